From an optimization exercise on the open Yosys and OpenROAD flow, aimed at small area and few clock cycles; shortcuts taken in it are not production practice. Function was checked by simulation only, so behaviour that the tests miss may differ from the original. Order is by start time. A run may have started before the one above it ended, and the first run may already hold edits. Not every run is shown, and edits may drop behaviour that the tests do not exercise. Power figures rest on the tool's default switching activity, not on a simulated workload.

`flow/config.mk`:
```
export PLATFORM = sky130hd
export DESIGN_NAME = l2c_hdlc
export DESIGN_NICKNAME = l2c_hdlc
export VERILOG_FILES = /design/flow/design.v
export SDC_FILE = /design/flow/constraint.sdc
export NUM_CORES = 4
export LEC_CHECK = 0
export CAP_MARGIN = 20
export CORE_MARGIN = 2
export CORE_UTILIZATION = 40
export SLEW_MARGIN = 20
```
`flow/constraint.sdc`:
```
create_clock -name core_clock -period 5.0 [get_ports {clk}]
set_input_delay 1.0000 -clock core_clock [delete_from_list [all_inputs] [get_ports {clk}]]
set_output_delay 1.0000 -clock core_clock [all_outputs]
set_load 0.01 [all_outputs]
```
`flow/design.v`:
```
module l2c_hdlc (
    input  wire       clk,
    input  wire       rst,
    input  wire       tx_valid,
    input  wire [7:0] tx_data,
    input  wire       tx_last,
    input  wire       tx_bad_fcs,
    output wire       tx_ready,
    output reg        line_valid,
    output reg        line_level,
    input  wire       rx_valid,
    input  wire       rx_level,
    output reg        rx_byte_valid,
    output reg  [7:0] rx_byte,
    output reg        rx_end_valid,
    output reg        rx_end_ok
);
    localparam [7:0]  FLAG       = 8'h7E;
    localparam [14:0] RX_MAX_ACC = 15'd16390;    
    function [15:0] crc_byte;
        input [15:0] c;
        input [7:0]  b;
        integer i;
        reg [15:0] t;
        begin
            t = c ^ {8'h00, b};
            for (i = 0; i < 8; i = i + 1)
                t = t[0] ? ((t >> 1) ^ 16'h8408) : (t >> 1);
            crc_byte = t;
        end
    endfunction
    localparam [2:0] T_IDLE  = 3'd0,
                     T_SFLAG = 3'd1,
                     T_LOAD  = 3'd2,
                     T_DATA  = 3'd3,
                     T_EFLAG = 3'd4;
    localparam [1:0] P_DATA   = 2'd0,
                     P_FCS_LO = 2'd1,
                     P_FCS_HI = 2'd2;
    reg [2:0]  t_state;
    reg [1:0]  t_phase;      
    reg [7:0]  t_shift;      
    reg [3:0]  t_bit;        
    reg [2:0]  t_stuff;      
    reg [15:0] t_crc;
    reg        t_last;
    reg        t_bad;
    wire [15:0] t_fcs = t_bad ? t_crc : ~t_crc;
    assign tx_ready = (t_state == T_LOAD);
    task send_bit;
        input b;
        begin
            line_valid <= 1'b1;
            line_level <= b ? line_level : ~line_level;
        end
    endtask
    always @(posedge clk) begin
        if (rst) begin
            t_state    <= T_IDLE;
            t_phase    <= P_DATA;
            t_shift    <= 8'h00;
            t_bit      <= 4'd0;
            t_stuff    <= 3'd0;
            t_crc      <= 16'hFFFF;
            t_last     <= 1'b0;
            t_bad      <= 1'b0;
            line_valid <= 1'b0;
            line_level <= 1'b0;
        end else begin
            line_valid <= 1'b0;
            case (t_state)
                T_IDLE: begin
                    if (tx_valid) begin
                        t_state <= T_SFLAG;
                        t_bit   <= 4'd0;
                        t_crc   <= 16'hFFFF;
                    end
                end
                T_SFLAG: begin
                    send_bit(FLAG[t_bit[2:0]]);
                    t_stuff <= 3'd0;
                    if (t_bit == 4'd7)
                        t_state <= T_LOAD;
                    else
                        t_bit <= t_bit + 4'd1;
                end
                T_LOAD: begin
                    if (tx_valid) begin
                        t_shift <= tx_data;
                        t_last  <= tx_last;
                        t_bad   <= tx_bad_fcs;
                        t_crc   <= crc_byte(t_crc, tx_data);
                        t_phase <= P_DATA;
                        t_bit   <= 4'd0;
                        t_state <= T_DATA;
                    end
                end
                T_DATA: begin
                    if (t_stuff == 3'd5) begin
                        send_bit(1'b0);
                        t_stuff <= 3'd0;
                    end else begin
                        send_bit(t_shift[t_bit[2:0]]);
                        t_stuff <= t_shift[t_bit[2:0]] ? t_stuff + 3'd1 : 3'd0;
                        t_bit   <= t_bit + 4'd1;
                    end
                    if ((t_stuff == 3'd5 && t_bit == 4'd8) ||
                        (t_stuff != 3'd5 && t_bit == 4'd7 &&
                         !(t_shift[7] && t_stuff == 3'd4))) begin
                        t_bit <= 4'd0;
                        case (t_phase)
                            P_DATA: begin
                                if (t_last) begin
                                    t_shift <= t_fcs[7:0];
                                    t_phase <= P_FCS_LO;
                                end else begin
                                    t_state <= T_LOAD;
                                end
                            end
                            P_FCS_LO: begin
                                t_shift <= t_fcs[15:8];
                                t_phase <= P_FCS_HI;
                            end
                            default: begin
                                t_state <= T_EFLAG;
                            end
                        endcase
                    end
                end
                T_EFLAG: begin
                    send_bit(FLAG[t_bit[2:0]]);
                    t_stuff <= 3'd0;
                    if (t_bit == 4'd7)
                        t_state <= T_IDLE;
                    else
                        t_bit <= t_bit + 4'd1;
                end
                default: t_state <= T_IDLE;
            endcase
        end
    end
    reg        r_lvl;        
    reg [2:0]  r_ones;       
    reg        r_sync;       
    reg [14:0] r_len;        
    reg [7:0]  r_shift;      
    reg [7:0]  r_y0;         
    reg [7:0]  r_y1;         
    reg [15:0] r_crc;        
    wire        r_bit   = (rx_level == r_lvl);       
    wire [2:0]  r_ones1 = (r_ones == 3'd7) ? 3'd7 : r_ones + 3'd1;
    wire [14:0] r_len1  = r_len + 15'd1;
    wire [7:0]  r_byte1 = {r_bit, r_shift[7:1]};
    wire        r_aligned = (r_len[2:0] == 3'd6);
    wire        r_enough  = (r_len[14:3] >= 12'd3);
    wire        r_fcs_ok  = ((r_crc ^ 16'hFFFF) == {r_y1, r_y0});
    wire        r_have    = (r_len >= 15'd8);        
    always @(posedge clk) begin
        if (rst) begin
            r_lvl         <= 1'b0;
            r_ones        <= 3'd0;
            r_sync        <= 1'b0;
            r_len         <= 15'd0;
            r_shift       <= 8'h00;
            r_y0          <= 8'h00;
            r_y1          <= 8'h00;
            r_crc         <= 16'hFFFF;
            rx_byte_valid <= 1'b0;
            rx_byte       <= 8'h00;
            rx_end_valid  <= 1'b0;
            rx_end_ok     <= 1'b0;
        end else begin
            rx_byte_valid <= 1'b0;
            rx_end_valid  <= 1'b0;
            if (rx_valid) begin
                r_lvl <= rx_level;
                if (r_bit) begin
                    r_ones <= r_ones1;
                    if (r_ones1 == 3'd7) begin
                        if (r_sync && r_have) begin
                            rx_end_valid <= 1'b1;
                            rx_end_ok    <= 1'b0;
                        end
                        r_sync <= 1'b0;
                        r_len  <= 15'd0;
                        r_crc  <= 16'hFFFF;
                    end else if (r_ones1 != 3'd6 && r_sync) begin
                        r_len   <= r_len1;
                        r_shift <= r_byte1;
                    end
                end else begin
                    r_ones <= 3'd0;
                    if (r_ones == 3'd6) begin
                        if (r_sync && r_have) begin
                            rx_end_valid <= 1'b1;
                            rx_end_ok    <= r_aligned && r_enough && r_fcs_ok;
                        end
                        r_sync <= 1'b1;
                        r_len  <= 15'd0;
                        r_crc  <= 16'hFFFF;
                    end else if (r_ones != 3'd5 && r_sync) begin
                        r_len   <= r_len1;
                        r_shift <= r_byte1;
                    end
                end
                if (r_sync && ((r_bit && r_ones1 < 3'd6) ||
                               (!r_bit && r_ones != 3'd6 && r_ones != 3'd5))) begin
                    if (r_len1[2:0] == 3'd0) begin
                        rx_byte_valid <= 1'b1;
                        rx_byte       <= r_byte1;
                        r_y0          <= r_y1;
                        r_y1          <= r_byte1;
                        if (r_len1 >= 15'd24)
                            r_crc <= crc_byte(r_crc, r_y0);
                    end
                    if (r_len1 > RX_MAX_ACC) begin
                        rx_end_valid <= 1'b1;
                        rx_end_ok    <= 1'b0;
                        r_sync       <= 1'b0;
                        r_len        <= 15'd0;
                        r_crc        <= 16'hFFFF;
                    end
                end
            end
        end
    end
endmodule
```
`flow/run.sh`:
```
#!/bin/bash
# synth_recipe.tcl (not shown) runs the flow's synth.tcl, then flattens the netlist and writes it again
# the make line also repeats each setting of config.mk as NAME=value (left out here)
make -C /OpenROAD-flow-scripts/flow DESIGN_CONFIG=/design/flow/config.mk WORK_HOME=/design/flow/orfs CLKGATE_MAP_FILE= SYNTH_SCRIPT=/design/flow/synth_recipe.tcl finish
```
==> summary.md, run 1 <==
| Metric | Value |
|---|---|
| Worst-path clk slew | 0.07 ns |
| Pin count of the biggest net entering global routing | 44 |
| Cell count after synthesis | 662 |
| Slew of the pin with the lowest slew margin | 0.9342 ns |
| Initial Utilization | 40.75% |
| Layout area overhead | 12.66% |
| Top cell family by delay on the critical path | compound AO/OA/AOI/OAI gates |
| Most frequent cells in the layout | dfxtp_1 (102), nor2_1 (72), xnor2_1 (56), nand2_1 (40), mux2i_1 (34) |
| Seq/Total Area, Yosys | 36.24% |
| Final Skew | 0.005798 ns |
| Max Clock Freq | 283.3 MHz |
| Die X | 122.7 microns |
| Average size of a mapped cell | 8.511 sq um |
| Fraction of layout cells with a size suffix above 1 | 6.119% |
| Mapped cell area | 5634 sq um |
| Setup TNS | 0 ns |
| Global-route wire length before repair | 20.96 mm |
| Die footprint | 15,050 sq um |
| Post-layout nets | 694 |
| Count of input and output buffers | 28 |
| CTS tree | done |
| Layout fillers | 1,341 |
| Cts hold-fix bufs | 0 |
| Vias in the first global route | 4,325 |
| CP Depth | 9 |
| Std cell rows | 43 |
| RSZ-0062 raised after global routing | no |
| End of the worst register-to-register path | r_crc[15]$_SDFFE_PP1P_ |
| Post-Route Utilization | 45.91% |
| Unique masters post-synth | 64 |
| FF/Latch Area | 2042 sq um |
| Arrival time worst endpoint | 3.82 ns |
| Crit path cell chain | clkdlybuf4s50_1 > xnor2_1 > o21ai_0 > a21oi_2 > nand3_1 > buf_4 > a31oi_1 > mux2_2 > nand2_1 |
| Placed cells | 835 |
| Period minus WS final | 3.530 ns |
| Reg2reg setup slack | 1.78 ns |
| PD cells | 279.5 nW/um^2 |
| Crit. End Element | flop |
| Initial antenna violation count | 0 |
| Critical Path RT | 5.29 ns |
| VDD IR max | 176.1 uV |
| Max-slew violations | 0 |
| Residual DRC | 0 |
| Worst min-delay path class | flop to flop |
| HPWL after DPL | 8.812 mm |
| Crit-path slowest cell | a31oi_1 |
| Top_reg_cell synth | dfxtp_1 |
| Non-Filler Instances | 850 |
| Final setup viols | 0 |
| Via count | 4,565 |
| Startpoint Class | primary input |
| ANT nets after route | 0 |
| Drt wl/cell | 14.86 microns |
| H-tree levels | 3 |
| Fin. Hold Viols | 0 |
| Area of the multi-input gates | 3324 sq um |
| Max Root-Sink Buffers | 2 |
| Synth Net Count | 690 |
| Diode count | 0 |
| Crit path launch | rx_level |
| Synth warn | 1 |
| Inserted Clock Buffers | 9 |
| Crit Path Max Fanout | 19 |
| Post-CTS Resized | 0 |
| Gr usage total | 17.41% |
| Post-synth EDFFs | 0 |
| Gr ovfl total | 0 |
| Reg2Reg Depth | 9 |
| Setup bufs post-CTS | 0 |
| Latest clock arrival within the worst-skew pair | 0.35 ns |
| Part of the cycle the worst path needs | 70.61% |
| Status | no timing/DRC/antenna violations |
| Routability cong. | 0.8412 |
| Rel. slew slack | 37.43% |
| DRT Wirelength | 12.63 mm |
| Max Cap Violations | 0 |
| Yosys reg bits | 102 |
| Reg-to-Reg Start | r_len[1]$_SDFFE_PP0P_ |
| Clk sink count | 102 |
| Most common cell after layout, fill and taps aside | dfxtp_1 |
| Hold slack | 0.4624 ns |
| Worst setup path end | r_crc[1]$_SDFFE_PP1P_ |
| CP peak stage delay | 0.72 ns |
| Drt pass-1 iters | 5 |
| Leakage power | 2.391 nW |
| Post-synth ARST share | 0% |
| WS Path Type | primary input to flop |
| Iter 0 DRT Violations | 325 |
| WP buf/inv | 2 |
| Root buffer cell | clkbuf_16 |
| Chip height | 122.7 microns |
| Tot Pwr | 0.001774 W |
| Num ports | 29 |
| Vias per cell | 5.371 |
| Core ar. | 13,830 sq um |
## final cells by class
| class | instances | share of cell area (%) |
|---|---|---|
| multi-input cells | 494 | 52.38 |
| clock buffers | 10 | 3.765 |
| repair buffers | 33 | 4.928 |
| flip-flops and latches | 102 | 32.17 |
| inverters | 26 | 1.538 |
| clock inverters | 5 | 1.676 |
| well taps | 180 | 3.548 |
## per-stage QoR
step                      instance area [sq um]  setup slack, ns
after floorplan                            5634            2.165
after global placement                     6002            1.208
after detailed placement                   6002            1.138
after CTS                                  6347            1.505
after global routing                       6347            1.261
final                                      6347            1.470
## report_power, final
group	internal, W	switching, W
registers	0.000821	0.0000127
clock network	0.000502	0.000313
logic	0.0000557	0.0000695
total	0.00138	0.000395
## tightest hold or removal path: stages (launching register included)
cell     delay (ns)
dfxtp_1        0.31
nand2_1        0.05
a21oi_1        0.06
## layer usage
metal | GRT usage (%) | vias up | part of all wire [%]
met3 | 4.414 | 10 | 4.0
li1 | - | 2329 | -
met5 | 0 | - | 0
met4 | 4.741 | 0 | 0.92
met1 | 23.29 | 2142 | 49
met2 | 27.80 | 84 | 46
## cell families after synthesis
family / count (synthesis) / synth area share, %
XOR/XNOR: 75 / 11.66
buffers and inverters: 66 / 4.841
AO/OA/AOI/OAI: 134 / 16.14
flip-flops: 102 / 36.24
multiplexers: 39 / 7.439
adder cells (fa/ha/maj): 14 / 3.065
AND/OR/NAND/NOR: 232 / 20.61
## worst min-delay path by stage
stage | slack (ns) | from | to | cells after the start
2_1_floorplan | 0.44 | t_last$_SDFFE_PP0P_ | t_last$_SDFFE_PP0P_ | 2
3_3_place_gp | 0.45 | t_last$_SDFFE_PP0P_ | t_last$_SDFFE_PP0P_ | 2
3_5_place_dp | 0.45 | t_last$_SDFFE_PP0P_ | t_last$_SDFFE_PP0P_ | 2
4_1_cts | 0.46 | t_last$_SDFFE_PP0P_ | t_last$_SDFFE_PP0P_ | 2
5_1_grt | 0.51 | t_last$_SDFFE_PP0P_ | t_last$_SDFFE_PP0P_ | 2
6_report | 0.46 | t_last$_SDFFE_PP0P_ | t_last$_SDFFE_PP0P_ | 2
## state kept, by name, indices dropped and copies added, names as in the netlist, 2 cells and up
| register | count |
|---|---|
| r_y0 | 8 |
| r_shift | 7 |
| rx_byte | 8 |
| t_stuff | 3 |
| t_state | 3 |
| r_crc | 16 |
| t_bit | 4 |
| t_phase | 2 |
| t_crc | 16 |
| t_shift | 8 |
| r_len | 15 |
| r_ones | 3 |
## cell usage after synthesis (3+ instances only)
master	count	area [sq um]
nor4_1	4	25.02
nand3b_1	4	30.03
ha_1	13	162.7
xor2_1	19	166.4
nor2_1	72	270.3
a31oi_1	9	56.30
o22ai_1	15	93.84
o21ai_1	7	35.03
or3_1	4	25.02
and2_1	13	81.33
nand4_1	9	56.30
o21ai_0	19	95.09
buf_1	3	11.26
mux2i_1	34	340.3
nor3_1	17	85.08
o211ai_1	6	45.04
and3_1	3	18.77
inv_1	26	97.59
clkbuf_1	26	97.59
a22oi_1	7	52.55
a21oi_1	33	165.2
nand2b_1	22	137.6
nand3_1	23	115.1
xnor2_1	56	490.5
a211oi_1	11	82.58
o2111ai_1	3	26.28
nand2_1	40	150.1
a31o_2	4	35.03
nor3b_1	4	30.03
buf_2	8	40.04
nor2b_1	4	25.02
dfxtp_1	102	2042
and4_1	3	26.28
Testbench counts, summed over its fixed seeds: cycles 88,954.
==> run 2, diff against run 1 <==
==> flow/design.v (replaced) <==
module l2c_hdlc (
    input  wire       clk,
    input  wire       rst,
    input  wire       tx_valid,
    input  wire [7:0] tx_data,
    input  wire       tx_last,
    input  wire       tx_bad_fcs,
    output wire       tx_ready,
    output reg        line_valid,
    output reg        line_level,
    input  wire       rx_valid,
    input  wire       rx_level,
    output reg        rx_byte_valid,
    output wire [7:0] rx_byte,
    output reg        rx_end_valid,
    output reg        rx_end_ok
);
    localparam [14:0] RX_MAX_ACC = 15'd16390;    
    localparam [15:0] RES_Z = 16'h9F0B;
    localparam [15:0] RES_S = 16'hD92F;
    function [15:0] crc_bit;
        input [15:0] c;
        input        d;
        begin
            crc_bit = (c[0] ^ d) ? ((c >> 1) ^ 16'h8408) : (c >> 1);
        end
    endfunction
    localparam [1:0] T_SFLAG = 2'd0,     
                     T_DATA  = 2'd1,
                     T_FCS   = 2'd2,
                     T_EFLAG = 2'd3;
    reg [1:0]  t_state;
    reg [3:0]  t_cnt;        
    reg [2:0]  t_stuff;      
    reg [15:0] t_crc;
    reg        t_bad;
    wire t_owe  = (t_stuff == 3'd5);             
    wire t_dbit = tx_data[t_cnt[2:0]];
    wire t_fbit = t_crc[0] ^ ~t_bad;
    wire t_flagbit = (t_cnt[2:0] != 3'd0) && (t_cnt[2:0] != 3'd7);
    assign tx_ready = (t_state == T_DATA) && !t_owe && (t_cnt[2:0] == 3'd7);
    reg t_send, t_b;
    always @(*) begin
        t_send = 1'b0;
        t_b    = 1'b0;
        if (t_owe && (t_state == T_DATA || t_state == T_FCS || t_state == T_EFLAG)) begin
            t_send = 1'b1;
            t_b    = 1'b0;
        end else begin
            case (t_state)
                T_SFLAG: begin t_send = tx_valid || (t_cnt[2:0] != 3'd0); t_b = t_flagbit; end
                T_DATA:  begin t_send = tx_valid;                          t_b = t_dbit;    end
                T_FCS:   begin t_send = 1'b1;                              t_b = t_fbit;    end
                default: begin t_send = 1'b1;                              t_b = t_flagbit; end
            endcase
        end
    end
    always @(posedge clk) begin
        if (rst) begin
            t_state    <= T_SFLAG;
            t_cnt      <= 4'd0;
            t_stuff    <= 3'd0;
            line_valid <= 1'b0;
            line_level <= 1'b0;
        end else begin
            line_valid <= t_send;
            if (t_send && !t_b)
                line_level <= ~line_level;
            if (t_owe && t_state != T_SFLAG) begin
                t_stuff <= 3'd0;
            end else begin
                case (t_state)
                    T_SFLAG: begin
                        t_crc   <= 16'hFFFF;
                        t_stuff <= 3'd0;
                        if (t_send) begin
                            t_cnt <= {1'b0, t_cnt[2:0] + 3'd1};
                            if (t_cnt[2:0] == 3'd7)
                                t_state <= T_DATA;
                        end
                    end
                    T_DATA: begin
                        if (tx_valid) begin
                            t_crc   <= crc_bit(t_crc, t_dbit);
                            t_stuff <= t_dbit ? t_stuff + 3'd1 : 3'd0;
                            t_cnt   <= {1'b0, t_cnt[2:0] + 3'd1};
                            if (t_cnt[2:0] == 3'd7 && tx_last) begin
                                t_bad   <= tx_bad_fcs;
                                t_state <= T_FCS;
                            end
                        end
                    end
                    T_FCS: begin
                        t_crc   <= crc_bit(t_crc, t_crc[0]);    
                        t_stuff <= t_fbit ? t_stuff + 3'd1 : 3'd0;
                        t_cnt   <= t_cnt + 4'd1;
                        if (t_cnt == 4'd15)
                            t_state <= T_EFLAG;
                    end
                    default: begin
                        t_stuff <= 3'd0;
                        t_cnt   <= {1'b0, t_cnt[2:0] + 3'd1};
                        if (t_cnt[2:0] == 3'd7)
                            t_state <= T_SFLAG;
                    end
                endcase
            end
        end
    end
    reg        r_lvl;        
    reg [2:0]  r_ones;       
    reg        r_sync;       
    reg        r_stf;        
    reg [14:0] r_len;        
    reg [7:0]  r_shift;      
    reg [15:0] r_crc;        
    assign rx_byte = r_shift;
    wire        r_bit   = (rx_level == r_lvl);       
    wire [2:0]  r_ones1 = (r_ones == 3'd7) ? 3'd7 : r_ones + 3'd1;
    wire [14:0] r_len1  = r_len + 15'd1;
    wire r_abort = r_bit && (r_ones == 3'd6 || r_ones == 3'd7);
    wire r_flag  = !r_bit && (r_ones == 3'd6);
    wire r_app   = r_sync && (r_bit ? (r_ones < 3'd5) : (r_ones != 3'd6 && r_ones != 3'd5));
    wire        r_aligned = (r_len[2:0] == 3'd6);
    wire        r_enough  = (r_len[14:3] >= 12'd3);
    wire        r_fcs_ok  = (r_crc == (r_stf ? RES_S : RES_Z));
    wire        r_have    = (r_len >= 15'd8);        
    always @(posedge clk) begin
        if (rst) begin
            r_lvl         <= 1'b0;
            r_ones        <= 3'd0;
            r_sync        <= 1'b0;
            rx_byte_valid <= 1'b0;
            rx_end_valid  <= 1'b0;
        end else begin
            rx_byte_valid <= 1'b0;
            rx_end_valid  <= 1'b0;
            if (rx_valid) begin
                r_lvl  <= rx_level;
                r_ones <= r_bit ? r_ones1 : 3'd0;
                if (!r_bit)
                    r_stf <= (r_ones == 3'd5);
                if (r_abort || r_flag) begin
                    if (r_sync && r_have) begin
                        rx_end_valid <= 1'b1;
                        rx_end_ok    <= r_flag && r_aligned && r_enough && r_fcs_ok;
                    end
                    r_sync <= r_flag;
                end
                if (r_flag) begin
                    r_len  <= 15'd0;
                    r_crc  <= 16'hFFFF;
                end
                if (r_app) begin
                    r_len   <= r_len1;
                    r_shift <= {r_bit, r_shift[7:1]};
                    r_crc   <= crc_bit(r_crc, r_bit);
                    if (r_len1[2:0] == 3'd0)
                        rx_byte_valid <= 1'b1;
                    if (r_len1 > RX_MAX_ACC) begin
                        rx_end_valid <= 1'b1;
                        rx_end_ok    <= 1'b0;
                        r_sync       <= 1'b0;
                    end
                end
            end
        end
    end
endmodule
==> summary.md, run 2 <==
| Metric | Value |
|---|---|
| Gr ovfl total | 0 (unchanged) |
| Status | no timing/DRC/antenna violations (unchanged) |
| Layout fillers | 931 (was 1,341) |
| Critical Path RT | 5.01 ns (was 5.29 ns) |
| Post-CTS Resized | 0 (unchanged) |
| Count of input and output buffers | 28 (unchanged) |
| Initial Utilization | 40.68% (was 40.75%) |
| Biggest registers after layout | r_crc: 16 flops, t_crc: 16 flops, r_len: 15 flops (unchanged) |
| FF/Latch Area | 2102 sq um (was 2042 sq um) |
| Top-count cell post-synth | edfxtp_1 (was dfxtp_1) |
| Fraction of layout cells with a size suffix above 1 | 6.948% (was 6.119%) |
| GR Util met2 | 21.13% (was 27.80%) |
| VDD IR max | 165.4 uV (was 176.1 uV) |
| Global-route wire length before repair | 12.13 mm (was 20.96 mm) |
| Reg2Reg Depth | 7 (was 9) |
| Worst setup path end | r_crc[0]$_SDFFCE_PN1P_ (was r_crc[1]$_SDFFE_PP1P_) |
| Commonest cells post-synth | edfxtp_1 (58), nand2_1 (57), nor2_1 (34) (was dfxtp_1 (102), nor2_1 (72), xnor2_1 (56)) |
| Met3 Use GR | 3.051% (was 4.414%) |
| Largest cells by area after synthesis | edfxtp_1 (44%), dfxtp_1 (9.2%), nand2_1 (5.5%) (was dfxtp_1 (36%), xnor2_1 (8.7%), mux2i_1 (6.0%)) |
| Final Skew | 0.01244 ns (was 0.005798 ns) |
| Worst min-delay path class | flop to flop (unchanged) |
| Root buffer cell | clkbuf_8 (was clkbuf_16) |
| Fin. Hold Viols | 0 (unchanged) |
| Routability cong. | 0.8013 (was 0.8412) |
| Drt wl/cell | 13.65 microns (was 14.86 microns) |
| Met1 Track Usage GR | 21.56% (was 23.29%) |
| Yosys reg bits | 76 (was 102) |
| DRT Wirelength | 7.314 mm (was 12.63 mm) |
| Reg-to-Reg Start | r_lvl$_SDFFE_PP0P_ (was r_len[1]$_SDFFE_PP0P_) |
| Residual DRC | 0 (unchanged) |
| Crit path top cell by count | buf_4 |
| Arrival time worst endpoint | 3.28 ns (was 3.82 ns) |
| Post-synth EDFFs | 58 (was 0) |
| Pin count of the biggest net entering global routing | 26 (was 44) |
| Max Cap Violations | 0 (unchanged) |
| Worst-path clk slew | 0.08 ns (was 0.07 ns) |
| End of the worst register-to-register path | r_crc[0]$_SDFFCE_PN1P_ (was r_crc[15]$_SDFFE_PP1P_) |
| Average size of a mapped cell | 10.57 sq um (was 8.511 sq um) |
| Period minus WS final | 3.270 ns (was 3.530 ns) |
| Via count | 2,747 (was 4,565) |
| Part of the cycle the worst path needs | 65.41% (was 70.61%) |
| Diode count | 0 (unchanged) |
| ANT nets after route | 0 (unchanged) |
| Vias in the first global route | 2,534 (was 4,325) |
| Chip height | 103.0 microns (was 122.7 microns) |
| Setup bufs post-CTS | 0 (unchanged) |
| Most Crowded Layer GR | met1 (was met2) |
| Die X | 103.0 microns (was 122.7 microns) |
| Startpoint Class | primary input (unchanged) |
| Slew of the pin with the lowest slew margin | 0.7083 ns (was 0.9342 ns) |
| Layout area overhead | 15.28% (was 12.66%) |
| Max Root-Sink Buffers | 2 (unchanged) |
| WS Path Type | primary input to flop (unchanged) |
| Crit-path slowest cell | clkdlybuf4s50_1 (was a31oi_1) |
| CTS tree | done (unchanged) |
| Final setup viols | 0 (unchanged) |
| Max-slew violations | 0 (unchanged) |
| Crit path launch | rx_level (unchanged) |
| Leakage power | 1.494 nW (was 2.391 nW) |
| Top cell type's share of synthesized area | 44.42% (was 36.24%) |
| Num ports | 29 (unchanged) |
| Clk sink count | 76 (was 102) |
| Post-synth top area cell | edfxtp_1 (was dfxtp_1) |
| Seq/Total Area, Yosys | 53.61% (was 36.24%) |
| Initial antenna violation count | 0 (unchanged) |
| Post-layout nets | 430 (was 694) |
| Setup WS pre-CTS | 1.390 ns (was 1.138 ns) |
| Drt pass-1 iters | 4 (was 5) |
| Final WS setup | 1.730 ns (was 1.470 ns) |
| Mapped cell area | 3921 sq um (was 5634 sq um) |
| Max Clock Freq | 305.8 MHz (was 283.3 MHz) |
| PD cells | 299.4 nW/um^2 (was 279.5 nW/um^2) |
| Cell count after synthesis | 371 (was 662) |
| Post-synth ARST share | 0% (unchanged) |
| Latest clock arrival within the worst-skew pair | 0.34 ns (was 0.35 ns) |
| Gr usage total | 14.64% (was 17.41%) |
| Iter 0 DRT Violations | 113 (was 325) |
| Inserted Clock Buffers | 9 (unchanged) |
| Crit. End Element | flop (unchanged) |
| Setup TNS | 0 ns (unchanged) |
| Unique masters post-synth | 53 (was 64) |
| Crit Path Max Fanout | 25 (was 19) |
| Rel. slew slack | 52.60% (was 37.43%) |
| Reg2reg setup slack | 2.54 ns (was 1.78 ns) |
| Vias per cell | 5.125 (was 5.371) |
| HPWL after DPL | 5.170 mm (was 8.812 mm) |
| Core ar. | 9639 sq um (was 13,830 sq um) |
| Top_reg_cell synth | edfxtp_1 (was dfxtp_1) |
| CP peak stage delay | 0.52 ns (was 0.72 ns) |
| Synth warn | 1 (unchanged) |
| Most frequent cells in the layout | edfxtp_1 (58), nand2_1 (57), nor2_1 (34), clkdlybuf4s50_1 (28) (was dfxtp_1 (102), nor2_1 (72), xnor2_1 (56), nand2_1 (40), mux2i_1 (34)) |
| Die footprint | 10,610 sq um (was 15,050 sq um) |
| Area of the multi-input gates | 1678 sq um (was 3324 sq um) |
| Cts hold-fix bufs | 0 (unchanged) |
| RSZ-0062 raised after global routing | no (unchanged) |
| H-tree levels | 3 (unchanged) |
| Std cell rows | 36 (was 43) |
| Most common cell after layout, fill and taps aside | edfxtp_1 (was dfxtp_1) |
| Crit path cell chain | clkdlybuf4s50_1 > xor2_2 > inv_1 > nor3_2 > o31ai_2 > buf_4 > a21oi_2 > buf_4 (was clkdlybuf4s50_1 > xnor2_1 > o21ai_0 > a21oi_2 > nand3_1 > buf_4 > a31oi_1 > mux2_2 > nand2_1) |
| Synth Net Count | 403 (was 690) |
[run 2: cell types whose count changed in the layout (fill, tap and decap cells not counted), moves of 13 or more]
cell / delta
mux2i_1: -26
edfxtp_1: +58
o21ai_0: -13
o22ai_1: -15
xnor2_1: -45
nor2_1: -38
dfxtp_1: -84
nand2_1: +17
a21oi_1: -17
[run 2: how the worst min path moves through the flow]
stage                     depth (start not counted)  slack (ns)                 endpoint                     from
after floorplan                                   2        0.46  t_state[0]$_SDFFE_PP0P_  t_state[0]$_SDFFE_PP0P_
after global placement                            0        0.43     r_shift[5]$_DFFE_PP_     r_shift[6]$_DFFE_PP_
after detailed placement                          0        0.44     r_shift[5]$_DFFE_PP_     r_shift[6]$_DFFE_PP_
after CTS                                         0        0.45     r_shift[5]$_DFFE_PP_     r_shift[6]$_DFFE_PP_
after global routing                              0        0.48     r_shift[5]$_DFFE_PP_     r_shift[6]$_DFFE_PP_
final                                             0        0.45     r_shift[5]$_DFFE_PP_     r_shift[6]$_DFFE_PP_
[run 2: area by class of cell]
| cell class | instances | area share [%] |
|---|---|---|
| multi-input combinational | 261 | 37.12 |
| clock buffer | 10 | 2.823 |
| timing repair buffer | 32 | 6.947 |
| sequential | 76 | 46.50 |
| tap | 133 | 3.681 |
| clock inverter | 6 | 1.439 |
| inverter | 18 | 1.495 |
[run 2: worst max-delay path, delay by kind of cell]
family                 cells  cell delay, ns
buffers and inverters      4            1.27
AO/OA/AOI/OAI              2            0.43
XOR/XNOR                   1            0.38
AND/OR/NAND/NOR            1            0.18
[run 2: kinds of logic (layout without fill, tap and decap cells)]
family	after synthesis	count (layout)	synth area share, %
xor gates and xnor gates	21	21	4.882
AOI/OAI and AO/OA	45	45	7.690
buffers and inverters	34	66	3.829
and+or+nand+nor	167	167	20.61
muxes	11	11	3.957
DFF	76	76	53.61
adders and majority gates	17	17	5.424
[run 2: stage by stage]
step	instance area (sq um)	std cells	total power (W)	hold WS [ns]	util [%]
after detailed placement	4328	520	0.0009136	0.4425	44.90
final	4521	536	0.001353	0.4540	46.90
after floorplan	3921	371	0.0008633	0.4598	-
after global placement	4317	519	0.0009093	0.4339	44.78
after CTS	4521	536	0.001369	0.4539	46.90
after global routing	4521	536	0.001424	0.4785	46.90
[run 2: per-layer routing]
layer,vias to the layer above,wire length (microns)
met3,10,319
met5,-,0
li1,1359,-
met1,1326,3612
met4,0,116
met2,52,3265
[run 2: power breakdown]
part | internal (W) | switching, W
clock network | 0.000231 | 0.000223
logic | 0.0000972 | 0.0000913
registers | 0.000689 | 0.0000219
total | 0.00102 | 0.000336
Testbench counts for the RTL of run 2, summed over its fixed seeds: cycles 79,843.
==> run 3, diff against run 2 <==
--- a/flow/design.v
+++ b/flow/design.v
@@ -15,7 +15,6 @@
     output reg        rx_end_valid,
     output reg        rx_end_ok
 );
-    localparam [14:0] RX_MAX_ACC = 15'd16390;    
     localparam [15:0] RES_Z = 16'h9F0B;
     localparam [15:0] RES_S = 16'hD92F;
     function [15:0] crc_bit;
@@ -23,6 +22,12 @@
         input        d;
         begin
             crc_bit = (c[0] ^ d) ? ((c >> 1) ^ 16'h8408) : (c >> 1);
+        end
+    endfunction
+    function [2:0] inc3;
+        input [2:0] x;
+        begin
+            inc3 = {x[2] ^ (x[1] & x[0]), x[1] ^ x[0], ~x[0]};
         end
     endfunction
     localparam [1:0] T_SFLAG = 2'd0,     
@@ -74,7 +79,7 @@
                         t_crc   <= 16'hFFFF;
                         t_stuff <= 3'd0;
                         if (t_send) begin
-                            t_cnt <= {1'b0, t_cnt[2:0] + 3'd1};
+                            t_cnt <= {1'b0, inc3(t_cnt[2:0])};
                             if (t_cnt[2:0] == 3'd7)
                                 t_state <= T_DATA;
                         end
@@ -82,8 +87,8 @@
                     T_DATA: begin
                         if (tx_valid) begin
                             t_crc   <= crc_bit(t_crc, t_dbit);
-                            t_stuff <= t_dbit ? t_stuff + 3'd1 : 3'd0;
-                            t_cnt   <= {1'b0, t_cnt[2:0] + 3'd1};
+                            t_stuff <= t_dbit ? inc3(t_stuff) : 3'd0;
+                            t_cnt   <= {1'b0, inc3(t_cnt[2:0])};
                             if (t_cnt[2:0] == 3'd7 && tx_last) begin
                                 t_bad   <= tx_bad_fcs;
                                 t_state <= T_FCS;
@@ -92,14 +97,14 @@
                     end
                     T_FCS: begin
                         t_crc   <= crc_bit(t_crc, t_crc[0]);    
-                        t_stuff <= t_fbit ? t_stuff + 3'd1 : 3'd0;
-                        t_cnt   <= t_cnt + 4'd1;
+                        t_stuff <= t_fbit ? inc3(t_stuff) : 3'd0;
+                        t_cnt   <= {t_cnt[3] ^ (t_cnt[2:0] == 3'd7), inc3(t_cnt[2:0])};
                         if (t_cnt == 4'd15)
                             t_state <= T_EFLAG;
                     end
                     default: begin
                         t_stuff <= 3'd0;
-                        t_cnt   <= {1'b0, t_cnt[2:0] + 3'd1};
+                        t_cnt   <= {1'b0, inc3(t_cnt[2:0])};
                         if (t_cnt[2:0] == 3'd7)
                             t_state <= T_SFLAG;
                     end
@@ -111,20 +116,23 @@
     reg [2:0]  r_ones;       
     reg        r_sync;       
     reg        r_stf;        
-    reg [14:0] r_len;        
+    reg [2:0]  r_bits;       
+    reg [11:0] r_nb;         
     reg [7:0]  r_shift;      
     reg [15:0] r_crc;        
     assign rx_byte = r_shift;
     wire        r_bit   = (rx_level == r_lvl);       
-    wire [2:0]  r_ones1 = (r_ones == 3'd7) ? 3'd7 : r_ones + 3'd1;
-    wire [14:0] r_len1  = r_len + 15'd1;
+    wire [2:0]  r_ones1 = (r_ones == 3'd7) ? 3'd7 : inc3(r_ones);
+    wire [2:0]  r_bits1 = inc3(r_bits);
+    wire [11:0] r_nb1   = {r_nb[10:0], ~(r_nb[11] ^ r_nb[10])};
     wire r_abort = r_bit && (r_ones == 3'd6 || r_ones == 3'd7);
     wire r_flag  = !r_bit && (r_ones == 3'd6);
-    wire r_app   = r_sync && (r_bit ? (r_ones < 3'd5) : (r_ones != 3'd6 && r_ones != 3'd5));
-    wire        r_aligned = (r_len[2:0] == 3'd6);
-    wire        r_enough  = (r_len[14:3] >= 12'd3);
+    wire r_app   = r_sync && (r_bit ? (r_ones[2] == 1'b0 || r_ones == 3'd4) : (r_ones != 3'd6 && r_ones != 3'd5));
+    wire        r_aligned = (r_bits == 3'd6);
+    wire        r_enough  = (r_nb[11:2] != 10'd0) || (r_nb[1:0] == 2'b10);
     wire        r_fcs_ok  = (r_crc == (r_stf ? RES_S : RES_Z));
-    wire        r_have    = (r_len >= 15'd8);        
+    wire        r_have    = (r_nb != 12'd0);          
+    wire        r_long    = (r_nb == 12'hF75) && (r_bits == 3'd6);
     always @(posedge clk) begin
         if (rst) begin
             r_lvl         <= 1'b0;
@@ -148,16 +156,19 @@
                     r_sync <= r_flag;
                 end
                 if (r_flag) begin
-                    r_len  <= 15'd0;
+                    r_bits <= 3'd0;
+                    r_nb   <= 12'd0;
                     r_crc  <= 16'hFFFF;
                 end
                 if (r_app) begin
-                    r_len   <= r_len1;
+                    r_bits  <= r_bits1;
+                    if (r_bits == 3'd7)
+                        r_nb <= r_nb1;
                     r_shift <= {r_bit, r_shift[7:1]};
                     r_crc   <= crc_bit(r_crc, r_bit);
-                    if (r_len1[2:0] == 3'd0)
+                    if (r_bits == 3'd7)
                         rx_byte_valid <= 1'b1;
-                    if (r_len1 > RX_MAX_ACC) begin
+                    if (r_long) begin
                         rx_end_valid <= 1'b1;
                         rx_end_ok    <= 1'b0;
                         r_sync       <= 1'b0;
==> summary.md, run 3 <==
| Metric | Value |
|---|---|
| Status | no timing/DRC/antenna violations (unchanged) |
| WP buf/inv | 1 (was 4) |
| Seq/Total Area, Yosys | 56.49% (was 53.61%) |
| HPWL after DPL | 4.848 mm (was 5.170 mm) |
| Top cell family by delay on the critical path | simple AND/OR/NAND/NOR gates (was buffers and inverters) |
| Post-Route Utilization | 47.20% (was 46.90%) |
| Max-slew violations | 0 (unchanged) |
| Crit. End Element | flop (unchanged) |
| End of the worst register-to-register path | line_level$_SDFFE_PP0P_ (was r_crc[0]$_SDFFCE_PN1P_) |
| Multiplexer share of the synthesized area | 2.824% (was 3.957%) |
| Pin count of the biggest net entering global routing | 25 (was 26) |
| Fraction of layout cells with a size suffix above 1 | 6.933% (was 6.948%) |
| Crit path cell chain | clkdlybuf4s50_1 > xor2_2 > nand3_2 > or4_1 > a2111o_1 > a21boi_1 (was clkdlybuf4s50_1 > xor2_2 > inv_1 > nor3_2 > o31ai_2 > buf_4 > a21oi_2 > buf_4) |
| Simple logic cell fraction of the synthesized area | 19.64% (was 20.61%) |
| Part of the cycle the worst path needs | 62.46% (was 65.41%) |
| Setup TNS | 0 ns (unchanged) |
| Crit path launch | rx_level (unchanged) |
| Fin. Hold Viols | 0 (unchanged) |
| Num ports | 29 (unchanged) |
| Worst setup path end | rx_end_ok$_DFFE_PP_ (was r_crc[0]$_SDFFCE_PN1P_) |
| Std cell rows | 35 (was 36) |
| Root buffer cell | clkbuf_8 (unchanged) |
| Startpoint Class | primary input (unchanged) |
| H-tree levels | 3 (unchanged) |
| Worst min-delay path class | flop to flop (unchanged) |
| Unique masters post-synth | 50 (was 53) |
| Post-CTS Resized | 0 (unchanged) |
| Most frequent cells in the layout | nand2_1 (63), edfxtp_1 (58), clkdlybuf4s50_1 (28), nor2_1 (22) (was edfxtp_1 (58), nand2_1 (57), nor2_1 (34), clkdlybuf4s50_1 (28)) |
| Drt pass-1 iters | 5 (was 4) |
| Largest cells by area after synthesis | edfxtp_1 (47%), dfxtp_1 (9.7%), nand2_1 (6.4%) (was edfxtp_1 (44%), dfxtp_1 (9.2%), nand2_1 (5.5%)) |
| Gr usage total | 14.84% (was 14.64%) |
| Count of input and output buffers | 28 (unchanged) |
| Critical Path RT | 5.20 ns (was 5.01 ns) |
| Inserted Clock Buffers | 9 (unchanged) |
| CP peak stage delay | 0.60 ns (was 0.52 ns) |
| Drt wl/cell | 14.26 microns (was 13.65 microns) |
| Slew of the pin with the lowest slew margin | 0.7217 ns (was 0.7083 ns) |
| Synth warn | 1 (unchanged) |
| Setup bufs post-CTS | 0 (unchanged) |
| Compound-Gate Fraction of Synth Area | 8.507% (was 7.690%) |
| Mapped cell area | 3721 sq um (was 3921 sq um) |
| Max Clock Freq | 320.2 MHz (was 305.8 MHz) |
| Most common cell after layout, fill and taps aside | nand2_1 (was edfxtp_1) |
| Vias per cell | 5.111 (was 5.125) |
| Period minus WS final | 3.123 ns (was 3.270 ns) |
| Final Skew | 0.01038 ns (was 0.01244 ns) |
| DRT Wirelength | 6.929 mm (was 7.314 mm) |
| Max Root-Sink Buffers | 2 (unchanged) |
| Chip height | 100.5 microns (was 103.0 microns) |
| Worst-path clk slew | 0.09 ns (was 0.08 ns) |
| Die footprint | 10,090 sq um (was 10,610 sq um) |
| Average size of a mapped cell | 10.85 sq um (was 10.57 sq um) |
| Leakage power | 1.481 nW (was 1.494 nW) |
| CTS tree | done (unchanged) |
| Latest clock arrival within the worst-skew pair | 0.34 ns (about the same) |
| RSZ-0062 raised after global routing | no (unchanged) |
| Global-route wire length before repair | 11.85 mm (was 12.13 mm) |
| Yosys reg bits | 76 (unchanged) |
| Diode count | 0 (unchanged) |
| Cell count after synthesis | 343 (was 371) |
| Layout area overhead | 16.11% (was 15.28%) |
| Top_reg_cell synth | edfxtp_1 (unchanged) |
| Reg2reg setup slack | 2.61 ns (was 2.54 ns) |
| Post-synth EDFFs | 58 (unchanged) |
| Residual DRC | 0 (unchanged) |
| Die X | 100.5 microns (was 103.0 microns) |
| Initial Utilization | 40.66% (was 40.68%) |
| XOR/XNOR Fraction of Synth Area | 3.060% (was 4.882%) |
| Tot Pwr | 0.001402 W (was 0.001353 W) |
| Main combinational cell family by area after synthesis | simple AND/OR/NAND/NOR gates (unchanged) |
| Reg-to-Reg Start | t_state[1]$_SDFFE_PP0P_ (was r_lvl$_SDFFE_PP0P_) |
| Biggest registers after layout | r_crc: 16 flops, t_crc: 16 flops, r_nb: 12 flops (was r_crc: 16 flops, t_crc: 16 flops, r_len: 15 flops) |
| Post-synth top area cell | edfxtp_1 (unchanged) |
| Clk sink count | 76 (unchanged) |
| Reg2Reg Depth | 6 (was 7) |
| Max Cap Violations | 0 (unchanged) |
| Arrival time worst endpoint | 3.32 ns (was 3.28 ns) |
| Final setup viols | 0 (unchanged) |
| Crit-path slowest cell | or4_1 (was clkdlybuf4s50_1) |
| Post-layout nets | 403 (was 430) |
| WS Path Type | primary input to flop (unchanged) |
| Gr ovfl total | 0 (unchanged) |
| CP Depth | 6 (was 8) |
| Cts hold-fix bufs | 0 (unchanged) |
| VDD IR max | 161.7 uV (was 165.4 uV) |
| Post-synth ARST share | 0% (unchanged) |
| Iter 0 DRT Violations | 157 (was 113) |
| Top cell type's share of synthesized area | 46.81% (was 44.42%) |
| Initial antenna violation count | 0 (unchanged) |
| ANT nets after route | 0 (unchanged) |
| Routability cong. | 0.7745 (was 0.8013) |
| Via count | 2,484 (was 2,747) |
| Adder-cell share of the synthesized area | 6.052% (was 5.424%) |
| Commonest cells post-synth | nand2_1 (63), edfxtp_1 (58), nor2_1 (22) (was edfxtp_1 (58), nand2_1 (57), nor2_1 (34)) |
| Top-count cell post-synth | nand2_1 (was edfxtp_1) |
| PD cells | 324.4 nW/um^2 (was 299.4 nW/um^2) |
| Core ar. | 9153 sq um (was 9639 sq um) |
| Crit Path Max Fanout | 13 (was 25) |
| Vias in the first global route | 2,349 (was 2,534) |
| Synth Net Count | 376 (was 403) |
| Rel. slew slack | 51.71% (was 52.60%) |
[run 3: how the worst min path moves through the flow]
stage                             to  depth (start not counted)                  start  slack, ns
2_1_floorplan  t_cnt[3]$_SDFFE_PP0P_                          2  t_cnt[3]$_SDFFE_PP0P_       0.44
3_3_place_gp    r_shift[6]$_DFFE_PP_                          0   r_shift[7]$_DFFE_PP_       0.43
3_5_place_dp    r_shift[4]$_DFFE_PP_                          0   r_shift[5]$_DFFE_PP_       0.44
4_1_cts         r_shift[4]$_DFFE_PP_                          0   r_shift[5]$_DFFE_PP_       0.46
5_1_grt         r_shift[4]$_DFFE_PP_                          0   r_shift[5]$_DFFE_PP_       0.47
6_report        r_shift[4]$_DFFE_PP_                          0   r_shift[5]$_DFFE_PP_       0.46
[run 3: cell families after synthesis]
kind of cell	Yosys count
xor gates and xnor gates	9
adders and majority gates	18
DFF	76
AOI/OAI and AO/OA	49
muxes	10
buffers and inverters	33
and+or+nand+nor	148
[run 3: final cells by class]
| class | count | area (sq um) |
|---|---|---|
| fillers | 841 | 4832 |
| flip-flops and latches | 76 | 2102 |
| multi-input cells | 234 | 1496 |
| repair buffers | 30 | 295.3 |
| well taps | 111 | 138.9 |
| clock buffers | 10 | 127.6 |
| clock inverters | 6 | 88.84 |
| inverters | 19 | 71.32 |
[run 3: per-layer routing]
layer,global-route usage [%],vias up,wire (microns)
met5,0,-,0
met4,5.058,0,57
met3,2.705,5,234
met2,20.44,43,2993
met1,23.31,1174,3644
li1,-,1262,-
[run 3: power breakdown]
group | switching (W) | internal (W)
registers | 0.0000254 | 0.000693
clock network | 0.000234 | 0.000282
logic | 0.0000804 | 0.0000870
total | 0.000340 | 0.00106
[run 3: through the flow]
step | hold slack [ns] | cell area [sq um] | cells | worst slack [ns]
after global routing | 0.4724 | 4320 | 486 | 1.767
after global placement | 0.4312 | 4104 | 470 | 1.621
after floorplan | 0.4399 | 3721 | 343 | 1.921
final | 0.4559 | 4320 | 486 | 1.877
after detailed placement | 0.4442 | 4104 | 470 | 1.534
after CTS | 0.4618 | 4320 | 486 | 1.877
Testbench counts for the RTL of run 3, summed over its fixed seeds: cycles 79,843.
==> run 4, diff against run 3 <==
--- a/flow/config.mk
+++ b/flow/config.mk
@@ -7,5 +7,7 @@
 export LEC_CHECK = 0
 export CAP_MARGIN = 20
 export CORE_MARGIN = 2
-export CORE_UTILIZATION = 40
+export CORE_UTILIZATION = 70
+export CTS_CLUSTER_DIAMETER = 100
+export CTS_CLUSTER_SIZE = 40
 export SLEW_MARGIN = 20
==> summary.md, run 4 <==
| Metric | Value |
|---|---|
| Max Cap Violations | 0 (unchanged) |
| Post-synth EDFFs | 58 (unchanged) |
| H-tree levels | 3 (unchanged) |
| Gr usage total | 24.66% (was 14.84%) |
| Crit path cell chain | clkdlybuf4s50_1 > xor2_2 > mux2_2 > o21ai_0 > nor2_1 (was clkdlybuf4s50_1 > xor2_2 > nand3_2 > or4_1 > a2111o_1 > a21boi_1) |
| Final Skew | 0.008573 ns (was 0.01038 ns) |
| Slew of the pin with the lowest slew margin | 0.7312 ns (was 0.7217 ns) |
| Rel. slew slack | 50.88% (was 51.71%) |
| Max-slew violations | 0 (unchanged) |
| Post-synth ARST share | 0% (unchanged) |
| WS Path Type | primary input to flop (unchanged) |
| Via count | 2,589 (was 2,484) |
| Count of input and output buffers | 28 (unchanged) |
| Post-CTS Resized | 0 (unchanged) |
| Drt wl/cell | 15.62 microns (was 14.26 microns) |
| CTS tree | done (unchanged) |
| PD cells | 320.6 nW/um^2 (was 324.4 nW/um^2) |
| Unique masters post-synth | 50 (unchanged) |
| Placed cells | 428 (was 470) |
| Num ports | 29 (unchanged) |
| Fraction of layout cells with a size suffix above 1 | 7.219% (was 6.933%) |
| Crit-path slowest cell | clkdlybuf4s50_1 (was or4_1) |
| Fin. Hold Viols | 0 (unchanged) |
| Drt pass-1 iters | 5 (unchanged) |
| Tot Pwr | 0.001363 W (was 0.001402 W) |
| Initial antenna violation count | 0 (unchanged) |
| Arrival time worst endpoint | 3.14 ns (was 3.32 ns) |
| Worst min-delay path class | flop to flop (unchanged) |
| Post-layout nets | 402 (was 403) |
| Startpoint Class | primary input (unchanged) |
| Vias in the first global route | 2,428 (was 2,349) |
| Leakage power | 1.473 nW (was 1.481 nW) |
| Placed cell area | 4045 sq um (was 4104 sq um) |
| Reg-to-Reg Start | t_state[0]$_SDFFE_PP0P_ (was t_state[1]$_SDFFE_PP0P_) |
| Residual DRC | 0 (unchanged) |
| Status | no timing/DRC/antenna violations (unchanged) |
| Reg2reg setup slack | 2.56 ns (was 2.61 ns) |
| ANT nets after route | 0 (unchanged) |
| Part of the cycle the worst path needs | 62.23% (was 62.46%) |
| Worst hold stages | 0 (unchanged) |
| Seq/Total Area, Yosys | 56.49% (unchanged) |
| End of the worst register-to-register path | line_level$_SDFFE_PP0P_ (unchanged) |
| Synth warn | 1 (unchanged) |
| Core ar. | 5107 sq um (was 9153 sq um) |
| CP peak stage delay | 0.53 ns (was 0.60 ns) |
| Top_reg_cell synth | edfxtp_1 (unchanged) |
| DRT Wirelength | 6.935 mm (was 6.929 mm) |
| Top cell family by delay on the critical path | buffers and inverters (was simple AND/OR/NAND/NOR gates) |
| Diode count | 0 (unchanged) |
| Crit Path Max Fanout | 8 (was 13) |
| Design area | 4253 sq um (was 4320 sq um) |
| Largest cells by area after synthesis | edfxtp_1 (47%), dfxtp_1 (9.7%), nand2_1 (6.4%) (unchanged) |
| Top-count cell post-synth | nand2_1 (unchanged) |
| Root buffer cell | clkbuf_8 (unchanged) |
| Post-synth top area cell | edfxtp_1 (unchanged) |
| Layout fillers | 298 (was 841) |
| Synth Net Count | 376 (unchanged) |
| Crit. End Element | flop (unchanged) |
| VDD IR max | 221.8 uV (was 161.7 uV) |
| Non-Filler Instances | 444 (was 486) |
| Inserted Clock Buffers | 9 (unchanged) |
| Std cell rows | 26 (was 35) |
| Setup bufs post-CTS | 0 (unchanged) |
| Latest clock arrival within the worst-skew pair | 0.35 ns (was 0.34 ns) |
| Clk sink count | 76 (unchanged) |
| Reg2Reg Depth | 6 (unchanged) |
| Most frequent cells in the layout | nand2_1 (63), edfxtp_1 (58), clkdlybuf4s50_1 (28), nor2_1 (22) (unchanged) |
| Global-route wire length before repair | 11.39 mm (was 11.85 mm) |
| Die footprint | 5915 sq um (was 10,090 sq um) |
| HPWL after DPL | 4.731 mm (was 4.848 mm) |
| Average size of a mapped cell | 10.85 sq um (unchanged) |
| Layout area overhead | 14.29% (was 16.11%) |
| Biggest registers after layout | r_crc: 16 flops, t_crc: 16 flops, r_nb: 12 flops (unchanged) |
| Cell count after synthesis | 343 (unchanged) |
| Setup WS pre-CTS | 1.570 ns (was 1.534 ns) |
| Chip height | 76.91 microns (was 100.5 microns) |
| Gr ovfl total | 0 (unchanged) |
| Worst-path clk slew | 0.07 ns (was 0.09 ns) |
| Min-delay src | r_shift[1]$_DFFE_PP_ (was r_shift[5]$_DFFE_PP_) |
| Final WS setup | 1.889 ns (was 1.877 ns) |
| Worst Hold End | r_shift[0]$_DFFE_PP_ (was r_shift[4]$_DFFE_PP_) |
| RSZ-0062 raised after global routing | no (unchanged) |
| Top cell type's share of synthesized area | 46.81% (unchanged) |
| Iter 0 DRT Violations | 228 (was 157) |
| Setup TNS | 0 ns (unchanged) |
| Vias per cell | 5.831 (was 5.111) |
| WP buf/inv | 1 (unchanged) |
| Mapped cell area | 3721 sq um (unchanged) |
| Yosys reg bits | 76 (unchanged) |
| Routability cong. | 0.8586 (was 0.7745) |
| Max Root-Sink Buffers | 2 (unchanged) |
| Max Clock Freq | 321.4 MHz (was 320.2 MHz) |
| Die X | 76.91 microns (was 100.5 microns) |
| Cts hold-fix bufs | 0 (unchanged) |
| Critical Path RT | 5.03 ns (was 5.20 ns) |
| Pin count of the biggest net entering global routing | 25 (unchanged) |
| Final setup viols | 0 (unchanged) |
| Most common cell after layout, fill and taps aside | nand2_1 (unchanged) |
| Period minus WS final | 3.111 ns (was 3.123 ns) |
| Commonest cells post-synth | nand2_1 (63), edfxtp_1 (58), nor2_1 (22) (unchanged) |
| Initial Utilization | 72.86% (was 40.66%) |
[run 4: kinds of logic after synthesis]
group | synth area share (%)
fa+ha+maj | 6.053
mux | 2.824
compound gates | 8.507
simple gates | 19.64
xor+xnor | 3.060
flops | 56.49
buf+inv | 3.430
[run 4: worst max path at each step]
stage	from	depth (start not counted)	slack, ns	to
6_report	rx_level	5	1.89	r_shift[0]$_DFFE_PP_
5_1_grt	t_cnt[0]$_SDFFE_PP0P_	4	1.79	tx_ready
4_1_cts	t_cnt[0]$_SDFFE_PP0P_	4	1.87	tx_ready
3_5_place_dp	rst	3	1.57	t_crc[6]$_DFFE_PP_
2_1_floorplan	rx_level	4	1.92	r_bits[0]$_SDFFCE_PP0P_
3_3_place_gp	rst	3	1.63	t_crc[11]$_DFFE_PP_
[run 4: power breakdown]
part | internal, W | switching, W | total, W
clock network | 0.000243 | 0.000229 | 0.000472
registers | 0.000694 | 0.0000247 | 0.000718
logic | 0.0000877 | 0.0000851 | 0.000173
[run 4: layout make-up]
class                   count  area, sq um  share of cell area (%)
multi-input cells         234         1503                   35.33
well taps                  70        87.58                   2.059
flip-flops and latches     76         2102                   49.43
clock inverters             6        63.81                   1.500
repair buffers             29        287.8                   6.767
inverters                  19        71.32                   1.677
clock buffers              10        137.6                   3.236
[run 4: metrics by stage]
step	util (%)	hold WS [ns]
floorplan	-	0.4399
global placement	79.20	0.4318
detailed placement	79.20	0.4332
CTS	83.15	0.4603
global route	83.27	0.4868
finish	83.27	0.4544
[run 4: layer usage]
| layer | vias up | global-route usage, % | wire, microns |
|---|---|---|---|
| li1 | 1256 | - | - |
| met1 | 1230 | 36.32 | 3213 |
| met2 | 93 | 36.40 | 3232 |
| met3 | 10 | 5.882 | 412 |
| met4 | 0 | 8.000 | 76 |
| met5 | - | 0 | 0 |
[run 4: worst reg2reg max path: cells and delay by family (launching register included)]
family | cells | cell delay, ns
adders and majority gates | 1 | 0.74
AOI/OAI and AO/OA | 2 | 0.54
and+or+nand+nor | 1 | 0.20
buffers and inverters | 1 | 0.08
DFF | 1 | 0.39
muxes | 1 | 0.38
==> run 5, diff against run 4 <==
==> flow/flow/run.sh (new file) <==
#!/bin/bash
# Standard ORFS layout, with the smallest buffer as each port's buffer.
set -euo pipefail
export BUFFER_PORTS_ARGS="-buffer_cell sky130_fd_sc_hd__buf_1"
bash standard.sh > standard_flow.log 2>&1
==> flow/standard.sh (new file) <==
#!/bin/bash
# synth_recipe.tcl (not shown) runs the flow's synth.tcl, then flattens the netlist and writes it again
# the make line also repeats each setting of config.mk as NAME=value (left out here)
make -C /OpenROAD-flow-scripts/flow DESIGN_CONFIG=/design/flow/config.mk WORK_HOME=/design/flow/orfs CLKGATE_MAP_FILE= SYNTH_SCRIPT=/design/flow/synth_recipe.tcl "${@:-finish}"
--- a/flow/config.mk
+++ b/flow/config.mk
@@ -7,7 +7,5 @@
 export LEC_CHECK = 0
 export CAP_MARGIN = 20
 export CORE_MARGIN = 2
-export CORE_UTILIZATION = 70
-export CTS_CLUSTER_DIAMETER = 100
-export CTS_CLUSTER_SIZE = 40
+export CORE_UTILIZATION = 40
 export SLEW_MARGIN = 20
removed: flow/run.sh
==> summary.md, run 5 <==
| Metric | Value |
|---|---|
| Status | no timing/DRC/antenna violations (unchanged) |
| Final setup viols | 0 (unchanged) |
| Cell count after synthesis | 343 (unchanged) |
| Chip height | 100.5 microns (was 76.91 microns) |
| Crit. End Element | flop (unchanged) |
| Top cell type's share of synthesized area | 46.81% (unchanged) |
| Top_reg_cell synth | edfxtp_1 (unchanged) |
| Worst-path clk slew | 0.08 ns (was 0.07 ns) |
| Final Skew | 0.005857 ns (was 0.008573 ns) |
| ANT nets after route | 0 (unchanged) |
| Final WS setup | 2.238 ns (was 1.889 ns) |
| WS Path Type | primary input to flop (unchanged) |
| Vias per cell | 5.167 (was 5.831) |
| PD cells | 319.7 nW/um^2 (was 320.6 nW/um^2) |
| Setup TNS | 0 ns (unchanged) |
| Via count | 2,506 (was 2,589) |
| Clk sink count | 76 (unchanged) |
| Max Cap Violations | 0 (unchanged) |
| Diode count | 0 (unchanged) |
| CTS tree | done (unchanged) |
| Initial antenna violation count | 0 (unchanged) |
| Drt wl/cell | 13.98 microns (was 15.62 microns) |
| Synth warn | 1 (unchanged) |
| Cts hold-fix bufs | 0 (unchanged) |
| Inserted Clock Buffers | 9 (unchanged) |
| Leakage power | 1.391 nW (was 1.473 nW) |
| Layout area overhead | 10.46% (was 14.29%) |
| Root buffer cell | clkbuf_8 (unchanged) |
| VDD IR max | 99.81 uV (was 221.8 uV) |
| Post-synth ARST share | 0% (unchanged) |
| Max Clock Freq | 362.0 MHz (was 321.4 MHz) |
| Vias in the first global route | 2,299 (was 2,428) |
| HPWL after DPL | 4.679 mm (was 4.731 mm) |
| Most common cell after layout, fill and taps aside | nand2_1 (unchanged) |
| Drt pass-1 iters | 4 (was 5) |
| Residual DRC | 0 (unchanged) |
| Crit path launch | rx_level (unchanged) |
| Most frequent cells in the layout | nand2_1 (63), edfxtp_1 (58), buf_1 (28), nor2_1 (22) (was nand2_1 (63), edfxtp_1 (58), clkdlybuf4s50_1 (28), nor2_1 (22)) |
| Critical Path RT | 5.20 ns (was 5.03 ns) |
| Fraction of layout cells with a size suffix above 1 | 6.417% (was 7.219%) |
| Post-CTS Resized | 0 (unchanged) |
| Largest cells by area after synthesis | edfxtp_1 (47%), dfxtp_1 (9.7%), nand2_1 (6.4%) (unchanged) |
| Post-layout nets | 402 (unchanged) |
| Reg-to-Reg Start | t_state[0]$_SDFFE_PP0P_ (unchanged) |
| Gr usage total | 14.23% (was 24.66%) |
| Reg2reg setup slack | 2.52 ns (was 2.56 ns) |
| Biggest registers after layout | r_crc: 16 flops, t_crc: 16 flops, r_nb: 12 flops (unchanged) |
| Startpoint Class | primary input (unchanged) |
| Min-delay src | r_shift[6]$_DFFE_PP_ (was r_shift[1]$_DFFE_PP_) |
| Mapped cell area | 3721 sq um (unchanged) |
| Setup bufs post-CTS | 0 (unchanged) |
| Unique masters post-synth | 50 (unchanged) |
| Commonest cells post-synth | nand2_1 (63), edfxtp_1 (58), nor2_1 (22) (unchanged) |
| Count of input and output buffers | 28 (unchanged) |
| Rel. slew slack | 48.37% (was 50.88%) |
| Crit Path Max Fanout | 13 (was 8) |
| Iter 0 DRT Violations | 74 (was 228) |
| Average size of a mapped cell | 10.85 sq um (unchanged) |
| Latest clock arrival within the worst-skew pair | 0.34 ns (was 0.35 ns) |
| Die X | 100.5 microns (was 76.91 microns) |
| Seq/Total Area, Yosys | 56.49% (unchanged) |
| DRT Wirelength | 6.781 mm (was 6.935 mm) |
| Worst min-delay path class | flop to flop (unchanged) |
| RSZ-0062 raised after global routing | no (unchanged) |
| Post-synth EDFFs | 58 (unchanged) |
| Core ar. | 9153 sq um (was 5107 sq um) |
| H-tree levels | 3 (unchanged) |
| Gr ovfl total | 0 (unchanged) |
| Std cell rows | 35 (was 26) |
| Global-route wire length before repair | 11.16 mm (was 11.39 mm) |
| Fin. Hold Viols | 0 (unchanged) |
| Slew of the pin with the lowest slew margin | 0.7645 ns (was 0.7312 ns) |
| Max Root-Sink Buffers | 2 (unchanged) |
| Top-count cell post-synth | nand2_1 (unchanged) |
| Routability cong. | 0.7904 (was 0.8586) |
| Post-synth top area cell | edfxtp_1 (unchanged) |
| Synth Net Count | 376 (unchanged) |
| Arrival time worst endpoint | 2.96 ns (was 3.14 ns) |
| Period minus WS final | 2.762 ns (was 3.111 ns) |
| Setup WS pre-CTS | 1.893 ns (was 1.570 ns) |
| Part of the cycle the worst path needs | 55.24% (was 62.23%) |
| Yosys reg bits | 76 (unchanged) |
| Initial Utilization | 40.66% (was 72.86%) |
| Layout fillers | 876 (was 298) |
| Pin count of the biggest net entering global routing | 25 (unchanged) |
| Max-slew violations | 0 (unchanged) |
| Num ports | 29 (unchanged) |
| Die footprint | 10,090 sq um (was 5915 sq um) |
## run 5: kinds of logic after synthesis
logic type | after synthesis | share of synthesized area [%]
buf+inv | 33 | 3.430
fa+ha+maj | 18 | 6.053
mux | 10 | 2.824
simple gates | 148 | 19.64
xor+xnor | 9 | 3.060
compound gates | 49 | 8.507
flops | 76 | 56.49
## run 5: final cells by class
class	instances	area [sq um]	area share, %
clock buffer	10	127.6	3.105
sequential	76	2102	51.14
multi-input combinational	234	1503	36.56
inverter	19	71.32	1.735
tap	111	138.9	3.379
clock inverter	6	55.05	1.339
timing repair buffer	29	112.6	2.740
## run 5: metrics by stage
step           instance area (sq um)  hold slack, ns  std cells  utilization, %  total power, W
2_1_floorplan                   3721          0.4399        343               -       0.0008550
3_3_place_gp                    3921          0.4312        469           42.84       0.0008829
3_5_place_dp                    3921          0.4347        469           42.84       0.0008862
4_1_cts                         4104          0.4522        485           44.84        0.001333
5_1_grt                         4110          0.4556        485           44.91        0.001380
6_report                        4110          0.4501        485           44.91        0.001314
## run 5: power breakdown
group / switching (W) / internal, W / leakage, nW
registers: 0.0000234 / 0.000694 / 0.673
logic: 0.0000805 / 0.0000729 / 0.627
clock network: 0.000218 / 0.000226 / 0.0911
## run 5: metal layers
layer	wire [microns]	GRT usage, %	up-vias	share of wire [%]
li1	-	-	1265	-
met1	3589	21.28	1195	53
met2	2862	19.93	35	42
met3	217	3.051	11	3.2
met4	111	6.006	0	1.6
met5	0	0	-	0
## run 5: worst paths after layout
path	end	depth (start not counted)
hold / removal	r_shift[5]$_DFFE_PP_	0
setup reg to reg	line_level$_SDFFE_PP0P_	6
setup / recovery	rx_end_ok$_DFFE_PP_	6
hold reg to reg	r_shift[5]$_DFFE_PP_	0
## run 5: worst max-delay path: stages
cell and delay (ns):
buf_1 0.14, xor2_2 0.38, nand3_2 0.32, or4_1 0.62, a2111o_1 0.35, a21boi_1 0.14
==> run 6, diff against run 5 <==
==> flow/flow/run.sh (replaced) <==
#!/bin/bash
# Standard ORFS layout, with the smallest buffer as each port's buffer and
# no dummy clock loads.
set -euo pipefail
export BUFFER_PORTS_ARGS="-buffer_cell sky130_fd_sc_hd__buf_1"
export CTS_ARGS="-sink_clustering_enable -repair_clock_nets -dont_use_dummy_load"
bash standard.sh > standard_flow.log 2>&1
==> summary.md, run 6 <==
| Metric | Value |
|---|---|
| Top-count cell post-synth | nand2_1 (unchanged) |
| Max-slew violations | 0 (unchanged) |
| Post-layout nets | 402 (unchanged) |
| Placed cell area | 3921 sq um (unchanged) |
| Seq/Total Area, Yosys | 56.49% (unchanged) |
| Crit Path Max Fanout | 13 (unchanged) |
| Unique masters post-synth | 50 (unchanged) |
| Post-synth ARST share | 0% (unchanged) |
| Die X | 100.5 microns (unchanged) |
| Most frequent cells in the layout | nand2_1 (63), edfxtp_1 (58), buf_1 (28), nor2_1 (22) (unchanged) |
| Global-route wire length before repair | 11.14 mm (was 11.16 mm) |
| Largest cells by area after synthesis | edfxtp_1 (47%), dfxtp_1 (9.7%), nand2_1 (6.4%) (unchanged) |
| Min-delay src | r_shift[6]$_DFFE_PP_ (unchanged) |
| Setup TNS | 0 ns (unchanged) |
| Via count | 2,475 (was 2,506) |
| CTS tree | done (unchanged) |
| Inserted Clock Buffers | 9 (unchanged) |
| Worst min-delay path class | flop to flop (unchanged) |
| Vias in the first global route | 2,296 (was 2,299) |
| Average size of a mapped cell | 10.85 sq um (unchanged) |
| Part of the cycle the worst path needs | 55.26% (was 55.24%) |
| Leakage power | 1.365 nW (was 1.391 nW) |
| Initial Utilization | 40.66% (unchanged) |
| ANT nets after route | 0 (unchanged) |
| Post-synth EDFFs | 58 (unchanged) |
| Routability cong. | 0.7904 (unchanged) |
| VDD IR max | 97.92 uV (was 99.81 uV) |
| Iter 0 DRT Violations | 97 (was 74) |
| Gr usage total | 14.19% (was 14.23%) |
| DRT Wirelength | 6.736 mm (was 6.781 mm) |
| Sequential Power Share | 58.7% (was 54.6%) |
| Worst-path clk slew | 0.07 ns (was 0.08 ns) |
| Layout area overhead | 8.877% (was 10.46%) |
| Cts hold-fix bufs | 0 (unchanged) |
| Layout fillers | 877 (was 876) |
| Tot Pwr | 0.001222 W (was 0.001314 W) |
| Count of input and output buffers | 28 (unchanged) |
| Initial antenna violation count | 0 (unchanged) |
| Post-CTS Resized | 0 (unchanged) |
| Core ar. | 9153 sq um (unchanged) |
| Synth warn | 1 (unchanged) |
| Max Clock Freq | 361.9 MHz (was 362.0 MHz) |
| Internal | 0.0009279 W (was 0.0009923 W) |
| Vias per cell | 5.178 (was 5.167) |
| Design area | 4051 sq um (was 4110 sq um) |
| Std cell rows | 35 (unchanged) |
| Pin count of the biggest net entering global routing | 25 (unchanged) |
| Biggest registers after layout | r_crc: 16 flops, t_crc: 16 flops, r_nb: 12 flops (unchanged) |
| Latest clock arrival within the worst-skew pair | 0.33 ns (was 0.34 ns) |
| Most common cell after layout, fill and taps aside | nand2_1 (unchanged) |
| Root buffer cell | clkbuf_8 (unchanged) |
| Sw frac | 24.07% (was 24.48%) |
| Gr ovfl total | 0 (unchanged) |
| PD cells | 301.6 nW/um^2 (was 319.7 nW/um^2) |
| HPWL after DPL | 4.679 mm (unchanged) |
| Max Root-Sink Buffers | 2 (unchanged) |
| Arrival time worst endpoint | 2.95 ns (was 2.96 ns) |
| Setup bufs post-CTS | 0 (unchanged) |
| Final setup viols | 0 (unchanged) |
| Max Cap Violations | 0 (unchanged) |
| Net Sw Power | 0.0002941 W (was 0.0003216 W) |
| Critical Path RT | 5.19 ns (was 5.20 ns) |
| Fraction of layout cells with a size suffix above 1 | 5.450% (was 6.417%) |
| Chip height | 100.5 microns (unchanged) |
| Synth Net Count | 376 (unchanged) |
| Reg2reg setup slack | 2.53 ns (was 2.52 ns) |
| Worst hold stages | 0 (unchanged) |
| Top_reg_cell synth | edfxtp_1 (unchanged) |
| Placed cells | 469 (unchanged) |
| Drt pass-1 iters | 6 (was 4) |
| Reg-to-Reg Start | t_state[0]$_SDFFE_PP0P_ (unchanged) |
| Clk sink count | 76 (unchanged) |
| Post-synth top area cell | edfxtp_1 (unchanged) |
| Clock power frac | 28.7% (was 33.7%) |
| Die footprint | 10,090 sq um (unchanged) |
| WS Path Type | primary input to flop (unchanged) |
| Rel. slew slack | 48.79% (was 48.37%) |
| Residual DRC | 0 (unchanged) |
| Fin. Hold Viols | 0 (unchanged) |
| Diode count | 0 (unchanged) |
| Period minus WS final | 2.763 ns (was 2.762 ns) |
| H-tree levels | 3 (unchanged) |
| Commonest cells post-synth | nand2_1 (63), edfxtp_1 (58), nor2_1 (22) (unchanged) |
| Mapped cell area | 3721 sq um (unchanged) |
| Status | no timing/DRC/antenna violations (unchanged) |
| Gate power share | 12.5% (was 11.7%) |
| Worst Hold End | r_shift[5]$_DFFE_PP_ (unchanged) |
| Crit. End Element | flop (unchanged) |
| Startpoint Class | primary input (unchanged) |
| Slew of the pin with the lowest slew margin | 0.7682 ns (was 0.7645 ns) |
| Drt wl/cell | 14.09 microns (was 13.98 microns) |
| Yosys reg bits | 76 (unchanged) |
| Reg2Reg Depth | 6 (unchanged) |
| Cell count after synthesis | 343 (unchanged) |
| Final Skew | 0.01066 ns (was 0.005857 ns) |
| RSZ-0062 raised after global routing | no (unchanged) |
| Num ports | 29 (unchanged) |
| Top cell type's share of synthesized area | 46.81% (unchanged) |
| End of the worst register-to-register path | line_level$_SDFFE_PP0P_ (unchanged) |
| Non-Filler Instances | 478 (was 485) |
==> run 6: cell type report <==
type / count / area, sq um / area share (%)
flip-flops and latches: 76 / 2102 / 51.88
inverters: 19 / 71.32 / 1.760
clock buffers: 9 / 123.9 / 3.057
well taps: 111 / 138.9 / 3.428
repair buffers: 29 / 112.6 / 2.779
multi-input cells: 234 / 1503 / 37.09
==> run 6: power groups by stage <==
stage                     combinational (W)  sequential [W]  clock (W)
after global routing               0.000175        0.000721   0.000392
after CTS                          0.000155        0.000718   0.000366
after floorplan                    0.000134        0.000721          0
after global placement             0.000152        0.000731          0
after detailed placement           0.000154        0.000732          0
final                              0.000153        0.000718   0.000351
==> run 6: worst max path at each step <==
stage | depth (start not counted) | end | from | slack [ns]
after floorplan | 4 | r_bits[0]$_SDFFCE_PP0P_ | rx_level | 1.92
after global placement | 6 | rx_end_ok$_DFFE_PP_ | rx_level | 1.98
after detailed placement | 6 | rx_end_ok$_DFFE_PP_ | rx_level | 1.89
after CTS | 6 | rx_end_ok$_DFFE_PP_ | rx_level | 2.24
after global routing | 6 | rx_end_ok$_DFFE_PP_ | rx_level | 2.13
final | 6 | rx_end_ok$_DFFE_PP_ | rx_level | 2.24
==> run 6: cells by family after synthesis <==
logic type / count (synthesis) / synth area share [%]
DFF: 76 / 56.49
xor gates and xnor gates: 9 / 3.060
and+or+nand+nor: 148 / 19.64
adders and majority gates: 18 / 6.053
muxes: 10 / 2.824
AOI/OAI and AO/OA: 49 / 8.507
buffers and inverters: 33 / 3.430
==> run 6: layer usage <==
layer	track usage, %	vias to the layer above	share of wire [%]	wire [microns]
li1	-	1260	-	-
met1	21.46	1180	54	3650
met2	19.72	26	42	2829
met3	3.051	9	2.3	158
met4	5.690	0	1.4	97
met5	0	-	0	0
==> run 6: metrics by stage <==
stage	utilization, %	hold WS [ns]	setup slack [ns]
floorplan	-	0.4399	1.921
CTS	44.20	0.4508	2.243
detailed placement	42.84	0.4347	1.893
global placement	42.84	0.4312	1.976
finish	44.27	0.4486	2.237
global route	44.27	0.4539	2.129
==> run 6: critical path, cell delays in order <==
cell and delay [ns]:
buf_1 0.14, xor2_2 0.37, nand3_2 0.32, or4_1 0.62, a2111o_1 0.35, a21boi_1 0.14
==> run 7, diff against run 6 <==
==> flow/flow/run.sh (replaced) <==
#!/bin/bash
# Standard ORFS layout, with the smallest buffer as each port's buffer and
# a small clock tree without dummy loads.
set -euo pipefail
export BUFFER_PORTS_ARGS="-buffer_cell sky130_fd_sc_hd__buf_1"
export CTS_ARGS="-sink_clustering_enable -sink_clustering_size 80 -sink_clustering_max_diameter 200 -repair_clock_nets -dont_use_dummy_load"
bash standard.sh > standard_flow.log 2>&1
==> summary.md, run 7 <==
| Metric | Value |
|---|---|
| Layout area overhead | 8.877% (unchanged) |
| Layout fillers | 877 (unchanged) |
| Setup TNS | 0 ns (unchanged) |
| Arrival time worst endpoint | 2.95 ns (about the same) |
| Synth Net Count | 376 (unchanged) |
| Latest clock arrival within the worst-skew pair | 0.33 ns (about the same) |
| Root buffer cell | clkbuf_8 (unchanged) |
| Chip height | 100.5 microns (unchanged) |
| H-tree levels | 3 (unchanged) |
| Cell count after synthesis | 343 (unchanged) |
| Global-route wire length before repair | 11.14 mm (unchanged) |
| ANT nets after route | 0 (unchanged) |
| Startpoint Class | primary input (unchanged) |
| CTS tree | done (unchanged) |
| Die footprint | 10,090 sq um (unchanged) |
| Post-CTS Resized | 0 (unchanged) |
| Post-layout nets | 402 (unchanged) |
| Largest cells by area after synthesis | edfxtp_1 (47%), dfxtp_1 (9.7%), nand2_1 (6.4%) (unchanged) |
| Biggest registers after layout | r_crc: 16 flops, t_crc: 16 flops, r_nb: 12 flops (unchanged) |
| Count of input and output buffers | 28 (unchanged) |
| Diode count | 0 (unchanged) |
| Die X | 100.5 microns (unchanged) |
| Vias in the first global route | 2,296 (unchanged) |
| Iter 0 DRT Violations | 97 (unchanged) |
| VDD IR max | 97.92 uV (unchanged) |
| Mapped cell area | 3721 sq um (unchanged) |
| Core ar. | 9153 sq um (unchanged) |
| Residual DRC | 0 (unchanged) |
| Clk sink count | 76 (unchanged) |
| Post-synth top area cell | edfxtp_1 (unchanged) |
| Fin. Hold Viols | 0 (unchanged) |
| Status | no timing/DRC/antenna violations (unchanged) |
| Top cell type's share of synthesized area | 46.81% (unchanged) |
| Reg2Reg Depth | 6 (unchanged) |
| Gr usage total | 14.19% (unchanged) |
| Via count | 2,475 (unchanged) |
| Max-slew violations | 0 (unchanged) |
| Average size of a mapped cell | 10.85 sq um (unchanged) |
| Worst-path clk slew | 0.07 ns (about the same) |
| Most common cell after layout, fill and taps aside | nand2_1 (unchanged) |
| Fraction of layout cells with a size suffix above 1 | 5.450% (unchanged) |
| WS Path Type | primary input to flop (unchanged) |
| Inserted Clock Buffers | 9 (unchanged) |
| Initial antenna violation count | 0 (unchanged) |
| Setup bufs post-CTS | 0 (unchanged) |
| Max Clock Freq | 361.9 MHz (unchanged) |
| Max Cap Violations | 0 (unchanged) |
| Cts hold-fix bufs | 0 (unchanged) |
| Drt wl/cell | 14.09 microns (unchanged) |
| HPWL after DPL | 4.679 mm (unchanged) |
| Worst hold stages | 0 (unchanged) |
| Top-count cell post-synth | nand2_1 (unchanged) |
| Synth warn | 1 (unchanged) |
| Routability cong. | 0.7904 (unchanged) |
| Initial Utilization | 40.66% (unchanged) |
| Unique masters post-synth | 50 (unchanged) |
| Period minus WS final | 2.763 ns (unchanged) |
| Drt pass-1 iters | 6 (unchanged) |
| Gr ovfl total | 0 (unchanged) |
| PD cells | 301.6 nW/um^2 (unchanged) |
| Setup WS pre-CTS | 1.893 ns (unchanged) |
| Final Skew | 0.01066 ns (unchanged) |
| Crit. End Element | flop (unchanged) |
| DRT Wirelength | 6.736 mm (unchanged) |
| Slew of the pin with the lowest slew margin | 0.7682 ns (unchanged) |
| Pin count of the biggest net entering global routing | 25 (unchanged) |
| Seq/Total Area, Yosys | 56.49% (unchanged) |
| Rel. slew slack | 48.79% (unchanged) |
| Part of the cycle the worst path needs | 55.26% (unchanged) |
| Final WS setup | 2.237 ns (unchanged) |
| Critical Path RT | 5.19 ns (about the same) |
| Final setup viols | 0 (unchanged) |
| Yosys reg bits | 76 (unchanged) |
| Reg2reg setup slack | 2.53 ns (about the same) |
| Post-synth EDFFs | 58 (unchanged) |
| Vias per cell | 5.178 (unchanged) |
| Top_reg_cell synth | edfxtp_1 (unchanged) |
| RSZ-0062 raised after global routing | no (unchanged) |
| Post-Route Utilization | 44.27% (unchanged) |
| Crit Path Max Fanout | 13 (unchanged) |
| Num ports | 29 (unchanged) |
| Leakage power | 1.365 nW (unchanged) |
| Most frequent cells in the layout | nand2_1 (63), edfxtp_1 (58), buf_1 (28), nor2_1 (22) (unchanged) |
| Worst min-delay path class | flop to flop (unchanged) |
| Commonest cells post-synth | nand2_1 (63), edfxtp_1 (58), nor2_1 (22) (unchanged) |
| Max Root-Sink Buffers | 2 (unchanged) |
| Std cell rows | 35 (unchanged) |
| Post-synth ARST share | 0% (unchanged) |
[run 7: cell counts in the layout (fill, tap and decap cells not counted)]
No cell type changed its count.
[run 7: worst paths after layout]
path	from	end
min	r_shift[6]$_DFFE_PP_	r_shift[5]$_DFFE_PP_
max	rx_level	rx_end_ok$_DFFE_PP_
min reg2reg	r_shift[6]$_DFFE_PP_	r_shift[5]$_DFFE_PP_
max reg2reg	t_state[0]$_SDFFE_PP0P_	line_level$_SDFFE_PP0P_
[run 7: report_power, final]
group / total [W] / leakage [nW] / internal, W / switching (W)
Sequential: 0.000718 / 0.673 / 0.000694 / 0.0000236
Clock: 0.000351 / 0.0647 / 0.000161 / 0.000190
Combinational: 0.000153 / 0.627 / 0.0000729 / 0.0000803
Total: 0.00122 / 1.36 / 0.000928 / 0.000294
[run 7: area by class of cell]
cell class	instances	area (sq um)	share of cell area (%)
sequential	76	2102	51.88
multi-input combinational	234	1503	37.09
tap	111	138.9	3.428
clock buffer	9	123.9	3.057
timing repair buffer	29	112.6	2.779
inverter	19	71.32	1.760
[run 7: cell families (layout without fill, tap and decap cells)]
kind of cell | after synthesis | after routing | synth area share (%)
compound gates | 49 | 49 | 8.507
xor+xnor | 9 | 9 | 3.060
fa+ha+maj | 18 | 18 | 6.053
buf+inv | 33 | 57 | 3.430
flops | 76 | 76 | 56.49
mux | 10 | 10 | 2.824
simple gates | 148 | 148 | 19.64
[run 7: worst max-delay path, cell delays in order]
cell	delay, ns
buf_1	0.14
xor2_2	0.37
nand3_2	0.32
or4_1	0.62
a2111o_1	0.35
a21boi_1	0.14
[run 7: routing by layer]
layer | track usage (%) | vias to the layer above | share of wire, %
met4 | 5.690 | 0 | 1.4
li1 | - | 1260 | -
met1 | 21.46 | 1180 | 54
met3 | 3.051 | 9 | 2.3
met5 | 0 | - | 0
met2 | 19.72 | 26 | 42
[run 7: through the flow]
step	std cells	instance area, sq um	power, W	hold WS [ns]
2_1_floorplan	343	3721	0.0008550	0.4399
3_3_place_gp	469	3921	0.0008829	0.4312
3_5_place_dp	469	3921	0.0008862	0.4347
4_1_cts	478	4045	0.001240	0.4508
5_1_grt	478	4051	0.001288	0.4539
6_report	478	4051	0.001222	0.4486

## separate check: timing with driven ports
The results above use ideal ports. As a check the final layouts listed here were re-extracted and re-timed, cells and wires unchanged.
Step 1 sets driving cells, clkbuf_16 on the clock port and buf_2 on the other inputs (assumed; they add their load-dependent delay and slew).
Step 2 also shifts input and output timing later by t, the mid clock arrival at the registers, as if the neighbouring blocks saw the same clock.
a / b / c = ideal / step 1 / step 2; a / b = the first two.
run	shift t [ns]	setup WS [ns]	worst setup path at the end	latest minus earliest clock arrival (ns)
run 1	0.389	1.470 / 1.488 / 1.099	input to register	0.007 / 0.007
run 2	0.362	1.730 / 1.737 / 1.374	input to register	0.013 / 0.013
run 3	0.366	1.877 / 1.876 / 1.521	input to register	0.014 / 0.014
run 4	0.372	1.889 / 1.876 / 1.521	input to register	0.010 / 0.010
run 5	0.370	2.238 / 2.246 / 1.877	input to register	0.006 / 0.007
run 6	0.361	2.237 / 2.247 / 1.886	input to register	0.012 / 0.011
run 7	0.361	2.237 / 2.247 / 1.886	input to register	0.012 / 0.011
After both steps every run listed still meets setup and hold. For run 1, which loses most, drivers alone change the setup slack by +0.018 ns; drivers and shift together by -0.371 ns.
